What follows belongs to an exercise in optimizing a design on an open flow for small area, a short achievable clock period and few clock cycles; a production flow would make more cautious choices.
At most, simulation tests tie the RTL to the original design; equivalence was not proved.
The runs stand in the order in which they began. Some may have run side by side, so a run need not build on the results above it, and the first need not be the original design.
Not every run is shown, and edits may drop behaviour that the tests do not exercise.
Only the layout flow was run in runs 1 to 4; the RTL was not checked for function there.

`flow/run.sh`:
```
#!/bin/bash
# synth_recipe.tcl (not shown) runs the flow's synth.tcl, then flattens the netlist and writes it again
# the make line also repeats each setting of config.mk as NAME=value (left out here)
make -C /OpenROAD-flow-scripts/flow DESIGN_CONFIG=/design/flow/config.mk WORK_HOME=/design/flow/orfs CLKGATE_MAP_FILE= SYNTH_SCRIPT=/design/flow/synth_recipe.tcl finish
```
`flow/config.mk`:
```
export PLATFORM = sky130hd
export DESIGN_NAME = tfrc_unit
export DESIGN_NICKNAME = tfrc_unit
export VERILOG_FILES = /design/flow/design.v
export SDC_FILE = /design/flow/constraint.sdc
export NUM_CORES = 4
export LEC_CHECK = 0
export CAP_MARGIN = 20
export CORE_MARGIN = 2
export CORE_UTILIZATION = 40
export SLEW_MARGIN = 20
```
`flow/constraint.sdc`:
```
create_clock -name core_clock -period 6.0 [get_ports {clk}]
set_input_delay 1.2000 -clock core_clock [delete_from_list [all_inputs] [get_ports {clk}]]
set_output_delay 1.2000 -clock core_clock [all_outputs]
set_load 0.01 [all_outputs]
```
`flow/design.v`:
```
module tfrc_unit (
    input  wire        clk,
    input  wire        rst,           
    input  wire        host_wr,
    input  wire [3:0]  host_addr,
    input  wire [31:0] host_wdata,
    output reg  [31:0] host_rdata,
    output reg         pb_en,
    output reg         pb_we,
    output reg  [29:0] pb_addr,
    output reg  [31:0] pb_wdata,
    output reg  [3:0]  pb_wstrb,
    input  wire [31:0] pb_rdata,
    input  wire        in_valid,
    input  wire [7:0]  in_data,
    input  wire        in_end,
    input  wire        in_fail,
    output reg         in_ready,
    output reg         out_valid,
    output reg  [7:0]  out_data,
    input  wire        out_ack,
    input  wire        out_fail
);
    localparam [7:0] OP_CRC32C  = 8'h01;
    localparam [7:0] OP_MASK    = 8'h02;
    localparam [7:0] OP_MCRC    = 8'h03;
    localparam [7:0] OP_WRFRAME = 8'h04;
    localparam [7:0] OP_RDFRAME = 8'h05;
    localparam [3:0] RC_OK      = 4'd1;
    localparam [3:0] RC_EOS     = 4'd2;
    localparam [3:0] RC_TRUNC   = 4'd3;
    localparam [3:0] RC_CKSUM   = 4'd4;
    localparam [3:0] RC_OVERSZ  = 4'd5;
    localparam [3:0] RC_IOFAIL  = 4'd6;
    localparam [3:0] RC_ILLEGAL = 4'd7;
    localparam [3:0] RC_PATHF   = 4'd8;
    localparam [3:0] PH_IDLE     = 4'd0;
    localparam [3:0] PH_RUN      = 4'd1;
    localparam [3:0] PH_TX_LEN   = 4'd2;
    localparam [3:0] PH_TX_LCRC  = 4'd3;
    localparam [3:0] PH_TX_PAY   = 4'd4;
    localparam [3:0] PH_TX_PCRC  = 4'd5;
    localparam [3:0] PH_RX_LEN   = 4'd8;
    localparam [3:0] PH_RX_LCRC  = 4'd9;
    localparam [3:0] PH_RX_PAY   = 4'd10;
    localparam [3:0] PH_RX_PCRC  = 4'd11;
    function [31:0] crc_byte(input [31:0] c, input [7:0] b);
        integer k;
        reg [31:0] s;
        begin
            s = c ^ {24'd0, b};
            for (k = 0; k < 8; k = k + 1)
                s = s[0] ? ((s >> 1) ^ 32'h82F63B78) : (s >> 1);
            crc_byte = s;
        end
    endfunction
    function [31:0] mask32(input [31:0] c);
        begin
            mask32 = {c[14:0], c[31:15]} + 32'hA282EAD8;
        end
    endfunction
    reg [3:0]  phase;
    reg        verify;
    reg        vlatch;
    reg        rxfault, txfault;
    reg [3:0]  rc, fphase;
    reg [63:0] len;
    reg [31:0] arg, res, ck_comp, ck_stored;
    reg [7:0]  op;           
    reg [31:0] crc;
    reg [31:0] cnt;
    reg [63:0] fbuf;
    reg [31:0] cbuf;
    reg [31:0] wbuf;         
    reg        wvalid;       
    reg        rd_pend;      
    wire        busy = (phase != PH_IDLE);
    wire [31:0] status = {16'd0, phase, fphase, rc, 1'b0, txfault, rxfault, busy};
    wire [7:0]  wbyte  = wbuf[8*cnt[1:0] +: 8];
    wire [31:0] mcrc   = mask32(~crc);
    wire [7:0]  lenbyte = fbuf[8*cnt[2:0] +: 8];
    wire        last_pay = (cnt == len[31:0] - 32'd1);
    always @(*) begin
        case (host_addr)
            4'd0:    host_rdata = {31'd0, verify};
            4'd1:    host_rdata = status;
            4'd3:    host_rdata = len[31:0];
            4'd4:    host_rdata = arg;
            4'd5:    host_rdata = res;
            4'd6:    host_rdata = ck_comp;
            4'd7:    host_rdata = ck_stored;
            4'd8:    host_rdata = len[63:32];
            default: host_rdata = 32'd0;
        endcase
    end
    wire need_word = !wvalid && !rd_pend;
    always @(*) begin
        in_ready  = 1'b0;
        out_valid = 1'b0;
        out_data  = 8'd0;
        pb_en     = 1'b0;
        pb_we     = 1'b0;
        pb_addr   = cnt[31:2];
        pb_wdata  = {4{in_data}};
        pb_wstrb  = 4'b0001 << cnt[1:0];
        case (phase)
            PH_RUN: begin
                pb_en = need_word && (len[63:32] == 32'd0) && (cnt != len[31:0]);
            end
            PH_TX_LEN: begin
                out_valid = 1'b1;
                out_data  = lenbyte;
            end
            PH_TX_LCRC, PH_TX_PCRC: begin
                out_valid = 1'b1;
                out_data  = mcrc[8*cnt[1:0] +: 8];
            end
            PH_TX_PAY: begin
                pb_en     = need_word;
                out_valid = wvalid;
                out_data  = wbyte;
            end
            PH_RX_LEN, PH_RX_LCRC, PH_RX_PCRC: begin
                in_ready = 1'b1;
            end
            PH_RX_PAY: begin
                in_ready = 1'b1;
                pb_en    = in_valid;
                pb_we    = in_valid;
            end
            default: ;
        endcase
    end
    always @(posedge clk) begin
        if (rst) begin
            phase     <= PH_IDLE;
            verify    <= 1'b1;
            vlatch    <= 1'b1;
            rxfault   <= 1'b0;
            txfault   <= 1'b0;
            rc        <= 4'd0;
            fphase    <= 4'd0;
            len       <= 64'd0;
            arg       <= 32'd0;
            res       <= 32'd0;
            ck_comp   <= 32'd0;
            ck_stored <= 32'd0;
            cnt       <= 32'd0;
            op        <= 8'd0;
            wvalid    <= 1'b0;
            rd_pend   <= 1'b0;
        end else begin
            rd_pend <= pb_en && !pb_we;
            if (rd_pend) begin
                wbuf   <= pb_rdata;
                wvalid <= 1'b1;
            end
            case (phase)
            PH_IDLE: begin
                if (host_wr) begin
                    case (host_addr)
                    4'd0: verify <= host_wdata[0];
                    4'd3: len[31:0] <= host_wdata;
                    4'd8: len[63:32] <= host_wdata;
                    4'd4: arg <= host_wdata;
                    4'd2: begin
                        op      <= host_wdata[7:0];
                        cnt     <= 32'd0;
                        crc     <= 32'hFFFFFFFF;
                        wvalid  <= 1'b0;
                        case (host_wdata[7:0])
                        OP_CRC32C, OP_MCRC: begin
                            if (len[63:32] != 32'd0) begin
                                rc     <= RC_OVERSZ;
                                fphase <= PH_RUN;
                            end else
                                phase <= PH_RUN;
                        end
                        OP_MASK: begin
                            res <= mask32(arg);
                            rc  <= RC_OK;
                        end
                        OP_WRFRAME: begin
                            if (txfault)
                                rc <= RC_PATHF;
                            else if (len[63:32] != 32'd0) begin
                                rc      <= RC_OVERSZ;
                                fphase  <= PH_TX_LEN;
                                txfault <= 1'b1;
                            end else begin
                                fbuf  <= len;
                                phase <= PH_TX_LEN;
                            end
                        end
                        OP_RDFRAME: begin
                            if (rxfault)
                                rc <= RC_PATHF;
                            else begin
                                vlatch <= verify;
                                phase  <= PH_RX_LEN;
                            end
                        end
                        default: rc <= RC_ILLEGAL;
                        endcase
                    end
                    default: ;
                    endcase
                end
            end
            PH_RUN: begin
                if (cnt == len[31:0]) begin
                    res   <= (op == OP_MCRC) ? mcrc : ~crc;
                    rc    <= RC_OK;
                    phase <= PH_IDLE;
                end else if (wvalid) begin
                    crc <= crc_byte(crc, wbyte);
                    cnt <= cnt + 32'd1;
                    if (cnt[1:0] == 2'd3)
                        wvalid <= 1'b0;
                end
            end
            PH_TX_LEN: begin
                if (out_fail) begin
                    rc <= RC_IOFAIL; fphase <= phase; txfault <= 1'b1; phase <= PH_IDLE;
                end else if (out_ack) begin
                    crc <= crc_byte(crc, lenbyte);
                    if (cnt == 32'd7) begin
                        cnt   <= 32'd0;
                        phase <= PH_TX_LCRC;
                    end else
                        cnt <= cnt + 32'd1;
                end
            end
            PH_TX_LCRC: begin
                if (out_fail) begin
                    rc <= RC_IOFAIL; fphase <= phase; txfault <= 1'b1; phase <= PH_IDLE;
                end else if (out_ack) begin
                    if (cnt == 32'd3) begin
                        cnt    <= 32'd0;
                        crc    <= 32'hFFFFFFFF;
                        wvalid <= 1'b0;
                        phase  <= (len[31:0] == 32'd0) ? PH_TX_PCRC : PH_TX_PAY;
                    end else
                        cnt <= cnt + 32'd1;
                end
            end
            PH_TX_PAY: begin
                if (wvalid && out_fail) begin
                    rc <= RC_IOFAIL; fphase <= phase; txfault <= 1'b1; phase <= PH_IDLE;
                end else if (wvalid && out_ack) begin
                    crc <= crc_byte(crc, wbyte);
                    if (cnt[1:0] == 2'd3)
                        wvalid <= 1'b0;
                    if (last_pay) begin
                        cnt   <= 32'd0;
                        phase <= PH_TX_PCRC;
                    end else
                        cnt <= cnt + 32'd1;
                end
            end
            PH_TX_PCRC: begin
                if (out_fail) begin
                    rc <= RC_IOFAIL; fphase <= phase; txfault <= 1'b1; phase <= PH_IDLE;
                end else if (out_ack) begin
                    if (cnt == 32'd3) begin
                        rc    <= RC_OK;
                        phase <= PH_IDLE;
                    end else
                        cnt <= cnt + 32'd1;
                end
            end
            PH_RX_LEN: begin
                if (in_valid) begin
                    fbuf[8*cnt[2:0] +: 8] <= in_data;
                    crc <= crc_byte(crc, in_data);
                    if (cnt == 32'd7) begin
                        len   <= {in_data, fbuf[55:0]};
                        cnt   <= 32'd0;
                        phase <= PH_RX_LCRC;
                    end else
                        cnt <= cnt + 32'd1;
                end else if (in_fail) begin
                    rc <= RC_IOFAIL; fphase <= phase; rxfault <= 1'b1; phase <= PH_IDLE;
                end else if (in_end) begin
                    if (cnt == 32'd0)
                        rc <= RC_EOS;
                    else begin
                        rc <= RC_TRUNC; fphase <= phase; rxfault <= 1'b1;
                    end
                    phase <= PH_IDLE;
                end
            end
            PH_RX_LCRC: begin
                if (in_valid) begin
                    cbuf[8*cnt[1:0] +: 8] <= in_data;
                    if (cnt == 32'd3) begin
                        cnt <= 32'd0;
                        crc <= 32'hFFFFFFFF;
                        if (vlatch) begin
                            ck_comp   <= mcrc;
                            ck_stored <= {in_data, cbuf[23:0]};
                        end
                        if (vlatch && (mcrc != {in_data, cbuf[23:0]})) begin
                            rc <= RC_CKSUM; fphase <= phase; rxfault <= 1'b1; phase <= PH_IDLE;
                        end else if (len[63:32] != 32'd0) begin
                            rc <= RC_OVERSZ; fphase <= phase; rxfault <= 1'b1; phase <= PH_IDLE;
                        end else
                            phase <= (len[31:0] == 32'd0) ? PH_RX_PCRC : PH_RX_PAY;
                    end else
                        cnt <= cnt + 32'd1;
                end else if (in_fail) begin
                    rc <= RC_IOFAIL; fphase <= phase; rxfault <= 1'b1; phase <= PH_IDLE;
                end else if (in_end) begin
                    rc <= RC_TRUNC; fphase <= phase; rxfault <= 1'b1; phase <= PH_IDLE;
                end
            end
            PH_RX_PAY: begin
                if (in_valid) begin
                    crc <= crc_byte(crc, in_data);
                    if (last_pay) begin
                        cnt   <= 32'd0;
                        phase <= PH_RX_PCRC;
                    end else
                        cnt <= cnt + 32'd1;
                end else if (in_fail) begin
                    rc <= RC_IOFAIL; fphase <= phase; rxfault <= 1'b1; phase <= PH_IDLE;
                end else if (in_end) begin
                    rc <= RC_TRUNC; fphase <= phase; rxfault <= 1'b1; phase <= PH_IDLE;
                end
            end
            PH_RX_PCRC: begin
                if (in_valid) begin
                    cbuf[8*cnt[1:0] +: 8] <= in_data;
                    if (cnt == 32'd3) begin
                        if (vlatch) begin
                            ck_comp   <= mcrc;
                            ck_stored <= {in_data, cbuf[23:0]};
                        end
                        if (vlatch && (mcrc != {in_data, cbuf[23:0]})) begin
                            rc <= RC_CKSUM; fphase <= phase; rxfault <= 1'b1;
                        end else
                            rc <= RC_OK;
                        phase <= PH_IDLE;
                    end else
                        cnt <= cnt + 32'd1;
                end else if (in_fail) begin
                    rc <= RC_IOFAIL; fphase <= phase; rxfault <= 1'b1; phase <= PH_IDLE;
                end else if (in_end) begin
                    rc <= RC_TRUNC; fphase <= phase; rxfault <= 1'b1; phase <= PH_IDLE;
                end
            end
            default: phase <= PH_IDLE;
            endcase
        end
    end
endmodule
```
==> summary.txt, run 1 <==
GPL Wtd Cong 1.03; Tcrit/Tclk final 94.9%; most area-hungry cell type in the Yosys netlist dfxtp_1; total track usage 32.9%; Slew HR 22.8%; Worst-path clk slew 0.06 ns; layout net count 3338; total number of vias 26.6k; CTS H-tree depth 2; Seq cells post-synth 402; HP Class reg -> reg; Worst setup SP type flip-flop; Initial DRC Count 4094; CP Cell Sequence ha_1, o211a_1, o22ai_1, a2bb2oi_1, a21oi_1, xor2_1, mux4_2, o221ai_1, clkdlybuf4s50_1; asr flop ratio synth 0%; Worst setup EP type primary output; routed wire length 121000 µm; Overflow after GRT 0; die width 267 µm; RSZ-0062 raised after global routing false; mux contribution to synthesized area 4.58%; Clock Path Buffers 3; number of flops mapped to enable cells by yosys 152; Clk Latency, worst-skew pair 0.62 ns; Syn Std Cell Area 27800 µm²; vias in the first global route 24.1k; antenna violations before repair 3; Area Overhead vs Synth 13.9%; hold buffer count at CTS 0; DP Wirelength 89800 µm; Via density 6.31; fin. max-slew vios 0; setup repair bufs after CTS 0; largest family of logic cells by synthesized area compound AO/OA/AOI/OAI gates; fillers 6703; register area share after synthesis 34.5%; CP Class reg -> out; Cells after Synth 3255; Die ar. 71500 µm²; drt pass-1 iters 10; post-synthesis share of cell area spent on full adders, half adders and majority gates 0.622%; Mean Syn Cell Area 8.53 µm²; worst slew pin tran 1.16 ns; Fmax achieved 0.176 GHz; XOR/XNOR Fraction of Synth Area 12.9%; Ports 194; crit-path max FO 10; CP arrival 4.49 ns; Rows 96; crit-path max cell delay 0.61 ns; CTS tree built; final setup fails 0; largest cells by area after synthesis dfxtp_1 18%, edfxtp_1 16%, xnor2_1 7.0%, nand2_1 4.9%, nor2_1 4.8%; most frequent cells after synthesis 360 x nand2_1, 356 x nor2_1, 250 x dfxtp_1; outcome complete, no violations; post-cts resize count 0; area of the multi-input gates 16400 µm²; final hold violation count 0; number of remaining DRC errors 0; post-synth net total 3352; Compound-Gate Fraction of Synth Area 21.6%; total CTS buffers 48; share of the synthesized area in the top cell type 18.0%; slowest CP cell edfxtp_1; Main synth FF type dfxtp_1; Final min period 5.69 ns; Placeable Area 68700 µm²; Worst Path Required 4.80 ns; WL/cell 28.7 µm; max_cap viols 0; die height 267 µm; initial core utilization 40.4%; Crit path max-delay family compound AO/OA/AOI/OAI gates; clock root buffer clkbuf_16; Synth cell types 105; WP buf/inv 1; Worst Skew 0.0191 ns; Setup Total Neg Slack 0 ns; count of input and output buffers 193; Antenna Nets Post-Route 0; top-count cell post-synth nand2_1; share of layout cells above drive strength 1 9.57%; synth warn 1; largest net degree at the start of global routing 153; post-synthesis simple-gate area fraction 18.9%; clock sinks 402; first-pass GRT wire length 172000 µm; FF+latch area 9570 µm²
-- state kept, by name, summed over array words and instances (netlist names), 4 cells and up --
signal,flops
arg,32
fbuf,64
phase,4
wbuf,32
cbuf,24
len,64
cnt,32
fphase,4
ck_comp,32
rc,4
ck_stored,32
op,8
res,32
crc,32
-- stage by stage --
step                      setup WS (ns)  instances  utilization (%)  area (µm²)  hold WS [ns]
after floorplan                   0.453       3255                -       27800         0.429
after global placement            0.990       4122             43.7       30000         0.441
after detailed placement           1.01       4122             43.7       30000         0.448
after CTS                         0.389       4212             46.0       31600         0.454
after global routing              0.115       4213             46.0       31600         0.479
final                             0.306       4213             46.0       31600         0.451
-- cells by family after synthesis --
group                    Yosys count
AO/OA/AOI/OAI                    866
XOR/XNOR                         351
flip-flops                       402
AND/OR/NAND/NOR                 1125
multiplexers                      82
adder cells (fa/ha/maj)           14
buffers and inverters            415
-- path summary, 6_finish.rpt --
path | depth (start not counted) | endpoint | start | slack, ns
setup / recovery | 9 | out_data[3] | crc[18] | 0.31
hold / removal | 2 | op[1] | op[1] | 0.45
setup reg to reg | 8 | crc[5] | cnt[0] | 1.40
hold reg to reg | 2 | op[1] | op[1] | 0.45
-- metal layers --
layer  up-vias  GRT usage [%]  share of wire [%]
met5         -              0                  0
met1     12916           46.7                 42
met2      1661           47.3                 42
met3       248           7.01                 11
met4         0           15.4                5.3
li1      11753              -                  -
-- final cells by class --
cell class	count	area share, %
Antenna cell	1	0.00791
Clock buffer	70	4.58
Clock inverter	20	0.518
Inverter	74	0.878
Multi-Input combinational cell	2438	51.8
Sequential cell	402	30.3
Tap cell	931	3.68
Timing Repair Buffer	277	8.27
-- worst reg2reg max path, delay by kind of cell (launching register included) --
family / cells / cell delay (ns)
flops: 1 / 0.98
mux: 2 / 1.45
xor+xnor: 5 / 1.73
compound gates: 1 / 0.16
-- cell usage in the layout (no fill, tap or decap), types with 15 or more instances in the layout --
cell type / netlist / routed
nand2b_1: 19 / 19
nand2_1: 360 / 357
nor3b_1: 15 / 15
xnor2_2: 24 / 24
nor2_1: 356 / 353
nor3_1: 62 / 58
xor2_1: 83 / 83
a222oi_1: 58 / 58
and3_1: 32 / 31
dfxtp_1: 250 / 248
clkdlybuf4s50_1: 0 / 192
nand3_1: 69 / 67
mux4_2: 31 / 31
buf_4: 66 / 80
a21oi_1: 240 / 238
or3_1: 19 / 19
and2_1: 19 / 19
a21o_1: 24 / 24
o211ai_1: 43 / 43
nor2b_1: 48 / 47
a211oi_1: 110 / 110
mux2i_1: 37 / 37
nor4_1: 46 / 44
clkbuf_16: 0 / 53
inv_1: 73 / 73
a31oi_1: 20 / 20
o21ai_0: 122 / 122
a221oi_1: 83 / 83
xnor2_1: 222 / 222
nand4_1: 22 / 22
edfxtp_1: 152 / 152
Power of run 1 is not shown: the default activity estimate is doubtful for this run.
==> run 2, diff against run 1 <==
==> flow/design.v (replaced) <==
module tfrc_unit (
    input  wire        clk,
    input  wire        rst,           
    input  wire        host_wr,
    input  wire [3:0]  host_addr,
    input  wire [31:0] host_wdata,
    output reg  [31:0] host_rdata,
    output reg         pb_en,
    output reg         pb_we,
    output reg  [29:0] pb_addr,
    output reg  [31:0] pb_wdata,
    output reg  [3:0]  pb_wstrb,
    input  wire [31:0] pb_rdata,
    input  wire        in_valid,
    input  wire [7:0]  in_data,
    input  wire        in_end,
    input  wire        in_fail,
    output reg         in_ready,
    output reg         out_valid,
    output reg  [7:0]  out_data,
    input  wire        out_ack,
    input  wire        out_fail
);
    localparam [7:0] OP_CRC32C  = 8'h01;
    localparam [7:0] OP_MASK    = 8'h02;
    localparam [7:0] OP_MCRC    = 8'h03;
    localparam [7:0] OP_WRFRAME = 8'h04;
    localparam [7:0] OP_RDFRAME = 8'h05;
    localparam [3:0] RC_OK      = 4'd1;
    localparam [3:0] RC_EOS     = 4'd2;
    localparam [3:0] RC_TRUNC   = 4'd3;
    localparam [3:0] RC_CKSUM   = 4'd4;
    localparam [3:0] RC_OVERSZ  = 4'd5;
    localparam [3:0] RC_IOFAIL  = 4'd6;
    localparam [3:0] RC_ILLEGAL = 4'd7;
    localparam [3:0] RC_PATHF   = 4'd8;
    localparam [3:0] S_IDLE = 4'd0;
    localparam [3:0] S_RUN  = 4'd1;     
    localparam [3:0] S_TXL  = 4'd2;     
    localparam [3:0] S_TXC  = 4'd3;     
    localparam [3:0] S_TXP  = 4'd4;     
    localparam [3:0] S_TXD  = 4'd5;     
    localparam [3:0] S_MSK  = 4'd6;     
    localparam [3:0] S_RXL  = 4'd8;     
    localparam [3:0] S_RXC  = 4'd9;     
    localparam [3:0] S_RXP  = 4'd10;    
    localparam [3:0] S_RXD  = 4'd11;    
    function [31:0] rotr15(input [31:0] x);
        rotr15 = {x[14:0], x[31:15]};
    endfunction
    function [31:0] rotl15(input [31:0] x);
        rotl15 = {x[16:0], x[31:17]};
    endfunction
    function [31:0] crc_byte(input [31:0] c, input [7:0] b);
        integer k;
        reg [31:0] s;
        begin
            s = c ^ {24'd0, b};
            for (k = 0; k < 8; k = k + 1)
                s = s[0] ? ((s >> 1) ^ 32'h82F63B78) : (s >> 1);
            crc_byte = s;
        end
    endfunction
    reg [3:0]  st;
    reg        verify;
    reg        rxfault, txfault;
    reg [3:0]  rc, fphase;
    reg [63:0] len;
    reg [31:0] arg, res, ck_comp, ck_stored;
    reg [31:0] q;            
    reg [31:0] cnt;          
    reg [23:0] xb;           
    reg [2:0]  pos;          
    reg        carry;        
    reg        mism;         
    reg        primed;       
    reg        mc;           
    wire        busy   = (st != S_IDLE);
    wire [31:0] status = {16'd0, 4'd0, fphase, rc, 1'b0, txfault, rxfault, busy};
    wire        lenz  = (len[31:0] == 32'd0);
    wire        lenhi = (len[63:32] != 32'd0);
    wire [31:0] inc   = cnt + 32'd1;
    wire        last  = (inc == len[31:0]);
    reg  [7:0]  kb;
    always @(*) begin
        case (pos[1:0])
            2'd0: kb = 8'hD8;
            2'd1: kb = 8'hEA;
            2'd2: kb = 8'h82;
            default: kb = 8'hA2;
        endcase
    end
    wire        cin  = carry & (pos[1:0] != 2'd0);
    wire [8:0]  ssum = {1'b0, ~q[7:0]} + {1'b0, kb} + {8'd0, cin};
    wire [7:0]  sb   = ssum[7:0];
    wire [31:0] qsh  = {sb, q[31:8]};
    wire        p3   = (pos[1:0] == 2'd3);
    wire [7:0]  pbb     = pb_rdata[8*cnt[1:0] +: 8];
    wire [7:0]  lenbyte = len[8*pos +: 8];
    wire [7:0]  txb     = (st == S_TXL) ? lenbyte : pbb;
    wire [7:0]  crcin   = st[3] ? in_data : txb;
    wire [31:0] qn      = rotr15(crc_byte(rotl15(q), crcin));
    wire        bad     = (sb != in_data);
    always @(*) begin
        case (host_addr)
            4'd0:    host_rdata = {31'd0, verify};
            4'd1:    host_rdata = status;
            4'd3:    host_rdata = len[31:0];
            4'd4:    host_rdata = arg;
            4'd5:    host_rdata = res;
            4'd6:    host_rdata = ck_comp;
            4'd7:    host_rdata = ck_stored;
            4'd8:    host_rdata = len[63:32];
            default: host_rdata = 32'd0;
        endcase
    end
    wire adv = ((st == S_TXP) && out_ack) || ((st == S_RUN) && primed);
    always @(*) begin
        in_ready  = st[3];
        out_valid = (st == S_TXL) || (st == S_TXC) || (st == S_TXP) || (st == S_TXD);
        out_data  = ((st == S_TXC) || (st == S_TXD)) ? sb : txb;
        pb_en     = (st == S_RUN) || (st == S_TXC) || (st == S_TXP) || ((st == S_RXP) && in_valid);
        pb_we     = (st == S_RXP);
        pb_addr   = adv ? inc[31:2] : cnt[31:2];
        pb_wdata  = {4{in_data}};
        pb_wstrb  = 4'b0001 << cnt[1:0];
    end
    always @(posedge clk) begin
        if (rst) begin
            st        <= S_IDLE;
            verify    <= 1'b1;
            rxfault   <= 1'b0;
            txfault   <= 1'b0;
            rc        <= 4'd0;
            fphase    <= 4'd0;
            len       <= 64'd0;
            arg       <= 32'd0;
            res       <= 32'd0;
            ck_comp   <= 32'd0;
            ck_stored <= 32'd0;
        end else begin
            case (st)
            S_IDLE: begin
                if (host_wr) begin
                    case (host_addr)
                    4'd0: verify <= host_wdata[0];
                    4'd3: len[31:0] <= host_wdata;
                    4'd8: len[63:32] <= host_wdata;
                    4'd4: arg <= host_wdata;
                    4'd2: begin
                        cnt    <= 32'd0;
                        pos    <= 3'd0;
                        primed <= 1'b0;
                        q      <= 32'hFFFFFFFF;
                        mc     <= (host_wdata[7:0] == OP_MCRC);
                        case (host_wdata[7:0])
                        OP_CRC32C, OP_MCRC: begin
                            if (lenhi) begin
                                rc     <= RC_OVERSZ;
                                fphase <= S_RUN;
                            end else
                                st <= S_RUN;
                        end
                        OP_MASK: begin
                            q  <= ~rotr15(arg);
                            st <= S_MSK;
                        end
                        OP_WRFRAME: begin
                            if (txfault)
                                rc <= RC_PATHF;
                            else if (lenhi) begin
                                rc      <= RC_OVERSZ;
                                fphase  <= S_TXL;
                                txfault <= 1'b1;
                            end else
                                st <= S_TXL;
                        end
                        OP_RDFRAME: begin
                            if (rxfault)
                                rc <= RC_PATHF;
                            else
                                st <= S_RXL;
                        end
                        default: rc <= RC_ILLEGAL;
                        endcase
                    end
                    default: ;
                    endcase
                end
            end
            S_RUN: begin
                primed <= 1'b1;
                if (lenz || (primed && last)) begin
                    if (!lenz)
                        q <= qn;
                    if (mc)
                        st <= S_MSK;
                    else begin
                        res <= lenz ? 32'd0 : ~rotl15(qn);
                        rc  <= RC_OK;
                        st  <= S_IDLE;
                    end
                end else if (primed) begin
                    q   <= qn;
                    cnt <= inc;
                end
            end
            S_MSK: begin
                q     <= qsh;
                carry <= ssum[8];
                pos   <= pos + 3'd1;
                if (p3) begin
                    res <= qsh;
                    rc  <= RC_OK;
                    st  <= S_IDLE;
                end
            end
            S_TXL, S_TXC, S_TXP, S_TXD: begin
                if (out_fail) begin
                    rc <= RC_IOFAIL; fphase <= st; txfault <= 1'b1; st <= S_IDLE;
                end else if (out_ack) begin
                    case (st)
                    S_TXL: begin
                        q   <= qn;
                        pos <= pos + 3'd1;
                        if (pos == 3'd7)
                            st <= S_TXC;
                    end
                    S_TXC: begin
                        q     <= qsh;
                        carry <= ssum[8];
                        pos   <= pos + 3'd1;
                        if (p3) begin
                            q  <= 32'hFFFFFFFF;
                            st <= lenz ? S_TXD : S_TXP;
                        end
                    end
                    S_TXP: begin
                        q   <= qn;
                        cnt <= inc;
                        if (last)
                            st <= S_TXD;
                    end
                    default: begin
                        q     <= qsh;
                        carry <= ssum[8];
                        pos   <= pos + 3'd1;
                        if (p3) begin
                            rc <= RC_OK;
                            st <= S_IDLE;
                        end
                    end
                    endcase
                end
            end
            S_RXL, S_RXC, S_RXP, S_RXD: begin
                if (in_valid) begin
                    case (st)
                    S_RXL: begin
                        q   <= qn;
                        {xb, cnt} <= {in_data, xb, cnt[31:8]};
                        pos <= pos + 3'd1;
                        if (pos == 3'd7) begin
                            len <= {in_data, xb, cnt};
                            st  <= S_RXC;
                        end
                    end
                    S_RXP: begin
                        q   <= qn;
                        cnt <= inc;
                        if (last)
                            st <= S_RXD;
                    end
                    default: begin
                        q     <= qsh;
                        carry <= ssum[8];
                        pos   <= pos + 3'd1;
                        xb    <= {in_data, xb[23:8]};
                        mism  <= (mism && (pos[1:0] != 2'd0)) || bad;
                        if (p3) begin
                            if (verify) begin
                                ck_comp   <= qsh;
                                ck_stored <= {in_data, xb};
                            end
                            if (verify && (mism || bad)) begin
                                rc <= RC_CKSUM; fphase <= st; rxfault <= 1'b1; st <= S_IDLE;
                            end else if (st == S_RXD) begin
                                rc <= RC_OK; st <= S_IDLE;
                            end else if (lenhi) begin
                                rc <= RC_OVERSZ; fphase <= st; rxfault <= 1'b1; st <= S_IDLE;
                            end else begin
                                q   <= 32'hFFFFFFFF;
                                cnt <= 32'd0;
                                st  <= lenz ? S_RXD : S_RXP;
                            end
                        end
                    end
                    endcase
                end else if (in_fail) begin
                    rc <= RC_IOFAIL; fphase <= st; rxfault <= 1'b1; st <= S_IDLE;
                end else if (in_end) begin
                    if (st == S_RXL && pos == 3'd0)
                        rc <= RC_EOS;
                    else begin
                        rc <= RC_TRUNC; fphase <= st; rxfault <= 1'b1;
                    end
                    st <= S_IDLE;
                end
            end
            default: st <= S_IDLE;
            endcase
        end
    end
endmodule
==> run 2 against run 1 <==
Against the previous run:
- synthesized area fell by 27%
- clock-buffer cell count fell by 18
- clock skew grew 0.024 ns
- fmax up 0.67%
- wire length shrank 11%
- register-to-register slack lost 0.88 ns
- sequential share of layout area fell by 1.3 points
- worst setup slack better by 0.038 ns
- critical endpoint is now out_data[6]
- final cell count decreased by 21%
==> summary.txt, run 2 <==
outcome complete, no violations (unchanged); die height 229 µm (was 267 µm); Overflow after GRT 0 (unchanged); XOR/XNOR Fraction of Synth Area 9.01% (was 12.9%); largest family of logic cells by synthesized area compound AO/OA/AOI/OAI gates (unchanged); routed wire length 107000 µm (was 121000 µm); final hold violation count 0 (unchanged); most frequent cells after synthesis 385 x nand2_1, 244 x a21oi_1, 220 x nor2_1 (was 360 x nand2_1, 356 x nor2_1, 250 x dfxtp_1); Compound-Gate Fraction of Synth Area 23.9% (was 21.6%); Register-to-Register Setup Slack 0.52 ns (was 1.40 ns); first-pass GRT wire length 151000 µm (was 172000 µm); hold buffer count at CTS 0 (unchanged); number of remaining DRC errors 0 (unchanged); DP Wirelength 79900 µm (was 89800 µm); Ports 194 (unchanged); Placement Cell Area 22800 µm² (was 30000 µm²); HP Class reg -> reg (unchanged); Critical R2R Capture q[0] (was crc[5]); clock sinks 302 (was 402); die width 229 µm (was 267 µm); CP startpoint pos[0] (was crc[18]); share of the synthesized area in the top cell type 20.4% (was 18.0%); max_cap viols 0 (unchanged); Worst Skew 0.0433 ns (was 0.0191 ns); share of layout cells above drive strength 1 8.63% (was 9.57%); total track usage 39.7% (was 32.9%); Final min period 5.66 ns (was 5.69 ns); synth warn 1 (unchanged); Finished Cell Area 24100 µm² (was 31600 µm²); vias in the first global route 20.2k (was 24.1k); Mean Syn Cell Area 8.02 µm² (was 8.53 µm²); most common cell after layout, fill and taps aside nand2_1 (unchanged); Via density 6.59 (was 6.31); Fmax achieved 0.177 GHz (was 0.176 GHz); final setup fails 0 (unchanged); clock root buffer clkbuf_16 (unchanged); Initial DRC Count 3519 (was 4094); crit path to out_data[6] (was out_data[3]); Biggest register len; number of flops mapped to enable cells by yosys 95 (was 152); Worst setup SP type flip-flop (unchanged); Tcrit/Tclk final 94.3% (was 94.9%); CP Class reg -> out (unchanged); register area share after synthesis 34.5% (about the same); CTS tree built (unchanged); mux contribution to synthesized area 3.92% (was 4.58%); Seq cells post-synth 302 (was 402); Setup Total Neg Slack 0 ns (unchanged); layout net count 2712 (was 3338); most area-hungry cell type in the Yosys netlist dfxtp_1 (unchanged); Worst setup EP type primary output (unchanged); Syn Std Cell Area 20300 µm² (was 27800 µm²); total number of vias 21.9k (was 26.6k); largest net degree at the start of global routing 98 (was 153); Largest register FFs 64; Main synth FF type dfxtp_1 (unchanged); Placeable Area 50200 µm² (was 68700 µm²); fin. max-slew vios 0 (unchanged); antenna violations before repair 3 (unchanged); Clock Path Buffers 3 (unchanged); asr flop ratio synth 0% (unchanged); post-synth net total 2629 (was 3352); initial core utilization 40.4% (about the same); total CTS buffers 38 (was 48); Rows 82 (was 96); R2R Path Start pos[0] (was cnt[0]); CP arrival 4.46 ns (was 4.49 ns); WL/cell 32.3 µm (was 28.7 µm); drt pass-1 iters 7 (was 10); Reg2Reg Depth 16 (was 8); crit-path max FO 8 (was 10); setup repair bufs after CTS 0 (unchanged); Worst-path clk slew 0.07 ns (was 0.06 ns); most frequent cells in the layout 385 x nand2_1, 239 x a21oi_1, 212 x nor2_1 (was 357 x nand2_1, 353 x nor2_1, 248 x dfxtp_1); Clk Latency, worst-skew pair 0.59 ns (was 0.62 ns); CTS H-tree depth 2 (unchanged); largest cells by area after synthesis dfxtp_1 20%, edfxtp_1 14%, nand2_1 7.1%, a21oi_1 6.0%, xnor2_1 5.0% (was dfxtp_1 18%, edfxtp_1 16%, xnor2_1 7.0%, nand2_1 4.9%, nor2_1 4.8%); Cells after Synth 2531 (was 3255); post-synthesis share of cell area spent on full adders, half adders and majority gates 0.950% (was 0.622%); GPL Wtd Cong 1.00 (was 1.03); Area Overhead vs Synth 19.0% (was 13.9%); Synth cell types 103 (was 105); Worst Path Required 4.80 ns (about the same); post-synthesis simple-gate area fraction 21.8% (was 18.9%); post-cts resize count 0 (unchanged); top-count cell post-synth nand2_1 (unchanged); RSZ-0062 raised after global routing false (unchanged); worst slew pin tran 1.19 ns (was 1.16 ns); Slew HR 20.8% (was 22.8%); Die ar. 52600 µm² (was 71500 µm²); count of input and output buffers 193 (unchanged); Antenna Nets Post-Route 0 (unchanged)
## run 2: cell types whose count changed in the layout (fill, tap and decap cells not counted), moves of 47 or more
| cell | change |
|---|---|
| a211oi_1 | -47 |
| a221oi_1 | -71 |
| a222oi_1 | -52 |
| a22oi_1 | +116 |
| edfxtp_1 | -57 |
| nor2_1 | -141 |
| xnor2_1 | -106 |
## run 2: cell families after synthesis
family | after synthesis
simple gates | 956
compound gates | 741
flops | 302
buf+inv | 275
xor+xnor | 186
mux | 56
fa+ha+maj | 15
## run 2: metal layers
layer  part of all wire, %  vias to the layer above  global-route usage [%]
li1                      -                     9353                       -
met3                    12                      274                    9.39
met1                    41                    10666                    54.3
met5                 0.021                        -                       0
met4                   6.2                        4                    22.6
met2                    42                     1553                    57.2
## run 2: layout make-up
class | instances | area (µm²)
flip-flops and latches | 302 | 7000
well taps | 672 | 841
inverters | 34 | 128
repair buffers | 284 | 2650
clock buffers | 52 | 1120
fillers | 4889 | 26000
clock inverters | 16 | 178
diodes | 3 | 7.51
multi-input cells | 1954 | 12200
## run 2: worst min-delay path by stage
stage          depth (start not counted)  slack, ns          start             to
5_1_grt                                2       0.48    ck_comp[12]    ck_comp[12]
3_3_place_gp                           2       0.44  ck_stored[30]  ck_stored[30]
4_1_cts                                2       0.46     ck_comp[7]     ck_comp[7]
3_5_place_dp                           2       0.45     ck_comp[7]     ck_comp[7]
2_1_floorplan                          2       0.43        res[24]        res[24]
6_report                               2       0.46  ck_stored[30]  ck_stored[30]
## run 2: critical path: stages, from the launching register on
cell and delay (ns):
edfxtp_1 0.49, clkinv_1 0.31, ha_1 0.43, nor2b_1 0.17, ha_1 0.21, fa_1 0.23
nand2b_1 0.08, maj3_1 0.42, a21oi_1 0.38, xnor2_1 0.33, o21ai_0 0.26, clkdlybuf4s50_1 0.58
## run 2: metrics by stage
step,setup WS [ns],std cells,hold WS (ns),util [%]
floorplan,1.05,2531,0.432,-
global placement,0.729,3245,0.442,45.5
detailed placement,0.631,3246,0.448,45.5
CTS,0.330,3314,0.456,48.1
global route,0.127,3314,0.477,48.1
finish,0.344,3317,0.455,48.1
Power of run 2 is not shown: the default activity estimate is doubtful for this run.
==> run 3, diff against run 2 <==
--- a/flow/design.v
+++ b/flow/design.v
@@ -77,2 +77,4 @@
     reg        mc;           
+    reg [7:0]  obuf;         
+    reg        fresh;        
     wire        busy   = (st != S_IDLE);
@@ -82,6 +84,21 @@
     wire [31:0] inc   = cnt + 32'd1;
-    wire        last  = (inc == len[31:0]);
+    wire        eq    = (cnt == len[31:0]);
+    wire        s_txl = (st == S_TXL);
+    wire        s_txc = (st == S_TXC);
+    wire        s_txp = (st == S_TXP);
+    wire        s_txd = (st == S_TXD);
+    wire        s_run = (st == S_RUN);
+    wire [1:0]  psel    = cnt[1:0] - 2'd1;
+    wire [7:0]  pbb     = pb_rdata[8*psel +: 8];
+    wire [2:0]  posn    = pos + 3'd1;
+    wire [7:0]  lenbyte = len[8*posn +: 8];
+    wire [7:0]  txdata  = ((s_txp && fresh) || s_run) ? pbb : obuf;
+    wire [7:0]  crcin   = st[3] ? in_data : txdata;
+    wire [31:0] qn      = rotr15(crc_byte(rotl15(q), crcin));
+    wire        useqn = (s_txl && (pos == 3'd7)) || (s_txp && eq);
+    wire [31:0] qa    = useqn ? qn : q;
+    wire [1:0]  kidx  = (s_txc || s_txd) ? posn[1:0] : (s_txl || s_txp) ? 2'd0 : pos[1:0];
     reg  [7:0]  kb;
     always @(*) begin
-        case (pos[1:0])
+        case (kidx)
             2'd0: kb = 8'hD8;
@@ -92,13 +109,8 @@
     end
-    wire        cin  = carry & (pos[1:0] != 2'd0);
-    wire [8:0]  ssum = {1'b0, ~q[7:0]} + {1'b0, kb} + {8'd0, cin};
+    wire        cin  = carry & (kidx != 2'd0);
+    wire [8:0]  ssum = {1'b0, ~qa[7:0]} + {1'b0, kb} + {8'd0, cin};
     wire [7:0]  sb   = ssum[7:0];
-    wire [31:0] qsh  = {sb, q[31:8]};
+    wire [31:0] qs   = {sb, qa[31:8]};
     wire        p3   = (pos[1:0] == 2'd3);
-    wire [7:0]  pbb     = pb_rdata[8*cnt[1:0] +: 8];
-    wire [7:0]  lenbyte = len[8*pos +: 8];
-    wire [7:0]  txb     = (st == S_TXL) ? lenbyte : pbb;
-    wire [7:0]  crcin   = st[3] ? in_data : txb;
-    wire [31:0] qn      = rotr15(crc_byte(rotl15(q), crcin));
-    wire        bad     = (sb != in_data);
+    wire        bad  = (sb != in_data);
     always @(*) begin
@@ -116,10 +128,9 @@
     end
-    wire adv = ((st == S_TXP) && out_ack) || ((st == S_RUN) && primed);
     always @(*) begin
         in_ready  = st[3];
-        out_valid = (st == S_TXL) || (st == S_TXC) || (st == S_TXP) || (st == S_TXD);
-        out_data  = ((st == S_TXC) || (st == S_TXD)) ? sb : txb;
-        pb_en     = (st == S_RUN) || (st == S_TXC) || (st == S_TXP) || ((st == S_RXP) && in_valid);
+        out_valid = s_txl || s_txc || s_txp || s_txd;
+        out_data  = txdata;
+        pb_en     = s_run || s_txc || s_txp || ((st == S_RXP) && in_valid && !eq);
         pb_we     = (st == S_RXP);
-        pb_addr   = adv ? inc[31:2] : cnt[31:2];
+        pb_addr   = cnt[31:2];
         pb_wdata  = {4{in_data}};
@@ -128,2 +139,3 @@
     always @(posedge clk) begin
+        fresh <= out_ack;
         if (rst) begin
@@ -154,2 +166,3 @@
                         q      <= 32'hFFFFFFFF;
+                        obuf   <= len[7:0];
                         mc     <= (host_wdata[7:0] == OP_MCRC);
@@ -192,5 +205,5 @@
                 primed <= 1'b1;
-                if (lenz || (primed && last)) begin
-                    if (!lenz)
-                        q <= qn;
+                if (primed)
+                    q <= qn;
+                if (eq) begin
                     if (mc)
@@ -198,3 +211,3 @@
                     else begin
-                        res <= lenz ? 32'd0 : ~rotl15(qn);
+                        res <= primed ? ~rotl15(qn) : 32'd0;
                         rc  <= RC_OK;
@@ -202,13 +215,11 @@
                     end
-                end else if (primed) begin
-                    q   <= qn;
+                end else
                     cnt <= inc;
-                end
             end
             S_MSK: begin
-                q     <= qsh;
+                q     <= qs;
                 carry <= ssum[8];
-                pos   <= pos + 3'd1;
+                pos   <= posn;
                 if (p3) begin
-                    res <= qsh;
+                    res <= qs;
                     rc  <= RC_OK;
@@ -218,2 +229,4 @@
             S_TXL, S_TXC, S_TXP, S_TXD: begin
+                if (s_txp)
+                    obuf <= txdata;
                 if (out_fail) begin
@@ -223,14 +236,23 @@
                     S_TXL: begin
-                        q   <= qn;
-                        pos <= pos + 3'd1;
-                        if (pos == 3'd7)
-                            st <= S_TXC;
+                        q    <= qn;
+                        pos  <= posn;
+                        obuf <= lenbyte;
+                        if (pos == 3'd7) begin
+                            q     <= qs;
+                            obuf  <= sb;
+                            carry <= ssum[8];
+                            st    <= S_TXC;
+                        end
                     end
                     S_TXC: begin
-                        q     <= qsh;
+                        q     <= qs;
+                        obuf  <= sb;
                         carry <= ssum[8];
-                        pos   <= pos + 3'd1;
+                        pos   <= posn;
                         if (p3) begin
-                            q  <= 32'hFFFFFFFF;
-                            st <= lenz ? S_TXD : S_TXP;
+                            q     <= 32'hFFFFFFFF;
+                            obuf  <= 8'hD8;
+                            carry <= 1'b0;
+                            cnt   <= 32'd1;
+                            st    <= lenz ? S_TXD : S_TXP;
                         end
@@ -240,9 +262,14 @@
                         cnt <= inc;
-                        if (last)
-                            st <= S_TXD;
+                        if (eq) begin
+                            q     <= qs;
+                            obuf  <= sb;
+                            carry <= ssum[8];
+                            st    <= S_TXD;
+                        end
                     end
                     default: begin
-                        q     <= qsh;
+                        q     <= qs;
+                        obuf  <= sb;
                         carry <= ssum[8];
-                        pos   <= pos + 3'd1;
+                        pos   <= posn;
                         if (p3) begin
@@ -257,7 +284,6 @@
                 if (in_valid) begin
-                    case (st)
-                    S_RXL: begin
+                    if (st == S_RXL) begin
                         q   <= qn;
                         {xb, cnt} <= {in_data, xb, cnt[31:8]};
-                        pos <= pos + 3'd1;
+                        pos <= posn;
                         if (pos == 3'd7) begin
@@ -266,18 +292,16 @@
                         end
-                    end
-                    S_RXP: begin
+                    end else if (st == S_RXP && !eq) begin
                         q   <= qn;
                         cnt <= inc;
-                        if (last)
-                            st <= S_RXD;
-                    end
-                    default: begin
-                        q     <= qsh;
+                    end else begin
+                        q     <= qs;
                         carry <= ssum[8];
-                        pos   <= pos + 3'd1;
+                        pos   <= posn;
                         xb    <= {in_data, xb[23:8]};
                         mism  <= (mism && (pos[1:0] != 2'd0)) || bad;
+                        if (st == S_RXP)
+                            st <= S_RXD;
                         if (p3) begin
                             if (verify) begin
-                                ck_comp   <= qsh;
+                                ck_comp   <= qs;
                                 ck_stored <= {in_data, xb};
@@ -293,3 +317,3 @@
                                 cnt <= 32'd0;
-                                st  <= lenz ? S_RXD : S_RXP;
+                                st  <= S_RXP;
                             end
@@ -297,10 +321,12 @@
                     end
-                    endcase
-                end else if (in_fail) begin
-                    rc <= RC_IOFAIL; fphase <= st; rxfault <= 1'b1; st <= S_IDLE;
-                end else if (in_end) begin
-                    if (st == S_RXL && pos == 3'd0)
+                end else if (in_fail || in_end) begin
+                    if (in_fail)
+                        rc <= RC_IOFAIL;
+                    else if (st == S_RXL && pos == 3'd0)
                         rc <= RC_EOS;
-                    else begin
-                        rc <= RC_TRUNC; fphase <= st; rxfault <= 1'b1;
+                    else
+                        rc <= RC_TRUNC;
+                    if (in_fail || !(st == S_RXL && pos == 3'd0)) begin
+                        fphase  <= (st == S_RXP && eq) ? S_RXD : st;
+                        rxfault <= 1'b1;
                     end
==> run 3 against run 2 <==
Against the previous run:
- the layout now fails its checks (setup timing)
- non-clock buffer count rose by 196
- die area rose by 1.8%
- register-to-register slack got worse by 0.59 ns
- synthesized cell count rose by 1.1%
- critical path type is now in -> reg
- largest cell class unchanged
==> summary.txt, run 3 <==
clock sinks 311 (was 302); WL/cell 30.3 µm (was 32.3 µm); routed wire length 107000 µm (about the same); worst slew pin tran 1.20 ns (was 1.19 ns); CTS tree built (unchanged); die height 231 µm (was 229 µm); Initial DRC Count 3003 (was 3519); final hold violation count 0 (unchanged); Overflow after GRT 0 (unchanged); Worst setup SP type input port (was flip-flop); fin. max-slew vios 0 (unchanged); met3 Use GR 8.77% (was 9.39%); Worst-path clk slew 0.06 ns (was 0.07 ns); met2 GRT Util 59.0% (was 57.2%); layout check faults setup timing; Tcrit/Tclk final 103% (was 94.3%); Place WS -1.02 ns (was 0.631 ns); Die ar. 53500 µm² (was 52600 µm²); Largest register FFs 64 (unchanged); outcome finished with violations (was complete, no violations); number of flops mapped to enable cells by yosys 103 (was 95); synth warn 1 (unchanged); Biggest register len (unchanged); count of input and output buffers 193 (unchanged); drt pass-1 iters 7 (unchanged); CTS H-tree depth 2 (unchanged); die width 231 µm (was 229 µm); Final min period 6.16 ns (was 5.66 ns); DP Wirelength 79000 µm (was 79900 µm); largest net degree at the start of global routing 87 (was 98); Slew HR 19.7% (was 20.8%); clock root buffer clkbuf_16 (unchanged); total track usage 39.0% (was 39.7%); Area Overhead vs Synth 29.4% (was 19.0%); Critical R2R Capture cnt[23] (was q[0]); Placeable Area 51200 µm² (was 50200 µm²); crit-path max FO 8 (unchanged); post-layout util 52.2% (was 48.1%); most area-hungry cell type in the Yosys netlist dfxtp_1 (unchanged); initial core utilization 40.3% (was 40.4%); R2R Path Start cnt[1] (was pos[0]); Worst Path Required 6.28 ns (was 4.80 ns); Main synth FF type dfxtp_1 (unchanged); Clk Latency, worst-skew pair 0.58 ns (was 0.59 ns); vias in the first global route 21.1k (was 20.2k); CP arrival 6.44 ns (was 4.46 ns); CP startpoint pb_rdata[0] (was pos[0]); Clock Path Buffers 3 (unchanged); Reg2Reg Depth 27 (was 16); Fmax achieved 0.162 GHz (was 0.177 GHz); most frequent cells in the layout 324 x nand2_1, 276 x a21oi_1, 269 x nor2_1 (was 385 x nand2_1, 239 x a21oi_1, 212 x nor2_1); first-pass GRT wire length 152000 µm (was 151000 µm); Seq cells post-synth 311 (was 302); crit path to cnt[23] (was out_data[6]); HP Class reg -> reg (unchanged); hold buffer count at CTS 0 (unchanged); Mean Syn Cell Area 8.08 µm² (was 8.02 µm²); slowest CP cell mux4_2 (was clkdlybuf4s50_1); layout net count 2920 (was 2712); RSZ-0062 raised after global routing true (was false); Rows 83 (was 82); most common cell after layout, fill and taps aside nand2_1 (unchanged); Ports 194 (unchanged); share of layout cells above drive strength 1 19.5% (was 8.63%); asr flop ratio synth 0% (unchanged); register area share after synthesis 35.1% (was 34.5%); crit-path max cell delay 0.48 ns (was 0.58 ns); number of remaining DRC errors 0 (unchanged); total CTS buffers 39 (was 38); max_cap viols 0 (unchanged); most frequent cells after synthesis 326 x nand2_1, 288 x a21oi_1, 279 x nor2_1 (was 385 x nand2_1, 244 x a21oi_1, 220 x nor2_1); Worst setup EP type flip-flop (was primary output); total number of vias 22.5k (was 21.9k); CP Class in -> reg (was reg -> out); Final Worst Setup Slack -0.158 ns (was 0.344 ns); Syn Std Cell Area 20700 µm² (was 20300 µm²); Synth cell types 93 (was 103); top-count cell post-synth nand2_1 (unchanged); final setup fails 34 (was 0); GRT met1 Usage 52.0% (was 54.3%); post-synth net total 2656 (was 2629); fillers 4881 (was 4889); gr busiest metal met2 (unchanged); antenna violations before repair 6 (was 3); Antenna Nets Post-Route 0 (unchanged); GPL Wtd Cong 0.981 (was 1.00); Register-to-Register Setup Slack -0.07 ns (was 0.52 ns); Cells after Synth 2558 (was 2531); Worst Skew 0.0325 ns (was 0.0433 ns); Via density 6.37 (was 6.59); largest cells by area after synthesis dfxtp_1 20%, edfxtp_1 15%, a21oi_1 7.0%, nand2_1 5.9%, nor2_1 5.1% (was dfxtp_1 20%, edfxtp_1 14%, nand2_1 7.1%, a21oi_1 6.0%, xnor2_1 5.0%); share of the synthesized area in the top cell type 20.2% (was 20.4%)
run 3: cell type report:
class	count	area, µm²	area share, %
multi-input cells	1956	12900	48.2
flip-flops and latches	311	7260	27.2
repair buffers	480	4250	15.9
clock buffers	57	1220	4.56
well taps	680	851	3.18
inverters	34	128	0.478
clock inverters	15	125	0.468
diodes	3	7.51	0.0281
run 3: critical path, delay by kind of cell:
| kind | cells | cell delay [ns] |
|---|---|---|
| mux | 1 | 0.48 |
| compound gates | 7 | 1.53 |
| buf+inv | 4 | 0.56 |
| fa+ha+maj | 1 | 0.27 |
| simple gates | 7 | 1.33 |
| xor+xnor | 6 | 1.05 |
run 3: kinds of logic after synthesis:
kind of cell	Yosys count	synth area share, %
multiplexers	75	5.29
adder cells (fa/ha/maj)	14	0.884
buffers and inverters	291	6.61
AO/OA/AOI/OAI	820	25.3
flip-flops	311	35.1
AND/OR/NAND/NOR	894	19.7
XOR/XNOR	153	7.00
run 3: layer usage:
| layer | routed length (µm) | up-vias |
|---|---|---|
| li1 | - | 9753 |
| met1 | 41900 | 10922 |
| met2 | 46400 | 1548 |
| met3 | 12200 | 309 |
| met4 | 6510 | 2 |
| met5 | 12 | - |
run 3: how the worst min path moves through the flow:
stage	cells past startpoint	endpoint	slack, ns	from
2_1_floorplan	2	fphase[1]	0.43	fphase[1]
6_report	2	ck_stored[11]	0.45	ck_stored[11]
4_1_cts	2	ck_stored[5]	0.45	ck_stored[5]
3_3_place_gp	2	ck_stored[27]	0.44	ck_stored[27]
5_1_grt	2	fphase[0]	0.47	fphase[0]
3_5_place_dp	2	ck_stored[5]	0.45	ck_stored[5]
run 3: timing repair:
item / CTS / global route
pin swaps: 24 / 66
endpoints found under the setup margin: 77 / 78
cloned: 3 / 1
resized for setup: 102 / 79
setup buffers: 19 / 19
run 3: per-stage QoR:
stage / TNS (ns) / cells / instance area [µm²] / hold WS, ns
after CTS: -3.65 / 3515 / 26200 / 0.454
after global routing: -14.04 / 3534 / 26700 / 0.470
after detailed placement: -74.00 / 3421 / 24500 / 0.446
final: -4.74 / 3536 / 26700 / 0.454
after global placement: -71.72 / 3421 / 24500 / 0.441
after floorplan: -25.24 / 2558 / 21000 / 0.432
Power of run 3 is not shown: the default activity estimate is doubtful for this run.
==> run 4, diff against run 3 <==
--- a/flow/config.mk
+++ b/flow/config.mk
@@ -10,2 +10,3 @@
 export CORE_UTILIZATION = 40
+export SETUP_SLACK_MARGIN = 2.7
 export SLEW_MARGIN = 20
==> run 4 against run 3 <==
Against the previous run:
- clock-buffer cell count is 3 lower
- synthesized area stayed put
- via count is 2.7% higher
- final cell count increased by 3.4%
- first-iteration DRC count is 9.4% higher
- design area grew 11%
- still fails the layout checks on setup timing
- core utilization is 5.8 points higher
- register-to-register slack got worse by 0.05 ns
- clock skew up 0.0081 ns
- fmax barely moved
==> summary.txt, run 4 <==
Largest register FFs 64 (unchanged); routed wire length 110000 µm (was 107000 µm); initial core utilization 40.3% (unchanged); Area Overhead vs Synth 43.6% (was 29.4%); antenna violations before repair 4 (was 6); WL/cell 30.0 µm (was 30.3 µm); Biggest register len (unchanged); Overflow after GRT 0 (unchanged); largest net degree at the start of global routing 118 (was 87); crit-path max FO 8 (unchanged); number of remaining DRC errors 0 (unchanged); most common cell after layout, fill and taps aside nand2_1 (unchanged); Seq cells post-synth 311 (unchanged); Worst Path Required 6.30 ns (was 6.28 ns); drt pass-1 iters 7 (unchanged); share of the synthesized area in the top cell type 20.2% (unchanged); Clk Latency, worst-skew pair 0.59 ns (was 0.58 ns); count of input and output buffers 193 (unchanged); Antenna Nets Post-Route 0 (unchanged); largest cells by area after synthesis dfxtp_1 20%, edfxtp_1 15%, a21oi_1 7.0%, nand2_1 5.9%, nor2_1 5.1% (unchanged); Worst setup EP type flip-flop (unchanged); Cells after Synth 2558 (unchanged); Tcrit/Tclk final 103% (about the same); asr flop ratio synth 0% (unchanged); register area share after synthesis 35.1% (unchanged); worst slew pin tran 1.19 ns (was 1.20 ns); layout net count 3041 (was 2920); CTS tree built (unchanged); number of flops mapped to enable cells by yosys 103 (unchanged); most area-hungry cell type in the Yosys netlist dfxtp_1 (unchanged); synth warn 1 (unchanged); layout check faults setup timing (unchanged); Rows 83 (unchanged); Final min period 6.16 ns (about the same); vias in the first global route 21.6k (was 21.1k); CP arrival 6.45 ns (was 6.44 ns); total number of vias 23.1k (was 22.5k); top-count cell post-synth nand2_1 (unchanged); total track usage 38.9% (was 39.0%); Synth cell types 93 (unchanged); total CTS buffers 39 (unchanged); post-layout util 58.0% (was 52.2%); Via density 6.33 (was 6.37); clock root buffer clkbuf_16 (unchanged); die height 231 µm (unchanged); Worst setup SP type input port (unchanged); Mean Syn Cell Area 8.08 µm² (unchanged); die width 231 µm (unchanged); DP Wirelength 78800 µm (was 79000 µm); hold buffer count at CTS 0 (unchanged); Worst-path clk slew 0.06 ns (about the same); Placeable Area 51200 µm² (unchanged); CTS H-tree depth 2 (unchanged); Clock Path Buffers 3 (unchanged); post-synth net total 2656 (unchanged); CP Class in -> reg (unchanged); Slew HR 20.9% (was 19.7%); final hold violation count 0 (unchanged); Die ar. 53500 µm² (unchanged); Syn Std Cell Area 20700 µm² (unchanged); Fmax achieved 0.162 GHz (about the same); Ports 194 (unchanged); outcome finished with violations (unchanged); share of layout cells above drive strength 1 29.7% (was 19.5%); GPL Wtd Cong 1.01 (was 0.981); first-pass GRT wire length 152000 µm (about the same); RSZ-0062 raised after global routing true (unchanged); most frequent cells after synthesis 326 x nand2_1, 288 x a21oi_1, 279 x nor2_1 (unchanged); Worst Skew 0.0407 ns (was 0.0325 ns); fin. max-slew vios 0 (unchanged); Initial DRC Count 3286 (was 3003); final setup fails 56 (was 34); Main synth FF type dfxtp_1 (unchanged); most frequent cells in the layout 304 x nand2_1, 286 x buf_4, 252 x nor2_1, 252 x a21oi_1, 207 x dfxtp_1 (was 324 x nand2_1, 276 x a21oi_1, 269 x nor2_1); HP Class reg -> reg (unchanged); max_cap viols 0 (unchanged); Final Worst Setup Slack -0.157 ns (was -0.158 ns); clock sinks 311 (unchanged)
[run 4: cell count changes in the layout (fill, tap and decap cells not counted), moves of 23 or more]
cell / change
buf_6: +71
buf_4: +23
o21ai_1: +28
o21ai_0: -49
clkdlybuf4s50_1: -23
a21oi_1: -24
[run 4: per-stage QoR]
step                instances  setup slack [ns]  hold slack (ns)  area (µm²)  TNS [ns]
detailed placement       3432             -1.14            0.448       24800    -80.89
global placement         3432             -1.02            0.442       24800    -73.70
global route             3654            -0.352            0.473       29700    -17.68
floorplan                2558            -0.644            0.433       21300    -24.74
finish                   3656            -0.157            0.454       29700     -5.06
CTS                      3561           -0.0898            0.456       27400     -1.65
[run 4: area by class of cell]
cell class	count	area, µm²
clock buffers	54	1170
fillers	4609	21500
diodes	2	5.00
inverters	34	128
well taps	680	851
clock inverters	18	130
flip-flops and latches	311	7260
multi-input cells	1956	14400
repair buffers	601	5710
[run 4: logic make-up after synthesis]
group                    after synthesis  share of synthesized area [%]
multiplexers                          75                           5.29
AO/OA/AOI/OAI                        820                           25.3
flip-flops                           311                           35.1
adder cells (fa/ha/maj)               14                          0.884
buffers and inverters                291                           6.61
XOR/XNOR                             153                           7.00
AND/OR/NAND/NOR                      894                           19.7
[run 4: final timing paths]
path	start	end	slack (ns)	depth (start not counted)
max	pb_rdata[0]	cnt[17]	-0.16	28
min	ck_stored[28]	ck_stored[28]	0.45	2
max reg2reg	cnt[0]	cnt[17]	-0.12	27
min reg2reg	ck_stored[28]	ck_stored[28]	0.45	2
[run 4: critical path, stage by stage]
cell,delay (ns)
buf_6,0.09
mux4_2,0.49
o211a_4,0.17
a221oi_4,0.22
buf_12,0.16
xnor2_4,0.09
xnor2_4,0.25
xnor2_4,0.17
xor2_4,0.19
xnor2_2,0.15
xnor2_2,0.16
nor2_1,0.09
a21oi_2,0.23
ha_4,0.25
o21ai_4,0.16
or3_4,0.15
nor3b_2,0.04
or3_4,0.39
or3_1,0.33
a211oi_2,0.18
buf_4,0.16
nand2_4,0.06
o31ai_4,0.31
nand3_2,0.14
a21oi_4,0.20
buf_12,0.15
buf_6,0.11
buf_16,0.12
[run 4: repair_timing]
action / CTS / global route
resized for setup: 341 / 307
pin swaps: 93 / 112
setup endpoints to repair: 370 / 336
cloned: 3 / 5
setup buffers: 54 / 87
[run 4: routing by layer]
layer	GRT usage (%)	vias to the layer above	wire, µm
met4	21.0	6	6820
li1	-	10007	-
met2	58.7	1557	48200
met1	51.2	11214	41800
met5	0	-	34
met3	9.20	364	12700
Power of run 4 is not shown: the default activity estimate is doubtful for this run.
==> run 5, diff against run 4 <==
--- a/flow/design.v
+++ b/flow/design.v
@@ -97,8 +97,5 @@
     wire [31:0] qn      = rotr15(crc_byte(rotl15(q), crcin));
-    wire        useqn = (s_txl && (pos == 3'd7)) || (s_txp && eq);
-    wire [31:0] qa    = useqn ? qn : q;
-    wire [1:0]  kidx  = (s_txc || s_txd) ? posn[1:0] : (s_txl || s_txp) ? 2'd0 : pos[1:0];
     reg  [7:0]  kb;
     always @(*) begin
-        case (kidx)
+        case (pos[1:0])
             2'd0: kb = 8'hD8;
@@ -109,6 +106,6 @@
     end
-    wire        cin  = carry & (kidx != 2'd0);
-    wire [8:0]  ssum = {1'b0, ~qa[7:0]} + {1'b0, kb} + {8'd0, cin};
+    wire        cin  = carry & (pos[1:0] != 2'd0);
+    wire [8:0]  ssum = {1'b0, ~q[7:0]} + {1'b0, kb} + {8'd0, cin};
     wire [7:0]  sb   = ssum[7:0];
-    wire [31:0] qs   = {sb, qa[31:8]};
+    wire [31:0] qs   = {sb, q[31:8]};
     wire        p3   = (pos[1:0] == 2'd3);
@@ -130,3 +127,3 @@
         in_ready  = st[3];
-        out_valid = s_txl || s_txc || s_txp || s_txd;
+        out_valid = s_txl || s_txp || ((s_txc || s_txd) && (pos != 3'd0));
         out_data  = txdata;
@@ -167,3 +164,3 @@
                         obuf   <= len[7:0];
-                        mc     <= (host_wdata[7:0] == OP_MCRC);
+                        mc     <= (host_wdata[7:0] != OP_CRC32C);
                         case (host_wdata[7:0])
@@ -207,11 +204,5 @@
                     q <= qn;
-                if (eq) begin
-                    if (mc)
-                        st <= S_MSK;
-                    else begin
-                        res <= primed ? ~rotl15(qn) : 32'd0;
-                        rc  <= RC_OK;
-                        st  <= S_IDLE;
-                    end
-                end else
+                if (eq)
+                    st <= S_MSK;
+                else
                     cnt <= inc;
@@ -222,3 +213,7 @@
                 pos   <= posn;
-                if (p3) begin
+                if (!mc) begin
+                    res <= ~rotl15(q);
+                    rc  <= RC_OK;
+                    st  <= S_IDLE;
+                end else if (p3) begin
                     res <= qs;
@@ -231,4 +226,9 @@
                     obuf <= txdata;
-                if (out_fail) begin
+                if (out_fail && out_valid) begin
                     rc <= RC_IOFAIL; fphase <= st; txfault <= 1'b1; st <= S_IDLE;
+                end else if ((s_txc || s_txd) && pos == 3'd0) begin
+                    q     <= qs;
+                    obuf  <= sb;
+                    carry <= ssum[8];
+                    pos   <= posn;
                 end else if (out_ack) begin
@@ -239,21 +239,4 @@
                         obuf <= lenbyte;
-                        if (pos == 3'd7) begin
-                            q     <= qs;
-                            obuf  <= sb;
-                            carry <= ssum[8];
-                            st    <= S_TXC;
-                        end
-                    end
-                    S_TXC: begin
-                        q     <= qs;
-                        obuf  <= sb;
-                        carry <= ssum[8];
-                        pos   <= posn;
-                        if (p3) begin
-                            q     <= 32'hFFFFFFFF;
-                            obuf  <= 8'hD8;
-                            carry <= 1'b0;
-                            cnt   <= 32'd1;
-                            st    <= lenz ? S_TXD : S_TXP;
-                        end
+                        if (pos == 3'd7)
+                            st <= S_TXC;
                     end
@@ -263,6 +246,4 @@
                         if (eq) begin
-                            q     <= qs;
-                            obuf  <= sb;
-                            carry <= ssum[8];
-                            st    <= S_TXD;
+                            pos <= 3'd0;
+                            st  <= S_TXD;
                         end
@@ -274,5 +255,12 @@
                         pos   <= posn;
-                        if (p3) begin
-                            rc <= RC_OK;
-                            st <= S_IDLE;
+                        if (pos == 3'd4) begin
+                            pos <= 3'd0;
+                            if (s_txd) begin
+                                rc <= RC_OK;
+                                st <= S_IDLE;
+                            end else begin
+                                q   <= 32'hFFFFFFFF;
+                                cnt <= 32'd1;
+                                st  <= lenz ? S_TXD : S_TXP;
+                            end
                         end
@@ -304,2 +292,4 @@
                         if (p3) begin
+                            q   <= 32'hFFFFFFFF;
+                            cnt <= 32'd0;
                             if (verify) begin
@@ -314,7 +304,4 @@
                                 rc <= RC_OVERSZ; fphase <= st; rxfault <= 1'b1; st <= S_IDLE;
-                            end else begin
-                                q   <= 32'hFFFFFFFF;
-                                cnt <= 32'd0;
-                                st  <= S_RXP;
-                            end
+                            end else
+                                st <= S_RXP;
                         end
--- a/flow/config.mk
+++ b/flow/config.mk
@@ -9,4 +9,7 @@
 export CORE_MARGIN = 2
-export CORE_UTILIZATION = 40
-export SETUP_SLACK_MARGIN = 2.7
+export CORE_UTILIZATION = 55
+export CTS_BUF_LIST = sky130_fd_sc_hd__clkbuf_8 sky130_fd_sc_hd__clkbuf_16
+export CTS_CLUSTER_DIAMETER = 60
+export CTS_CLUSTER_SIZE = 20
+export SETUP_SLACK_MARGIN = 2.0
 export SLEW_MARGIN = 20
==> run 5 against run 4 <==
Against the previous run:
- now clean on timing, DRC and antenna
- die area decreased by 31%
- hold slack improved by 0.0029 ns
- clock-buffer cell count shrank 24
- first-iteration DRC count is 9.4% higher
==> summary.txt, run 5 <==
largest cells by area after synthesis dfxtp_1 21%, edfxtp_1 16%, nand2_1 7.7%, a21oi_1 7.1%, xnor2_1 3.8% (was dfxtp_1 20%, edfxtp_1 15%, a21oi_1 7.0%, nand2_1 5.9%, nor2_1 5.1%); RSZ-0062 raised after global routing true (unchanged); Largest register FFs 64 (unchanged); share of the synthesized area in the top cell type 21.3% (was 20.2%); CP Cell Sequence buf_12, nand2_4, nor3_4, buf_12, buf_8, a222oi_1, nand3_1, buf_2; CP Class in -> out (was in -> reg); share of layout cells above drive strength 1 14.7% (was 29.7%); GPL Wtd Cong 1.07 (was 1.01); Ports 194 (unchanged); Hold Path Origin res[1] (was ck_stored[28]); final hold violation count 0 (unchanged); Placement Cell Area 21500 µm² (was 24800 µm²); initial core utilization 55.5% (was 40.3%); final setup fails 0 (was 56); register area share after synthesis 37.0% (was 35.1%); total CTS buffers 30 (was 39); top-count cell post-synth nand2_1 (unchanged); Rows 69 (was 83); Seq cells post-synth 311 (unchanged); Worst setup EP type primary output (was flip-flop); vias in the first global route 19.2k (was 21.6k); asr flop ratio synth 0% (unchanged); number of flops mapped to enable cells by yosys 103 (unchanged); worst slew pin tran 1.09 ns (was 1.19 ns); crit-path max FO 7 (was 8); clock sinks 311 (unchanged); slowest CP cell a222oi_1 (was mux4_2); Clk Latency, worst-skew pair 0.64 ns (was 0.59 ns); R2R Path Start cnt[0] (unchanged); drt pass-1 iters 10 (was 7); WL/cell 31.2 µm (was 30.0 µm); Critical R2R Capture q[2] (was cnt[17]); die height 193 µm (was 231 µm); Main synth FF type dfxtp_1 (unchanged); Cells after Synth 2376 (was 2558); Reg2Reg Depth 14 (was 27); largest net degree at the start of global routing 85 (was 118); most frequent cells in the layout 400 x nand2_1, 276 x a21oi_1, 194 x dfxtp_1 (was 304 x nand2_1, 286 x buf_4, 252 x nor2_1, 252 x a21oi_1, 207 x dfxtp_1); CTS tree built (unchanged); Finished Cell Area 24000 µm² (was 29700 µm²); most frequent cells after synthesis 403 x nand2_1, 278 x a21oi_1, 208 x dfxtp_1 (was 326 x nand2_1, 288 x a21oi_1, 279 x nor2_1); Place WS 0.941 ns (was -1.14 ns); Via density 7.07 (was 6.33); Worst-path clk slew 0.08 ns (was 0.06 ns); Syn Std Cell Area 19600 µm² (was 20700 µm²); most area-hungry cell type in the Yosys netlist dfxtp_1 (unchanged); Setup Total Neg Slack 0 ns (was -5.06 ns); Synth cell types 86 (was 93); post-synth net total 2473 (was 2656); Die ar. 37200 µm² (was 53500 µm²); CTS H-tree depth 1 (was 2); Overflow after GRT 0 (unchanged); most frequent CP cell buf_12 (was xnor2_4); clock root buffer clkbuf_16 (unchanged); total number of vias 21.1k (was 23.1k); HP Class reg -> reg (unchanged); Worst Skew 0.0491 ns (was 0.0407 ns); Clock Path Buffers 3 (unchanged); Final Worst Setup Slack 1.89 ns (was -0.157 ns); number of remaining DRC errors 0 (unchanged); Hold Path Stages 2 (unchanged); antenna violations before repair 11 (was 4); Worst Path Required 4.80 ns (was 6.30 ns); crit-path max cell delay 0.84 ns (was 0.49 ns); first-pass GRT wire length 132000 µm (was 152000 µm); count of input and output buffers 193 (unchanged); max_cap viols 0 (unchanged); fin. max-slew vios 0 (unchanged); CP arrival 2.91 ns (was 6.45 ns); Initial DRC Count 3594 (was 3286); Tcrit/Tclk final 68.5% (was 103%); layout net count 2604 (was 3041); Final min period 4.11 ns (was 6.16 ns); Placeable Area 35300 µm² (was 51200 µm²); routed wire length 93400 µm (was 110000 µm); DP Wirelength 64000 µm (was 78800 µm); most common cell after layout, fill and taps aside nand2_1 (unchanged); synth warn 1 (unchanged); post-layout util 68.0% (was 58.0%); Antenna Nets Post-Route 0 (unchanged); total track usage 49.5% (was 38.9%); die width 193 µm (was 231 µm); Slew HR 27.3% (was 20.9%); Biggest register len (unchanged); Register-to-Register Setup Slack 2.06 ns (was -0.12 ns); Fmax achieved 0.243 GHz (was 0.162 GHz); Mean Syn Cell Area 8.25 µm² (was 8.08 µm²); Worst setup SP type input port (unchanged); Area Overhead vs Synth 22.6% (was 43.6%); Hold EP res[1] (was ck_stored[28]); outcome complete, no violations (was finished with violations)
==> run 5: worst max path at each step <==
stage,startpoint,endpoint,slack [ns]
floorplan,pos[0],fphase[0],2.00
global placement,pb_rdata[7],q[7],0.99
detailed placement,pb_rdata[15],q[7],0.94
CTS,pb_rdata[4],q[2],1.96
global route,host_addr[1],host_rdata[4],1.93
finish,host_addr[1],host_rdata[4],1.89
==> run 5: logic make-up (layout without fill, tap and decap cells) <==
logic type	after synthesis	in the layout	share of synthesized area [%]
xor gates and xnor gates	149	149	8.14
muxes	46	46	3.91
AOI/OAI and AO/OA	753	753	24.8
DFF	311	311	37.0
other	0	1	0
buffers and inverters	280	435	6.64
and+or+nand+nor	822	822	18.5
adders and majority gates	15	15	0.971
==> run 5: metrics by stage <==
stage / hold slack (ns) / cells
detailed placement: 0.445 / 2843
CTS: 0.456 / 2960
global placement: 0.437 / 2843
floorplan: 0.430 / 2376
finish: 0.457 / 2993
global route: 0.473 / 2992
==> run 5: layer usage <==
| layer | share of wire [%] | vias to the layer above | global-route usage [%] |
|---|---|---|---|
| li1 | - | 8820 | - |
| met1 | 34 | 9820 | 63.8 |
| met2 | 40 | 1956 | 70.2 |
| met3 | 16 | 536 | 15.5 |
| met4 | 9.3 | 16 | 34.4 |
| met5 | 0.11 | - | 0 |
==> run 5: worst max-delay path, delay by kind of cell <==
family | cells | cell delay [ns]
AOI/OAI and AO/OA | 1 | 0.84
buffers and inverters | 4 | 0.57
and+or+nand+nor | 3 | 0.30
==> run 5: cell type report <==
cell class              instances  area (µm²)
fillers                      2835       11300
clock inverters                26         342
diodes                          1        2.50
inverters                      24        93.8
flip-flops and latches        311        7280
well taps                     461         577
repair buffers                355        3370
clock buffers                  30         751
multi-input cells            1785       11600
==> run 5: timing repair <==
action | in CTS | in global routing
hold buffers | 0 | 0
gates resized for setup | 180 | 79
pin swaps | 39 | 27
setup buffers | 56 | 32
gates cloned | 5 | 0
hold endpoints to repair | 0 | 0
setup endpoints to repair | 124 | 54
Testbench counts for the RTL of run 5, summed over its fixed seeds: cycles 53,900.
Power of run 5 is not shown: the default activity estimate is doubtful for this run.
==> run 6, diff against run 5 <==
==> flow/flow/run.sh (new file) <==
#!/bin/bash
set -euo pipefail
cd "$(dirname "$0")/.."
bash standard.sh "BUFFER_PORTS_ARGS=-buffer_cell sky130_fd_sc_hd__buf_2" finish > standard_flow.log 2>&1
==> flow/standard.sh (new file) <==
#!/bin/bash
# synth_recipe.tcl (not shown) runs the flow's synth.tcl, then flattens the netlist and writes it again
# the make line also repeats each setting of config.mk as NAME=value (left out here)
make -C /OpenROAD-flow-scripts/flow DESIGN_CONFIG=/design/flow/config.mk WORK_HOME=/design/flow/orfs CLKGATE_MAP_FILE= SYNTH_SCRIPT=/design/flow/synth_recipe.tcl "${@:-finish}"
--- a/flow/config.mk
+++ b/flow/config.mk
@@ -9,3 +9,3 @@
 export CORE_MARGIN = 2
-export CORE_UTILIZATION = 55
+export CORE_UTILIZATION = 70
 export CTS_BUF_LIST = sky130_fd_sc_hd__clkbuf_8 sky130_fd_sc_hd__clkbuf_16
removed: flow/run.sh
==> run 6 against run 5 <==
Against the previous run:
- sequential cell count did not move
- die area down 21%
- synthesized cell count unchanged
- clock skew shrank 0.016 ns
- design area decreased by 9.0%
- final cell count fell by 5.4%
- critical path type is now reg -> reg
==> summary.txt, run 6 <==
drt pass-1 iters 10 (unchanged); HP Class reg -> reg (unchanged); Worst Skew 0.0334 ns (was 0.0491 ns); count of input and output buffers 193 (unchanged); CTS tree built (unchanged); Seq cells post-synth 311 (unchanged); number of flops mapped to enable cells by yosys 103 (unchanged); Hold Worst Slack 0.458 ns (was 0.457 ns); Largest register FFs 64 (unchanged); vias in the first global route 19.2k (about the same); top-count cell post-synth nand2_1 (unchanged); largest net degree at the start of global routing 89 (was 85); most area-hungry cell type in the Yosys netlist dfxtp_1 (unchanged); crit-path max FO 49 (was 7); register area share after synthesis 37.0% (unchanged); GPL Wtd Cong 1.08 (was 1.07); most frequent cells after synthesis 403 x nand2_1, 278 x a21oi_1, 208 x dfxtp_1 (unchanged); Worst Path Required 6.51 ns (was 4.80 ns); DP Wirelength 58500 µm (was 64000 µm); share of the synthesized area in the top cell type 21.3% (unchanged); Placeable Area 27700 µm² (was 35300 µm²); Setup Total Neg Slack 0 ns (unchanged); Worst setup SP type flip-flop (was input port); Ports 194 (unchanged); most frequent cells in the layout 402 x nand2_1, 276 x a21oi_1, 205 x dfxtp_1 (was 400 x nand2_1, 276 x a21oi_1, 194 x dfxtp_1); Worst-path clk slew 0.08 ns (about the same); layout net count 2523 (was 2604); total number of vias 21.2k (was 21.1k); Rows 61 (was 69); clock sinks 311 (unchanged); Worst setup EP type flip-flop (was primary output); antenna violations before repair 5 (was 11); Biggest register len (unchanged); asr flop ratio synth 0% (unchanged); WL/cell 30.0 µm (was 31.2 µm); hold buffer count at CTS 0 (unchanged); number of remaining DRC errors 0 (unchanged); synth warn 1 (unchanged); Overflow after GRT 0 (unchanged); Synth cell types 86 (unchanged); post-synth net total 2473 (unchanged); Die ar. 29300 µm² (was 37200 µm²); placed instance count 2742 (was 2843); Syn Std Cell Area 19600 µm² (unchanged); Fmax achieved 0.244 GHz (was 0.243 GHz); share of layout cells above drive strength 1 17.7% (was 14.7%); Via density 7.50 (was 7.07); fin. max-slew vios 0 (unchanged); final hold violation count 0 (unchanged); most common cell after layout, fill and taps aside nand2_1 (unchanged); outcome complete, no violations (unchanged); clock root buffer clkbuf_16 (unchanged); CP arrival 4.61 ns (was 2.91 ns); Cells after Synth 2376 (unchanged); Clock Path Buffers 3 (unchanged); CP Class reg -> reg (was in -> out); Mean Syn Cell Area 8.25 µm² (unchanged); Initial DRC Count 4511 (was 3594); total CTS buffers 26 (was 30); RSZ-0062 raised after global routing true (unchanged); Finished Cell Area 21800 µm² (was 24000 µm²); Antenna Nets Post-Route 0 (unchanged); CTS H-tree depth 1 (unchanged); Main synth FF type dfxtp_1 (unchanged); Clk Latency, worst-skew pair 0.59 ns (was 0.64 ns); Tcrit/Tclk final 68.3% (was 68.5%); Area Overhead vs Synth 11.5% (was 22.6%); die height 171 µm (was 193 µm); total track usage 56.5% (was 49.5%); final std cells w/o fill 2832 (was 2993); Final min period 4.10 ns (was 4.11 ns); initial core utilization 70.7% (was 55.5%); final setup fails 0 (unchanged); first-pass GRT wire length 122000 µm (was 132000 µm); max_cap viols 0 (unchanged); die width 171 µm (was 193 µm); worst slew pin tran 1.36 ns (was 1.09 ns); Slew HR 9.00% (was 27.3%); largest cells by area after synthesis dfxtp_1 21%, edfxtp_1 16%, nand2_1 7.7%, a21oi_1 7.1%, xnor2_1 3.8% (unchanged); Placement Cell Area 20300 µm² (was 21500 µm²); routed wire length 85100 µm (was 93400 µm)
-- run 6: cell counts after synthesis --
No cell type changed its count.
-- run 6: critical path: stages, from the launching register on --
cell and delay [ns]:
dfxtp_1 0.62, xnor2_1 0.24, nand4_1 0.27, nor4_4 0.27
buf_4 0.18, a311o_1 0.54, buf_4 0.30, nand2_1 0.28
nor2_4 0.51, buf_6 0.42, nand2_1 0.20, a21oi_1 0.16
-- run 6: per-stage QoR --
step                setup WS [ns]  util (%)
finish                       1.90      78.9
global route                 1.97      78.8
CTS                          2.00      77.5
detailed placement           1.29      73.4
global placement             1.35      73.4
floorplan                    2.00         -
-- run 6: final timing paths --
check / startpoint / end / slack, ns / depth (start not counted)
worst min register to register: ck_stored[31] / ck_stored[31] / 0.46 / 2
worst max-delay path: len[2] / ck_comp[25] / 1.90 / 11
worst min-delay path: ck_stored[31] / ck_stored[31] / 0.46 / 2
worst max register to register: len[2] / ck_comp[25] / 1.90 / 11
-- run 6: final cells by class --
| cell class | instances | area (µm²) |
|---|---|---|
| Multi-Input combinational cell | 1786 | 11400 |
| Sequential cell | 311 | 7260 |
| Fill cell | 1923 | 5860 |
| Timing Repair Buffer | 277 | 1670 |
| Clock buffer | 27 | 676 |
| Tap cell | 378 | 473 |
| Clock inverter | 21 | 234 |
| Inverter | 24 | 90.1 |
| Antenna cell | 8 | 20.0 |
-- run 6: cell families after synthesis --
group	synth area share [%]
AND/OR/NAND/NOR	18.5
buffers and inverters	6.64
adder cells (fa/ha/maj)	0.971
flip-flops	37.0
multiplexers	3.91
XOR/XNOR	8.14
AO/OA/AOI/OAI	24.8
-- run 6: routing by layer --
metal  vias up  global-route usage, %  wire length (µm)
met3       680                   24.7             15600
met2      2373                   77.5             33300
met1      9524                   69.6             27100
met4         6                   43.2              8960
met5         -                      0                76
li1       8649                      -                 -
-- run 6: timing repair --
action,CTS,global route
resized for setup,26,36
endpoints found under the setup margin,128,80
gates cloned,1,1
pin swaps,7,19
setup buffers,9,23
Power of run 6 is not shown: the default activity estimate is doubtful for this run.
==> run 7, diff against run 6 <==
--- a/flow/design.v
+++ b/flow/design.v
@@ -93,3 +93,3 @@
     wire [2:0]  posn    = pos + 3'd1;
-    wire [7:0]  lenbyte = len[8*posn +: 8];
+    wire [7:0]  lenbyte = posn[2] ? 8'd0 : len[8*posn[1:0] +: 8];    
     wire [7:0]  txdata  = ((s_txp && fresh) || s_run) ? pbb : obuf;
==> flow/flow/run.sh (replaced) <==
#!/bin/bash
set -euo pipefail
cd "$(dirname "$0")/.."
bash standard.sh \
  "BUFFER_PORTS_ARGS=-buffer_cell sky130_fd_sc_hd__buf_2" \
  "CTS_ARGS=-sink_clustering_enable -repair_clock_nets -dont_use_dummy_load -sink_clustering_size 20 -sink_clustering_max_diameter 60 -buf_list {sky130_fd_sc_hd__clkbuf_8 sky130_fd_sc_hd__clkbuf_16}" \
  finish > standard_flow.log 2>&1
--- a/flow/config.mk
+++ b/flow/config.mk
@@ -9,6 +9,3 @@
 export CORE_MARGIN = 2
-export CORE_UTILIZATION = 70
-export CTS_BUF_LIST = sky130_fd_sc_hd__clkbuf_8 sky130_fd_sc_hd__clkbuf_16
-export CTS_CLUSTER_DIAMETER = 60
-export CTS_CLUSTER_SIZE = 20
+export CORE_UTILIZATION = 58
 export SETUP_SLACK_MARGIN = 2.0
==> run 7 against run 6 <==
Against the previous run:
- still clean on timing, DRC and antenna
- synthesized area is 0.56% lower
- core utilization is 13 points lower
- die area is 20% higher
- non-clock buffer count is 39 higher
- fmax hardly changed
- design area is 0.62% higher
- sequential share of layout area is 0.16 points lower
==> summary.txt, run 7 <==
outcome complete, no violations (unchanged); Largest register FFs 64 (unchanged); Tcrit/Tclk final 68.3% (about the same); Final min period 4.10 ns (about the same); Synth cell types 85 (was 86); most area-hungry cell type in the Yosys netlist dfxtp_1 (unchanged); number of remaining DRC errors 0 (unchanged); CTS tree built (unchanged); Place WS 1.27 ns (was 1.29 ns); clock sinks 311 (unchanged); Hold Worst Slack 0.453 ns (was 0.458 ns); routed wire length 87900 µm (was 85100 µm); Slew HR 22.8% (was 9.00%); final setup fails 0 (unchanged); Rows 67 (was 61); die height 187 µm (was 171 µm); crit path to pb_en (was ck_comp[25]); Reg2Reg Depth 11 (unchanged); vias in the first global route 18.5k (was 19.2k); Biggest register len (unchanged); Fmax achieved 0.244 GHz (about the same); FF+latch area 7270 µm² (was 7260 µm²); Worst-path clk slew 0.08 ns (about the same); R2R Path Start len[13] (was len[2]); max_cap viols 0 (unchanged); GPL Wtd Cong 1.02 (was 1.08); most common cell after layout, fill and taps aside nand2_1 (unchanged); CTS H-tree depth 1 (unchanged); largest cells by area after synthesis dfxtp_1 21%, edfxtp_1 16%, nand2_1 7.5%, a21oi_1 7.3%, o21ai_0 3.9% (was dfxtp_1 21%, edfxtp_1 16%, nand2_1 7.7%, a21oi_1 7.1%, xnor2_1 3.8%); layout net count 2551 (was 2523); Initial DRC Count 3767 (was 4511); initial core utilization 58.5% (was 70.7%); area of the multi-input gates 11300 µm² (was 11400 µm²); Worst Path Required 4.80 ns (was 6.51 ns); final hold violation count 0 (unchanged); number of flops mapped to enable cells by yosys 103 (unchanged); worst slew pin tran 1.16 ns (was 1.36 ns); Overflow after GRT 0 (unchanged); total number of vias 20.7k (was 21.2k); Die ar. 35100 µm² (was 29300 µm²); Final Worst Setup Slack 1.90 ns (about the same); Main synth FF type dfxtp_1 (unchanged); antenna violations before repair 2 (was 5); Mean Syn Cell Area 8.28 µm² (was 8.25 µm²); synth warn 1 (unchanged); drt pass-1 iters 9 (was 10); Antenna Nets Post-Route 0 (unchanged); Seq cells post-synth 311 (unchanged); post-synth net total 2450 (was 2473); share of the synthesized area in the top cell type 21.4% (was 21.3%); die width 187 µm (was 171 µm); Worst Skew 0.100 ns (was 0.0334 ns); fillers 2799 (was 1923); WL/cell 30.3 µm (was 30.0 µm); total CTS buffers 30 (was 26); most frequent cells after synthesis 389 x nand2_1, 285 x a21oi_1, 208 x dfxtp_1 (was 403 x nand2_1, 278 x a21oi_1, 208 x dfxtp_1); fin. max-slew vios 0 (unchanged); CP Class reg -> out (was reg -> reg); Clk Latency, worst-skew pair 0.63 ns (was 0.59 ns); total track usage 47.9% (was 56.5%); asr flop ratio synth 0% (unchanged); most frequent cells in the layout 389 x nand2_1, 281 x a21oi_1, 195 x dfxtp_1 (was 402 x nand2_1, 276 x a21oi_1, 205 x dfxtp_1); Ports 194 (unchanged); RSZ-0062 raised after global routing true (unchanged); DP Wirelength 61400 µm (was 58500 µm); Clock Path Buffers 3 (unchanged); first-pass GRT wire length 125000 µm (was 122000 µm); hold buffer count at CTS 0 (unchanged); Setup Total Neg Slack 0 ns (unchanged); top-count cell post-synth nand2_1 (unchanged); clock root buffer clkbuf_16 (unchanged); count of input and output buffers 193 (unchanged); Placeable Area 33300 µm² (was 27700 µm²); CP startpoint len[13] (was len[2]); Area Overhead vs Synth 12.8% (was 11.5%); Worst setup SP type flip-flop (unchanged); Cells after Synth 2353 (was 2376); Worst setup EP type primary output (was flip-flop); Syn Std Cell Area 19500 µm² (was 19600 µm²); Via density 7.12 (was 7.50); CP arrival 2.90 ns (was 4.61 ns); register area share after synthesis 37.2% (was 37.0%); largest net degree at the start of global routing 106 (was 89); Critical R2R Capture q[6] (was ck_comp[25]); Register-to-Register Setup Slack 1.95 ns (was 1.90 ns); share of layout cells above drive strength 1 19.7% (was 17.7%); crit-path max FO 5 (was 49); HP Class reg -> reg (unchanged)
[run 7: cell count changes after synthesis, moves of 11 or more]
cell / change
xor2_1: +30
mux2i_1: -11
a222oi_1: +20
mux2_2: +21
o21ai_0: +24
a22oi_1: -56
clkbuf_1: -15
nand2_1: -14
xnor2_1: -35
nand3_1: -19
a221oi_1: +13
[run 7: routing by layer]
layer | GRT usage (%) | vias to the layer above | part of all wire (%)
li1 | - | 8672 | -
met1 | 62.9 | 9616 | 35
met2 | 69.5 | 1955 | 41
met3 | 11.5 | 446 | 14
met4 | 33.7 | 0 | 9.5
met5 | 0 | - | 0
[run 7: critical path, cell delays in order, from the launching register on]
cell,delay (ns)
dfxtp_1,0.63
xor2_1,0.14
nor4_1,0.34
nand4_1,0.33
nor2_2,0.24
buf_6,0.13
nor3_1,0.05
nor2_1,0.14
o21ai_0,0.10
buf_2,0.17
[run 7: metrics by stage]
stage / cells / utilization (%) / area, µm²
global route: 2900 / 66.0 / 22000
CTS: 2850 / 64.3 / 21400
global placement: 2801 / 61.1 / 20300
detailed placement: 2801 / 61.1 / 20300
finish: 2904 / 66.1 / 22000
floorplan: 2353 / - / 19500
[run 7: cell families after synthesis]
kind of cell               share of synthesized area [%]
xor gates and xnor gates                            8.28
buffers and inverters                               6.67
adders and majority gates                           1.08
and+or+nand+nor                                     17.8
DFF                                                 37.2
muxes                                               3.59
AOI/OAI and AO/OA                                   25.3
[run 7: worst min-delay path by stage]
stage                    end  depth (start not counted)           from
5_1_grt          ck_comp[21]                          2    ck_comp[21]
6_report       ck_stored[26]                          2  ck_stored[26]
3_3_place_gp          res[3]                          2         res[3]
4_1_cts               res[3]                          2         res[3]
3_5_place_dp   ck_stored[23]                          2  ck_stored[23]
2_1_floorplan        res[12]                          2        res[12]
[run 7: what timing repair did]
item / CTS / global route
cloned: 1 / 0
pin swaps: 5 / 8
setup buffers: 18 / 49
gates resized for setup: 33 / 38
hold endpoints to repair: 0 / 0
endpoints found under the setup margin: 71 / 86
[run 7: layout make-up]
| cell class | instances | area share, % |
|---|---|---|
| clock buffer | 30 | 3.41 |
| antenna | 4 | 0.0455 |
| timing repair buffer | 316 | 8.99 |
| inverter | 28 | 0.478 |
| sequential | 311 | 33.1 |
| multi-input combinational | 1767 | 51.4 |
| tap | 448 | 2.55 |
Testbench counts for the RTL of run 7, summed over its fixed seeds: cycles 53,900.
Power of run 7 is not shown: the default activity estimate is doubtful for this run.
==> run 8, diff against run 7 <==
--- a/flow/design.v
+++ b/flow/design.v
@@ -84,3 +84,5 @@
     wire [31:0] inc   = cnt + 32'd1;
-    wire        eq    = (cnt == len[31:0]);
+    wire        einc  = (inc == len[31:0]);
+    wire        len1  = (len[31:0] == 32'd1);
+    reg         eq;      
     wire        s_txl = (st == S_TXL);
@@ -160,2 +162,3 @@
                         cnt    <= 32'd0;
+                        eq     <= lenz;
                         pos    <= 3'd0;
@@ -204,6 +207,6 @@
                     q <= qn;
+                cnt <= inc;
+                eq  <= einc;
                 if (eq)
                     st <= S_MSK;
-                else
-                    cnt <= inc;
             end
@@ -245,2 +248,3 @@
                         cnt <= inc;
+                        eq  <= einc;
                         if (eq) begin
@@ -263,2 +267,3 @@
                                 cnt <= 32'd1;
+                                eq  <= len1;
                                 st  <= lenz ? S_TXD : S_TXP;
@@ -283,2 +288,3 @@
                         cnt <= inc;
+                        eq  <= einc;
                     end else begin
@@ -294,6 +300,3 @@
                             cnt <= 32'd0;
-                            if (verify) begin
-                                ck_comp   <= qs;
-                                ck_stored <= {in_data, xb};
-                            end
+                            eq  <= lenz;
                             if (verify && (mism || bad)) begin
@@ -324,2 +327,6 @@
             endcase
+            if (in_valid && (st == S_RXC || st == S_RXD) && p3 && verify) begin
+                ck_comp   <= qs;
+                ck_stored <= {in_data, xb};
+            end
         end
--- a/flow/config.mk
+++ b/flow/config.mk
@@ -9,4 +9,4 @@
 export CORE_MARGIN = 2
-export CORE_UTILIZATION = 58
-export SETUP_SLACK_MARGIN = 2.0
+export CORE_UTILIZATION = 65
+export SETUP_SLACK_MARGIN = 2.2
 export SLEW_MARGIN = 20
==> run 8 against run 7 <==
Against the previous run:
- clock skew grew 0.013 ns
- still clean
- sequential cell count rose by 1
- final cell count shrank 1.7%
- largest cell class unchanged
- wire length down 1.3%
- non-clock buffer count increased by 9
- design area rose by 1.4%
- via count grew 3.3%
- first-iteration DRC count up 25%
==> summary.txt, run 8 <==
drt pass-1 iters 14 (was 9); Worst Skew 0.113 ns (was 0.100 ns); Slew HR 19.4% (was 22.8%); Setup Total Neg Slack 0 ns (unchanged); number of remaining DRC errors 0 (unchanged); die height 176 µm (was 187 µm); top-count cell post-synth nand2_1 (unchanged); largest cells by area after synthesis dfxtp_1 22%, edfxtp_1 16%, nand2_1 7.6%, a21oi_1 7.1%, o21ai_0 3.8% (was dfxtp_1 21%, edfxtp_1 16%, nand2_1 7.5%, a21oi_1 7.3%, o21ai_0 3.9%); Cells after Synth 2347 (was 2353); Hold Path Stages 2 (unchanged); Critical R2R Capture q[6] (unchanged); Register-to-Register Setup Slack 2.12 ns (was 1.95 ns); share of layout cells above drive strength 1 19.6% (was 19.7%); total CTS buffers 26 (was 30); Placeable Area 29400 µm² (was 33300 µm²); HP Class reg -> reg (unchanged); Reg2Reg Depth 15 (was 11); outcome complete, no violations (unchanged); Hold EP ck_comp[7] (was ck_stored[26]); Mean Syn Cell Area 8.22 µm² (was 8.28 µm²); hold buffer count at CTS 0 (unchanged); most common cell after layout, fill and taps aside nand2_1 (unchanged); clock sinks 312 (was 311); max_cap viols 0 (unchanged); Antenna Nets Post-Route 0 (unchanged); fin. max-slew vios 0 (unchanged); most area-hungry cell type in the Yosys netlist dfxtp_1 (unchanged); final hold violation count 0 (unchanged); Die ar. 31100 µm² (was 35100 µm²); Worst setup SP type input port (was flip-flop); worst slew pin tran 1.21 ns (was 1.16 ns); total track usage 52.4% (was 47.9%); R2R Path Start cnt[1] (was len[13]); GPL Wtd Cong 1.08 (was 1.02); Crit path max-delay family compound AO/OA/AOI/OAI gates (was simple AND/OR/NAND/NOR gates); final setup fails 0 (unchanged); Placement Cell Area 20200 µm² (was 20300 µm²); number of flops mapped to enable cells by yosys 104 (was 103); Hold Path Origin ck_comp[7] (was ck_stored[26]); CP Class in -> out (was reg -> out); Rows 63 (was 67); largest net degree at the start of global routing 142 (was 106); Ports 194 (unchanged); Seq cells post-synth 312 (was 311); die width 176 µm (was 187 µm); post-synth net total 2444 (was 2450); WP buf/inv 3 (was 2); Overflow after GRT 0 (unchanged); Worst-path clk slew 0.08 ns (about the same); total number of vias 21.4k (was 20.7k); register area share after synthesis 37.8% (was 37.2%); Worst setup EP type primary output (unchanged); initial core utilization 65.6% (was 58.5%); Initial DRC Count 4706 (was 3767); RSZ-0062 raised after global routing true (unchanged); Clk Latency, worst-skew pair 0.60 ns (was 0.63 ns); Final min period 4.14 ns (was 4.10 ns); first-pass GRT wire length 121000 µm (was 125000 µm); WL/cell 30.4 µm (was 30.3 µm); crit-path max FO 7 (was 5); clock root buffer clkbuf_16 (unchanged); CTS H-tree depth 1 (unchanged); antenna violations before repair 5 (was 2); Via density 7.48 (was 7.12); CTS tree built (unchanged); Hold Worst Slack 0.459 ns (was 0.453 ns); Fmax achieved 0.241 GHz (was 0.244 GHz); count of input and output buffers 193 (unchanged); most frequent cells after synthesis 389 x nand2_1, 275 x a21oi_1, 208 x dfxtp_1 (was 389 x nand2_1, 285 x a21oi_1, 208 x dfxtp_1); DP Wirelength 58700 µm (was 61400 µm); vias in the first global route 18.9k (was 18.5k); asr flop ratio synth 0% (unchanged); CP Cell Sequence buf_12, nor4b_4, buf_12, a222oi_1, nand3_1, buf_2 (was xor2_1, nor4_1, nand4_1, nor2_2, buf_6, nor3_1, nor2_1, o21ai_0, buf_2); Area Overhead vs Synth 15.5% (was 12.8%); routed wire length 86800 µm (was 87900 µm); Largest register FFs 64 (unchanged); Clock Path Buffers 3 (unchanged); most frequent cells in the layout 386 x nand2_1, 272 x a21oi_1, 206 x dfxtp_1 (was 389 x nand2_1, 281 x a21oi_1, 195 x dfxtp_1); Biggest register len (unchanged); slowest CP cell a222oi_1 (was dfxtp_1); share of the synthesized area in the top cell type 21.6% (was 21.4%); Worst Path Required 4.80 ns (about the same); crit-path max cell delay 0.91 ns (was 0.63 ns); Synth cell types 88 (was 85); Syn Std Cell Area 19300 µm² (was 19500 µm²); CP arrival 2.94 ns (was 2.90 ns); Main synth FF type dfxtp_1 (unchanged); layout net count 2564 (was 2551); CP Depth 6 (was 9); Finished Cell Area 22300 µm² (was 22000 µm²); most frequent CP cell buf_12; synth warn 1 (unchanged); Tcrit/Tclk final 69.0% (was 68.3%)
[run 8: changes by cell type after synthesis, moves of 13 or more]
cell,previous run,this run
a22oi_1,39,95
nand3_1,44,73
mux2_2,23,2
a222oi_1,31,11
a221oi_1,24,9
nor3_1,22,35
[run 8: cell type report]
type / instances / area (µm²)
Antenna cell: 1 / 2.50
Clock buffer: 26 / 651
Fill cell: 2053 / 7110
Inverter: 30 / 116
Multi-Input combinational cell: 1772 / 11500
Sequential cell: 312 / 7290
Tap cell: 390 / 488
Timing Repair Buffer: 325 / 2270
[run 8: timing repair]
action / 4_1_cts / 5_1_grt
gates resized for setup: 49 / 85
setup buffers: 26 / 48
cloned: 2 / 1
setup endpoints to repair: 83 / 48
pin swaps: 19 / 38
[run 8: through the flow]
step	std cells	util, %	worst slack (ns)
3_5_place_dp	2750	68.7	1.51
3_3_place_gp	2750	68.7	1.53
5_1_grt	2855	75.8	1.89
4_1_cts	2804	72.6	2.14
6_report	2856	75.8	1.86
2_1_floorplan	2347	-	2.12
[run 8: cells by family (layout without fill, tap and decap cells)]
kind of cell | count (synthesis) | after routing | share of synthesized area, %
buf+inv | 265 | 381 | 6.48
xor+xnor | 154 | 154 | 8.54
flops | 312 | 312 | 37.8
compound gates | 755 | 755 | 25.0
mux | 25 | 25 | 2.35
fa+ha+maj | 15 | 15 | 0.985
other cells | 0 | 1 | 0
simple gates | 821 | 823 | 18.9
[run 8: worst register-to-register path: stages, from the launching register on]
cell,delay [ns]
edfxtp_1,0.49
inv_2,0.10
ha_4,0.33
buf_6,0.14
mux4_2,0.30
o211ai_1,0.19
o21ai_2,0.26
xor2_4,0.23
buf_12,0.18
xor2_4,0.19
buf_4,0.19
xnor2_4,0.20
xnor3_2,0.42
nand2_1,0.08
o2111ai_1,0.13
a2bb2oi_2,0.19
[run 8: per-layer routing]
layer | wire length (µm) | track usage [%] | share of wire (%) | vias to the layer above
li1 | - | - | - | 8670
met1 | 27800 | 66.6 | 32 | 9707
met2 | 34800 | 75.7 | 40 | 2301
met3 | 15000 | 15.8 | 17 | 682
met4 | 9100 | 37.7 | 10 | 6
met5 | 115 | 0 | 0.13 | -
[run 8: worst max-delay path by stage]
stage                          endpoint    startpoint
after CTS                          q[5]         st[0]
after floorplan                    q[7]   pb_rdata[2]
after global placement             q[4]   pb_rdata[5]
after global routing      host_rdata[4]  host_addr[3]
after detailed placement           q[4]   pb_rdata[5]
final                     host_rdata[7]  host_addr[3]
Testbench counts for the RTL of run 8, summed over its fixed seeds: cycles 53,900.
Power of run 8 is not shown: the default activity estimate is doubtful for this run.
==> run 9, diff against run 8 <==
--- a/flow/config.mk
+++ b/flow/config.mk
@@ -9,3 +9,3 @@
 export CORE_MARGIN = 2
-export CORE_UTILIZATION = 65
+export CORE_UTILIZATION = 55
 export SETUP_SLACK_MARGIN = 2.2
==> run 9 against run 8 <==
Against the previous run:
- sequential cell count unchanged
- sequential share of layout area increased by 0.088 points
- core utilization decreased by 11 points
==> summary.txt, run 9 <==
register area share after synthesis 37.8% (unchanged); Setup Total Neg Slack 0 ns (unchanged); Hold Path Stages 2 (unchanged); total CTS buffers 31 (was 26); Final Worst Setup Slack 2.02 ns (was 1.86 ns); Overflow after GRT 0 (unchanged); clock root buffer clkbuf_16 (unchanged); Worst setup EP type primary output (unchanged); Worst setup SP type input port (unchanged); CTS tree built (unchanged); Mean Syn Cell Area 8.22 µm² (unchanged); top-count cell post-synth nand2_1 (unchanged); Place WS 1.42 ns (was 1.51 ns); CTS H-tree depth 1 (unchanged); Register-to-Register Setup Slack 2.27 ns (was 2.12 ns); Reg2Reg Depth 13 (was 15); first-pass GRT wire length 125000 µm (was 121000 µm); synth warn 1 (unchanged); Final min period 3.98 ns (was 4.14 ns); most frequent cells after synthesis 389 x nand2_1, 275 x a21oi_1, 208 x dfxtp_1 (unchanged); Seq cells post-synth 312 (unchanged); Rows 68 (was 63); Critical R2R Capture q[25] (was q[6]); Worst-path clk slew 0.07 ns (was 0.08 ns); fin. max-slew vios 0 (unchanged); number of flops mapped to enable cells by yosys 104 (unchanged); fillers 3040 (was 2053); hold buffer count at CTS 0 (unchanged); die width 191 µm (was 176 µm); worst slew pin tran 1.26 ns (was 1.21 ns); post-layout util 64.4% (was 75.8%); Synth cell types 88 (unchanged); Cells after Synth 2347 (unchanged); most frequent cells in the layout 384 x nand2_1, 271 x a21oi_1, 205 x dfxtp_1 (was 386 x nand2_1, 272 x a21oi_1, 206 x dfxtp_1); Clk Latency, worst-skew pair 0.60 ns (about the same); asr flop ratio synth 0% (unchanged); number of remaining DRC errors 0 (unchanged); Largest register FFs 64 (unchanged); total track usage 46.8% (was 52.4%); final hold violation count 0 (unchanged); largest cells by area after synthesis dfxtp_1 22%, edfxtp_1 16%, nand2_1 7.6%, a21oi_1 7.1%, o21ai_0 3.8% (unchanged); die height 191 µm (was 176 µm); Placeable Area 34500 µm² (was 29400 µm²); Slew HR 15.8% (was 19.4%); crit-path max cell delay 0.63 ns (was 0.91 ns); share of layout cells above drive strength 1 19.4% (was 19.6%); antenna violations before repair 2 (was 5); most common cell after layout, fill and taps aside nand2_1 (unchanged); count of input and output buffers 193 (unchanged); slowest CP cell a222oi_1 (unchanged); total number of vias 20.4k (was 21.4k); Fmax achieved 0.252 GHz (was 0.241 GHz); outcome complete, no violations (unchanged); CP arrival 2.78 ns (was 2.94 ns); HP Class reg -> reg (unchanged); routed wire length 87900 µm (was 86800 µm); share of the synthesized area in the top cell type 21.6% (unchanged); Syn Std Cell Area 19300 µm² (unchanged); WL/cell 30.2 µm (was 30.4 µm); Worst Path Required 4.80 ns (about the same); placed instance count 2813 (was 2750); max_cap viols 0 (unchanged); DP Wirelength 61500 µm (was 58700 µm); drt pass-1 iters 9 (was 14); Clock Path Buffers 3 (unchanged); GPL Wtd Cong 1.01 (was 1.08); Tcrit/Tclk final 66.3% (was 69.0%); Die ar. 36600 µm² (was 31100 µm²); Main synth FF type dfxtp_1 (unchanged); CP Class in -> out (unchanged); Hold EP res[11] (was ck_comp[7]); largest net degree at the start of global routing 119 (was 142); most area-hungry cell type in the Yosys netlist dfxtp_1 (unchanged); CP Cell Sequence buf_8, nand2_4, nor3_2, buf_12, a222oi_1, nand3_1, buf_2 (was buf_12, nor4b_4, buf_12, a222oi_1, nand3_1, buf_2); layout net count 2556 (was 2564); R2R Path Start st[1] (was cnt[1]); Worst Skew 0.0477 ns (was 0.113 ns); Biggest register len (unchanged); crit-path max FO 7 (unchanged); Via density 7.00 (was 7.48); Area Overhead vs Synth 15.2% (was 15.5%); Antenna Nets Post-Route 0 (unchanged); final setup fails 0 (unchanged); Initial DRC Count 3708 (was 4706); RSZ-0062 raised after global routing true (unchanged); initial core utilization 55.9% (was 65.6%); vias in the first global route 18.2k (was 18.9k); clock sinks 312 (unchanged); post-synth net total 2444 (unchanged); final std cells w/o fill 2913 (was 2856); Hold Path Origin res[11] (was ck_comp[7]); Ports 194 (unchanged)
==> run 9: cell count changes in the layout (fill, tap and decap cells not counted), sizes merged <==
| cell | change |
|---|---|
| clkinvlp | -1 |
| clkbuf | +5 |
| inv | +1 |
| buf | -17 |
| bufbuf | +3 |
| a21oi | +1 |
==> run 9: cell families (layout without fill, tap and decap cells) <==
group                      after synthesis  count (layout)  share of synthesized area, %
AOI/OAI and AO/OA                      755             756                          25.0
xor gates and xnor gates               154             154                          8.54
adders and majority gates               15              15                         0.985
buffers and inverters                  265             372                          6.48
DFF                                    312             312                          37.8
muxes                                   25              25                          2.35
other                                    0               1                             0
and+or+nand+nor                        821             823                          18.9
==> run 9: area by class of cell <==
cell class | count | area, µm² | area share [%]
Timing Repair Buffer | 311 | 2110 | 9.49
Clock buffer | 31 | 776 | 3.49
Antenna cell | 1 | 2.50 | 0.0113
Multi-Input combinational cell | 1773 | 11400 | 51.2
Inverter | 30 | 114 | 0.512
Sequential cell | 312 | 7290 | 32.8
Tap cell | 455 | 569 | 2.56
==> run 9: worst max-delay path by stage <==
stage	startpoint	endpoint	slack, ns	cells past startpoint
floorplan	pb_rdata[2]	q[7]	2.12	10
global placement	st[0]	q[25]	1.35	11
detailed placement	st[0]	q[25]	1.42	11
CTS	host_addr[3]	host_rdata[10]	2.10	6
global route	host_addr[2]	host_rdata[1]	2.08	7
finish	host_addr[0]	host_rdata[7]	2.02	7
==> run 9: critical path, delay by kind of cell <==
| kind | cells | cell delay [ns] |
|---|---|---|
| and+or+nand+nor | 3 | 0.44 |
| AOI/OAI and AO/OA | 1 | 0.63 |
| buffers and inverters | 3 | 0.49 |
==> run 9: repair_timing <==
action	4_1_cts	5_1_grt
endpoints found under the hold margin	0	0
pin swaps	26	32
resized for setup	77	49
setup buffers	32	28
gates cloned	7	1
setup endpoints to repair	163	88
==> run 9: layer usage <==
| metal | vias up | wire (µm) | global-route usage, % |
|---|---|---|---|
| li1 | 8662 | - | - |
| met2 | 1765 | 36200 | 68.1 |
| met1 | 9574 | 30700 | 59.9 |
| met4 | 2 | 7470 | 30.1 |
| met5 | - | 125 | 2.75 |
| met3 | 400 | 13300 | 14.4 |
==> run 9: per-stage QoR <==
| stage | hold slack [ns] | area (µm²) |
|---|---|---|
| 2_1_floorplan | 0.431 | 19400 |
| 3_3_place_gp | 0.439 | 20300 |
| 3_5_place_dp | 0.444 | 20300 |
| 4_1_cts | 0.455 | 21800 |
| 5_1_grt | 0.471 | 22200 |
| 6_report | 0.456 | 22200 |
Power of run 9 is not shown: the default activity estimate is doubtful for this run.
==> run 10, diff against run 9 <==
--- a/flow/config.mk
+++ b/flow/config.mk
@@ -9,4 +9,4 @@
 export CORE_MARGIN = 2
-export CORE_UTILIZATION = 55
-export SETUP_SLACK_MARGIN = 2.2
+export CORE_UTILIZATION = 58
+export SETUP_SLACK_MARGIN = 2.0
 export SLEW_MARGIN = 20
==> run 10 against run 9 <==
Against the previous run:
- sequential cell count unchanged
- critical path depth unchanged
- hold slack improved by 0.0017 ns
- sequential share of layout area is 0.59 points higher
- final cell count decreased by 1.3%
- die area fell by 5.1%
- clock skew increased by 0.00051 ns
- via count decreased by 1.2%
- critical endpoint is now host_rdata[10]
- synthesized cell count is the same
- synthesized area did not move
- clock-buffer cell count fell by 2
- core utilization grew 2.7 points
==> summary.txt, run 10 <==
share of the synthesized area in the top cell type 21.6% (unchanged); Setup Total Neg Slack 0 ns (unchanged); layout net count 2531 (was 2556); CP Class in -> out (unchanged); drt pass-1 iters 6 (was 9); Die ar. 34800 µm² (was 36600 µm²); most common cell after layout, fill and taps aside nand2_1 (unchanged); CP arrival 2.97 ns (was 2.78 ns); Final min period 4.17 ns (was 3.98 ns); final setup fails 0 (unchanged); largest cells by area after synthesis dfxtp_1 22%, edfxtp_1 16%, nand2_1 7.6%, a21oi_1 7.1%, o21ai_0 3.8% (unchanged); largest net degree at the start of global routing 80 (was 119); crit-path max cell delay 1.01 ns (was 0.63 ns); total track usage 47.0% (was 46.8%); Largest register FFs 64 (unchanged); Worst Skew 0.0482 ns (was 0.0477 ns); antenna violations before repair 5 (was 2); RSZ-0062 raised after global routing true (unchanged); final hold violation count 0 (unchanged); slowest CP cell a222oi_1 (unchanged); Clk Latency, worst-skew pair 0.61 ns (was 0.60 ns); number of remaining DRC errors 0 (unchanged); Tcrit/Tclk final 69.5% (was 66.3%); GPL Wtd Cong 1.03 (was 1.01); Antenna Nets Post-Route 0 (unchanged); CP Cell Sequence buf_12, nand2_8, nor3_4, clkbuf_16, a222oi_1, nand3_1, buf_2 (was buf_8, nand2_4, nor3_2, buf_12, a222oi_1, nand3_1, buf_2); count of input and output buffers 193 (unchanged); post-synth net total 2444 (unchanged); fin. max-slew vios 0 (unchanged); CTS tree built (unchanged); synth warn 1 (unchanged); Clock Path Buffers 3 (unchanged); Worst Path Required 4.80 ns (about the same); Syn Std Cell Area 19300 µm² (unchanged); Seq cells post-synth 312 (unchanged); Worst setup EP type primary output (unchanged); Worst-path clk slew 0.08 ns (was 0.07 ns); Placeable Area 32600 µm² (was 34500 µm²); total number of vias 20.2k (was 20.4k); DP Wirelength 60400 µm (was 61500 µm); Worst setup SP type input port (unchanged); Via density 7.01 (was 7.00); register area share after synthesis 37.8% (unchanged); number of flops mapped to enable cells by yosys 104 (unchanged); most frequent cells in the layout 385 x nand2_1, 271 x a21oi_1, 204 x dfxtp_1 (was 384 x nand2_1, 271 x a21oi_1, 205 x dfxtp_1); Hold Worst Slack 0.457 ns (was 0.456 ns); first-pass GRT wire length 122000 µm (was 125000 µm); Biggest register len (unchanged); top-count cell post-synth nand2_1 (unchanged); crit-path max FO 7 (unchanged); die width 186 µm (was 191 µm); Initial DRC Count 3187 (was 3708); share of layout cells above drive strength 1 17.8% (was 19.4%); vias in the first global route 18.3k (was 18.2k); Synth cell types 88 (unchanged); most frequent cells after synthesis 389 x nand2_1, 275 x a21oi_1, 208 x dfxtp_1 (unchanged); Fmax achieved 0.240 GHz (was 0.252 GHz); asr flop ratio synth 0% (unchanged); initial core utilization 59.2% (was 55.9%); Slew HR 19.0% (was 15.8%); outcome complete, no violations (unchanged); Overflow after GRT 0 (unchanged); Main synth FF type dfxtp_1 (unchanged); Mean Syn Cell Area 8.22 µm² (unchanged); WL/cell 29.6 µm (was 30.2 µm); clock sinks 312 (unchanged); routed wire length 85000 µm (was 87900 µm); Area Overhead vs Synth 13.3% (was 15.2%); most area-hungry cell type in the Yosys netlist dfxtp_1 (unchanged); Ports 194 (unchanged); Rows 66 (was 68); HP Class reg -> reg (unchanged); clock root buffer clkbuf_16 (unchanged); max_cap viols 0 (unchanged); Cells after Synth 2347 (unchanged); worst slew pin tran 1.21 ns (was 1.26 ns); die height 186 µm (was 191 µm); CTS H-tree depth 1 (unchanged); total CTS buffers 29 (was 31)
==> run 10: cell type report <==
class	count	area, µm²
Sequential cell	312	7300
Timing Repair Buffer	291	1890
Antenna cell	2	5.00
Tap cell	442	553
Multi-Input combinational cell	1770	11300
Clock buffer	29	726
Inverter	30	120
Fill cell	2783	10800
==> run 10: metrics by stage <==
stage | std cells | setup WS (ns) | cell area [µm²] | util [%]
after detailed placement | 2798 | 1.31 | 20200 | 61.9
after CTS | 2832 | 1.98 | 21200 | 64.9
after global placement | 2798 | 1.44 | 20200 | 61.9
final | 2876 | 1.83 | 21900 | 67.0
after floorplan | 2347 | 2.05 | 19300 | -
after global routing | 2874 | 1.85 | 21900 | 67.0
==> run 10: final timing paths <==
check                                   from        endpoint  slack (ns)  depth (start not counted)
worst max register to register        pos[1]           q[30]        2.03                         14
worst min-delay path              ck_comp[1]      ck_comp[1]        0.46                          2
worst max-delay path            host_addr[0]  host_rdata[10]        1.83                          7
worst min register to register    ck_comp[1]      ck_comp[1]        0.46                          2
==> run 10: cells by family (layout without fill, tap and decap cells) <==
family / count (synthesis) / after routing / synth area share [%]
and+or+nand+nor: 821 / 821 / 18.9
AOI/OAI and AO/OA: 755 / 755 / 25.0
DFF: 312 / 312 / 37.8
buffers and inverters: 265 / 350 / 6.48
xor gates and xnor gates: 154 / 154 / 8.54
muxes: 25 / 25 / 2.35
adders and majority gates: 15 / 15 / 0.985
other: 0 / 2 / 0
==> run 10: metal layers <==
layer  track usage, %  vias up  share of wire, %
li1                 -     8605                 -
met1             60.3     9466                35
met2             69.2     1710                42
met3             13.0      372                15
met4             31.4        8               8.4
met5                0        -             0.067
==> run 10: critical path, delay by kind of cell <==
kind / cells / cell delay [ns]
AND/OR/NAND/NOR: 3 / 0.28
AO/OA/AOI/OAI: 1 / 1.01
buffers and inverters: 3 / 0.48
==> run 10: timing repair <==
| item | CTS | global route |
|---|---|---|
| cloned | 0 | 3 |
| hold buffers | 0 | 0 |
| resized for setup | 40 | 61 |
| endpoints found under the setup margin | 165 | 41 |
| setup buffers | 5 | 38 |
| pin swaps | 8 | 20 |
Power of run 10 is not shown: the default activity estimate is doubtful for this run.
==> run 11, diff against run 10 <==
--- a/flow/config.mk
+++ b/flow/config.mk
@@ -9,4 +9,4 @@
 export CORE_MARGIN = 2
-export CORE_UTILIZATION = 58
-export SETUP_SLACK_MARGIN = 2.0
+export CORE_UTILIZATION = 55
+export SETUP_SLACK_MARGIN = 2.4
 export SLEW_MARGIN = 20
==> run 11 against run 10 <==
Against the previous run:
- design area is 8.0% higher
- synthesized area stayed put
- hold slack hardly changed
- critical path depth stayed put
- sequential cell count stayed put
- fmax is 2.6% higher
- core utilization is 1.3 points higher
- worst setup slack better by 0.10 ns
- sequential share of layout area is 2.5 points lower
==> summary.txt, run 11 <==
outcome complete, no violations (unchanged); layout net count 2617 (was 2531); fin. max-slew vios 0 (unchanged); Antenna Nets Post-Route 0 (unchanged); CP arrival 2.87 ns (was 2.97 ns); Worst Path Required 4.80 ns (about the same); max_cap viols 0 (unchanged); Setup Total Neg Slack 0 ns (unchanged); Worst setup EP type primary output (unchanged); Worst setup SP type input port (unchanged); crit path to host_rdata[7] (was host_rdata[10]); WP buf/inv 3 (unchanged); Ports 194 (unchanged); Final min period 4.07 ns (was 4.17 ns); die height 191 µm (was 186 µm); Clock Path Buffers 3 (unchanged); R2R Path Start cnt[0] (was pos[1]); Worst-path clk slew 0.07 ns (was 0.08 ns); hold buffer count at CTS 0 (unchanged); drt pass-1 iters 9 (was 6); die width 191 µm (was 186 µm); Fmax achieved 0.246 GHz (was 0.240 GHz); final setup fails 0 (unchanged); Placeable Area 34500 µm² (was 32600 µm²); largest family of logic cells by synthesized area compound AO/OA/AOI/OAI gates (unchanged); share of the synthesized area in the top cell type 21.6% (unchanged); antenna violations before repair 2 (was 5); vias in the first global route 18.8k (was 18.3k); Tcrit/Tclk final 67.8% (was 69.5%); synth warn 1 (unchanged); Worst Skew 0.0466 ns (was 0.0482 ns); Biggest register len (unchanged); first-pass GRT wire length 126000 µm (was 122000 µm); final hold violation count 0 (unchanged); Slew HR 20.2% (was 19.0%); fillers 2813 (was 2783); post-synthesis share of cell area spent on full adders, half adders and majority gates 0.985% (unchanged); most common cell after layout, fill and taps aside nand2_1 (unchanged); largest cells by area after synthesis dfxtp_1 22%, edfxtp_1 16%, nand2_1 7.6%, a21oi_1 7.1%, o21ai_0 3.8% (unchanged); total CTS buffers 27 (was 29); post-synth net total 2444 (unchanged); crit-path max FO 4 (was 7); Die ar. 36600 µm² (was 34800 µm²); Register-to-Register Setup Slack 2.29 ns (was 2.03 ns); CP Cell Sequence buf_12, nand2_4, nor3_4, buf_12, a222oi_1, nand3_1, buf_2 (was buf_12, nand2_8, nor3_4, clkbuf_16, a222oi_1, nand3_1, buf_2); worst slew pin tran 1.20 ns (was 1.21 ns); Final Worst Setup Slack 1.93 ns (was 1.83 ns); Synth cell types 88 (unchanged); Reg2Reg Depth 16 (was 14); CP Depth 7 (unchanged); Rows 68 (was 66); CP startpoint host_addr[1] (was host_addr[0]); total track usage 47.3% (was 47.0%); Seq cells post-synth 312 (unchanged); RSZ-0062 raised after global routing true (unchanged); number of flops mapped to enable cells by yosys 104 (unchanged); CTS H-tree depth 1 (unchanged); top-count cell post-synth nand2_1 (unchanged); post-synthesis simple-gate area fraction 18.9% (unchanged); Compound-Gate Fraction of Synth Area 25.0% (unchanged); Critical R2R Capture q[26] (was q[30]); crit-path max cell delay 0.96 ns (was 1.01 ns); clock root buffer clkbuf_16 (unchanged); Mean Syn Cell Area 8.22 µm² (unchanged); Crit path max-delay family compound AO/OA/AOI/OAI gates (unchanged); initial core utilization 55.9% (was 59.2%); DP Wirelength 61400 µm (was 60400 µm); Overflow after GRT 0 (unchanged); CTS tree built (unchanged); Area Overhead vs Synth 22.4% (was 13.3%); asr flop ratio synth 0% (unchanged); Place WS 1.38 ns (was 1.31 ns); slowest CP cell a222oi_1 (unchanged); total number of vias 20.9k (was 20.2k); most area-hungry cell type in the Yosys netlist dfxtp_1 (unchanged); most frequent CP cell buf_12; Largest register FFs 64 (unchanged); register area share after synthesis 37.8% (unchanged); XOR/XNOR Fraction of Synth Area 8.54% (unchanged); WL/cell 30.1 µm (was 29.6 µm); Clk Latency, worst-skew pair 0.57 ns (was 0.61 ns); GPL Wtd Cong 1.00 (was 1.03); CP Class in -> out (unchanged); Main synth FF type dfxtp_1 (unchanged); mux contribution to synthesized area 2.35% (unchanged); Syn Std Cell Area 19300 µm² (unchanged); number of remaining DRC errors 0 (unchanged); Cells after Synth 2347 (unchanged); clock sinks 312 (unchanged); Via density 7.02 (was 7.01); largest net degree at the start of global routing 87 (was 80); count of input and output buffers 193 (unchanged); HP Class reg -> reg (unchanged); final std cells w/o fill 2974 (was 2876); placed instance count 2812 (was 2798); Hold Path Stages 2 (unchanged); share of layout cells above drive strength 1 24.5% (was 17.8%); Initial DRC Count 3602 (was 3187); most frequent cells after synthesis 389 x nand2_1, 275 x a21oi_1, 208 x dfxtp_1 (unchanged); most frequent cells in the layout 382 x nand2_1, 270 x a21oi_1, 205 x dfxtp_1 (was 385 x nand2_1, 271 x a21oi_1, 204 x dfxtp_1); routed wire length 89600 µm (was 85000 µm)
==> run 11: changes by cell type in the layout (fill, tap and decap cells not counted), sizes merged <==
| cell | previous run | this run |
|---|---|---|
| nor2 | 171 | 172 |
| buf | 287 | 375 |
| diode | 2 | 1 |
| clkbuf | 33 | 29 |
| clkinvlp | 2 | 1 |
| a21oi | 275 | 276 |
| clkinv | 0 | 1 |
==> run 11: timing repair <==
item / in CTS / in global routing
setup endpoints to repair: 199 / 68
setup buffers: 80 / 42
gates resized for setup: 131 / 129
pin swaps: 48 / 77
gates cloned: 9 / 2
==> run 11: cell families (layout without fill, tap and decap cells) <==
family / after synthesis / count (layout)
mux: 25 / 25
buf+inv: 265 / 434
compound gates: 755 / 756
xor+xnor: 154 / 154
simple gates: 821 / 822
other cells: 0 / 1
flops: 312 / 312
fa+ha+maj: 15 / 15
==> run 11: area by class of cell <==
cell class	instances	area [µm²]	share of cell area, %
diodes	1	2.50	0.0106
repair buffers	377	3030	12.8
flip-flops and latches	312	7300	30.9
inverters	30	116	0.493
well taps	455	569	2.41
clock buffers	27	676	2.86
multi-input cells	1772	11900	50.5
==> run 11: metrics by stage <==
step | util (%) | instance area, µm² | hold WS (ns)
2_1_floorplan | - | 19500 | 0.431
3_3_place_gp | 58.9 | 20300 | 0.438
6_report | 68.4 | 23600 | 0.457
3_5_place_dp | 58.9 | 20300 | 0.447
4_1_cts | 65.5 | 22600 | 0.456
5_1_grt | 68.4 | 23600 | 0.468
==> run 11: worst min-delay path by stage <==
| stage | from | to | slack, ns |
|---|---|---|---|
| 2_1_floorplan | res[2] | res[2] | 0.43 |
| 3_3_place_gp | res[13] | res[13] | 0.44 |
| 3_5_place_dp | res[22] | res[22] | 0.45 |
| 4_1_cts | ck_stored[16] | ck_stored[16] | 0.46 |
| 5_1_grt | res[7] | res[7] | 0.47 |
| 6_report | res[1] | res[1] | 0.46 |
==> run 11: metal layers <==
| metal | track usage, % | vias up | wire length, µm |
|---|---|---|---|
| li1 | - | 8769 | - |
| met1 | 61.3 | 9798 | 31700 |
| met2 | 68.5 | 1896 | 37000 |
| met3 | 13.2 | 409 | 13200 |
| met4 | 31.7 | 4 | 7730 |
| met5 | 0 | - | 58 |
==> run 11: worst register-to-register path: cells and delay by family, from the launching register on <==
family                   cells  cell delay (ns)
XOR/XNOR                     5             0.88
AO/OA/AOI/OAI                4             0.86
flip-flops                   1             0.41
buffers and inverters        5             0.65
multiplexers                 1             0.31
adder cells (fa/ha/maj)      1             0.32
Power of run 11 is not shown: the default activity estimate is doubtful for this run.
==> run 12, diff against run 11 <==
--- a/flow/config.mk
+++ b/flow/config.mk
@@ -9,4 +9,4 @@
 export CORE_MARGIN = 2
-export CORE_UTILIZATION = 55
-export SETUP_SLACK_MARGIN = 2.4
+export CORE_UTILIZATION = 50
+export SETUP_SLACK_MARGIN = 2.2
 export SLEW_MARGIN = 20
==> run 12 against run 11 <==
Against the previous run:
- synthesized area unchanged
- fmax increased by 2.5%
- hold slack got worse by 0.0016 ns
- critical path type unchanged
- sequential share of layout area increased by 1.6 points
- critical endpoint unchanged
- still clean
==> summary.txt, run 12 <==
Synth cell types 88 (unchanged); Placeable Area 37800 µm² (was 34500 µm²); Area Overhead vs Synth 16.2% (was 22.4%); slowest CP cell a222oi_1 (unchanged); most frequent CP cell buf_12 (unchanged); Clock Path Buffers 3 (unchanged); final std cells w/o fill 2973 (was 2974); synth warn 1 (unchanged); Tcrit/Tclk final 66.2% (was 67.8%); most frequent cells in the layout 387 x nand2_1, 271 x a21oi_1, 204 x dfxtp_1 (was 382 x nand2_1, 270 x a21oi_1, 205 x dfxtp_1); Fmax achieved 0.252 GHz (was 0.246 GHz); outcome complete, no violations (unchanged); register area share after synthesis 37.8% (unchanged); Worst setup EP type primary output (unchanged); routed wire length 90400 µm (was 89600 µm); Crit path max-delay family compound AO/OA/AOI/OAI gates (unchanged); share of layout cells above drive strength 1 19.4% (was 24.5%); worst slew pin tran 1.23 ns (was 1.20 ns); WP buf/inv 3 (unchanged); CP Cell Sequence buf_12, nand2_4, nor3_4, buf_12, a222oi_1, nand3_1, buf_2 (unchanged); number of remaining DRC errors 0 (unchanged); crit-path max cell delay 0.81 ns (was 0.96 ns); layout net count 2560 (was 2617); Clk Latency, worst-skew pair 0.64 ns (was 0.57 ns); Antenna Nets Post-Route 0 (unchanged); Mean Syn Cell Area 8.22 µm² (unchanged); Overflow after GRT 0 (unchanged); crit-path max FO 5 (was 4); final setup fails 0 (unchanged); total CTS buffers 30 (was 27); hold buffer count at CTS 0 (unchanged); CP Class in -> out (unchanged); total number of vias 20.3k (was 20.9k); Worst-path clk slew 0.06 ns (was 0.07 ns); fin. max-slew vios 0 (unchanged); Largest register FFs 64 (unchanged); count of input and output buffers 193 (unchanged); antenna violations before repair 6 (was 2); top-count cell post-synth nand2_1 (unchanged); CTS H-tree depth 1 (unchanged); total track usage 43.2% (was 47.3%); Slew HR 17.9% (was 20.2%); WL/cell 30.4 µm (was 30.1 µm); Cells after Synth 2347 (unchanged); Rows 71 (was 68); Worst setup SP type input port (unchanged); clock sinks 312 (unchanged); Setup Total Neg Slack 0 ns (unchanged); Initial DRC Count 3058 (was 3602); Worst Skew 0.123 ns (was 0.0466 ns); largest cells by area after synthesis dfxtp_1 22%, edfxtp_1 16%, nand2_1 7.6%, a21oi_1 7.1%, o21ai_0 3.8% (unchanged); RSZ-0062 raised after global routing true (unchanged); post-synth net total 2444 (unchanged); Via density 6.84 (was 7.02); die height 200 µm (was 191 µm); die width 200 µm (was 191 µm); GPL Wtd Cong 1.00 (about the same); vias in the first global route 18.4k (was 18.8k); Seq cells post-synth 312 (unchanged); Worst Path Required 4.80 ns (about the same); Syn Std Cell Area 19300 µm² (unchanged); HP Class reg -> reg (unchanged); CP arrival 2.77 ns (was 2.87 ns); Die ar. 40200 µm² (was 36600 µm²); initial core utilization 51.0% (was 55.9%); DP Wirelength 64400 µm (was 61400 µm); most frequent cells after synthesis 389 x nand2_1, 275 x a21oi_1, 208 x dfxtp_1 (unchanged); placed instance count 2876 (was 2812); number of flops mapped to enable cells by yosys 104 (unchanged); first-pass GRT wire length 129000 µm (was 126000 µm); final hold violation count 0 (unchanged); Main synth FF type dfxtp_1 (unchanged); Ports 194 (unchanged); drt pass-1 iters 6 (was 9); share of the synthesized area in the top cell type 21.6% (unchanged); CTS tree built (unchanged); Biggest register len (unchanged); largest net degree at the start of global routing 104 (was 87); max_cap viols 0 (unchanged); most area-hungry cell type in the Yosys netlist dfxtp_1 (unchanged); most common cell after layout, fill and taps aside nand2_1 (unchanged); Final min period 3.97 ns (was 4.07 ns); clock root buffer clkbuf_16 (unchanged); asr flop ratio synth 0% (unchanged)
==> run 12: cell counts after synthesis <==
No cell type changed its count.
==> run 12: timing repair <==
item                       CTS  global route
setup buffers               45            19
pin swaps                   35            27
setup endpoints to repair  124            48
gates resized for setup     85            42
cloned                       2             0
==> run 12: final cells by class <==
class,count,area (µm²)
flip-flops and latches,312,7290
fillers,3524,15400
repair buffers,319,2230
clock buffers,30,751
inverters,30,113
multi-input cells,1770,11400
diodes,1,2.50
well taps,511,639
==> run 12: cell families (layout without fill, tap and decap cells) <==
kind of cell | after synthesis | count (layout) | synth area share, %
and+or+nand+nor | 821 | 821 | 18.9
AOI/OAI and AO/OA | 755 | 755 | 25.0
DFF | 312 | 312 | 37.8
buffers and inverters | 265 | 379 | 6.48
xor gates and xnor gates | 154 | 154 | 8.54
muxes | 25 | 25 | 2.35
adders and majority gates | 15 | 15 | 0.985
other | 0 | 1 | 0
==> run 12: worst min-delay path, cell delays in order, from the launching register on <==
cell     delay, ns
dfxtp_1       0.31
nand2_1       0.05
a21oi_1       0.05
==> run 12: stage by stage <==
step	utilization, %	setup slack [ns]	hold slack [ns]	area, µm²
2_1_floorplan	-	2.12	0.431	19400
3_3_place_gp	53.9	1.54	0.439	20400
3_5_place_dp	53.9	1.38	0.447	20400
4_1_cts	58.3	2.00	0.456	22100
5_1_grt	59.3	2.08	0.472	22400
6_report	59.3	2.03	0.456	22400
==> run 12: per-layer routing <==
layer,up-vias,GRT usage [%],part of all wire [%]
met2,1613,64.2,42
met4,6,24.1,7.2
met1,9727,57.9,38
li1,8676,-,-
met3,305,10.5,13
met5,-,0,0.069
==> run 12: path summary, 6_finish.rpt <==
path | cells after the start | slack (ns) | endpoint | startpoint
setup / recovery | 7 | 2.03 | host_rdata[7] | host_addr[1]
hold / removal | 2 | 0.46 | res[7] | res[7]
setup reg to reg | 15 | 2.30 | q[6] | cnt[0]
hold reg to reg | 2 | 0.46 | res[7] | res[7]
Power of run 12 is not shown: the default activity estimate is doubtful for this run.

## static timing again, ports no longer ideal
Ports are ideal in the flow. The routed layouts listed here were re-timed in OpenROAD. Step 1 sets driving cells, clkbuf_16 on the clock port and buf_2 on the other inputs (assumed; they add their load-dependent delay and slew). Step 2 adds t to the input delays and takes it off the output delays; t is the mean of the earliest and latest rising clock arrival at the registers after step 1. Input paths then give back, and output paths get back, about the clock's delay inside the block. Slacks: ideal ports / drivers / drivers and shift; pairs: ideal ports / drivers.
run	t (ns)	slack for setup (ns)	hold slack, ns	worst register clock-pin slew, ns	worst slew at a driven data input, ns
run 1	0.674	0.306 / 0.246 / 0.841	0.451 / 0.451 / 0.451	0.07 / 0.07	0.10
run 2	0.625	0.344 / 0.292 / 0.524	0.455 / 0.455 / 0.455	0.07 / 0.07	0.06
run 3	0.628	-0.158 / -0.131 / -0.759	0.454 / 0.454 / 0.454	0.07 / 0.07	0.05
run 4	0.625	-0.157 / -0.128 / -0.753	0.454 / 0.454 / 0.454	0.06 / 0.06	0.06
run 5	0.679	1.888 / 1.791 / 1.375	0.457 / 0.457 / 0.457	0.09 / 0.09	0.15
run 6	0.629	1.901 / 1.870 / 1.528	0.458 / 0.458 / 0.458	0.08 / 0.08	0.09
run 7	0.630	1.900 / 1.845 / 1.592	0.453 / 0.453 / 0.453	0.09 / 0.09	0.06
run 8	0.609	1.858 / 1.725 / 1.611	0.459 / 0.459 / 0.459	0.09 / 0.09	0.14
run 9	0.635	2.025 / 1.938 / 1.690	0.456 / 0.456 / 0.456	0.08 / 0.08	0.10
run 10	0.637	1.828 / 1.741 / 1.650	0.457 / 0.457 / 0.457	0.09 / 0.09	0.10
run 11	0.611	1.932 / 1.849 / 1.752	0.457 / 0.457 / 0.457	0.08 / 0.08	0.14
run 12	0.642	2.030 / 1.972 / 1.681	0.456 / 0.456 / 0.456	0.09 / 0.09	0.07
The setup slack of run 3, which loses most, moves by +0.027 ns with the drivers and by -0.601 ns with both steps.
